From an optimization exercise on the open Yosys and OpenROAD flow, aimed at a short achievable clock period and few clock cycles per item; shortcuts taken in it are not production practice. In this exercise RTL edits were held to simulation tests only and were not proved equivalent to the original. Runs are listed by start time; runs that overlapped did not see each other's results, and the first one shown may already differ from the original design. Some runs may be left out. An edit can pass the tests and still lose a function that they never use. In run 6 the design's own scripts or RTL, not TritonCTS, make the clock network. The clock input has no modelled driver; a real chip could not lean on it and would need a root buffer or a full tree. Power figures rest on the tool's default switching activity, not on a simulated workload.

--- design/flow/design.v ---
module seq_div #(
    parameter DW = 52,
    parameter VW = 5,
    parameter QW = 47
) (
    input  wire          clk,
    input  wire          rst,
    input  wire          start,
    input  wire [DW-1:0] dividend,
    input  wire [VW-1:0] divisor,
    output wire          busy,
    output reg  [QW-1:0] quotient
);
    localparam CW = $clog2(DW + 1);
    reg [DW-1:0] dvd;
    reg [VW-1:0] dsr;
    reg [VW-1:0] rem;
    reg [CW-1:0] count;
    wire [VW:0] trial = {rem, dvd[DW-1]};
    wire        fits  = trial >= {1'b0, dsr};
    wire [VW:0] diff  = trial - {1'b0, dsr};
    assign busy = (count != 0);
    always @(posedge clk) begin
        if (rst) begin
            count <= 0;
        end else if (start) begin
            dvd      <= dividend;
            dsr      <= divisor;
            rem      <= 0;
            quotient <= 0;
            count    <= DW[CW-1:0];
        end else if (busy) begin
            dvd      <= {dvd[DW-2:0], 1'b0};
            rem      <= fits ? diff[VW-1:0] : trial[VW-1:0];
            quotient <= {quotient[QW-2:0], fits};
            count    <= count - 1'b1;
        end
    end
endmodule
module ts_indexer (
    input  wire        clk,
    input  wire        rst,
    input  wire        start,
    input  wire        cfg_sync_abort,
    input  wire        cfg_keyframe_zero,
    input  wire [63:0] start_offset,
    input  wire        in_valid,
    output wire        in_ready,
    input  wire [7:0]  in_data,
    input  wire        in_last,
    output reg         rec_valid,
    input  wire        rec_ready,
    output reg  [63:0] rec_offset,
    output reg  [46:0] rec_pcr_ns,
    output reg  [63:0] rec_duration_ns,
    output reg         rec_keyframe,
    output wire        done,
    output reg  [3:0]  term,
    output reg  [7:0]  trunc_bytes,
    output reg  [63:0] offset,
    output reg  [31:0] pkt_count,
    output reg  [31:0] sync_faults,
    output reg  [63:0] fault_off,
    output reg  [31:0] malformed,
    output reg  [31:0] discont,
    output reg  [31:0] idx_count,
    output reg         pcr_seen,
    output reg  [46:0] pcr_base_ns,
    output reg  [46:0] pcr_prev_ns,
    output reg  [63:0] duration_ns,
    output reg  [28:0] last_delta_ns,
    output reg  [63:0] bitrate_bps
);
    localparam [3:0] TERM_NONE = 4'd0,
                     TERM_EOS  = 4'd1,
                     TERM_SYNC = 4'd6;
    localparam [2:0] S_DONE  = 3'd0,
                     S_RECV  = 3'd1,
                     S_PROC  = 3'd2,
                     S_NSDIV = 3'd3,
                     S_TRACK = 3'd4,
                     S_BRDIV = 3'd5,
                     S_EMIT  = 3'd6;
    localparam [47:0] DELTA_CEIL = 48'd500_000_000;
    reg [2:0]  state;
    reg        sync_abort_l;
    reg        keyframe_zero_l;
    reg [7:0]  byte_cnt;
    reg [7:0]  hdr [0:11];
    reg        eos_pend;
    reg [63:0] cur_off;
    reg        cur_rai;
    reg [63:0] pcr_prev_off;
    assign in_ready = (state == S_RECV) && !(byte_cnt == 8'd0 && rec_valid);
    assign done     = (state == S_DONE);
    wire in_fire = in_valid && in_ready;
    wire        sync_ok = (hdr[0] == 8'h47);
    wire        has_af  = hdr[3][5];
    wire [7:0]  af_len  = hdr[4];
    wire [7:0]  af_flag = hdr[5];
    wire        af_bad  = has_af && (af_len > 8'd183);
    wire        af_pcrf = has_af && !af_bad && (af_len >= 8'd1) && af_flag[4];
    wire        pcr_present = af_pcrf && (af_len >= 8'd7);
    wire        pcr_short   = af_pcrf && (af_len < 8'd7);
    wire        rai     = has_af && !af_bad && (af_len >= 8'd1) && af_flag[6];
    wire [47:0] pcr_field = {hdr[6], hdr[7], hdr[8], hdr[9], hdr[10], hdr[11]};
    wire [32:0] pcr_base  = pcr_field[47:15];
    wire [8:0]  pcr_ext   = pcr_field[8:0];
    wire [41:0] pcr_ticks = pcr_base * 42'd300 + {33'd0, pcr_ext};
    wire [51:0] ns_dividend = pcr_ticks * 52'd1000;
    reg         ns_start;
    wire        ns_busy;
    wire [46:0] ns_q;
    seq_div #(.DW(52), .VW(5), .QW(47)) u_nsdiv (
        .clk(clk), .rst(rst), .start(ns_start),
        .dividend(ns_dividend), .divisor(5'd27),
        .busy(ns_busy), .quotient(ns_q)
    );
    reg         br_start;
    reg  [96:0] br_dividend;
    reg  [28:0] br_divisor;
    wire        br_busy;
    wire [63:0] br_q;
    seq_div #(.DW(97), .VW(29), .QW(64)) u_brdiv (
        .clk(clk), .rst(rst), .start(br_start),
        .dividend(br_dividend), .divisor(br_divisor),
        .busy(br_busy), .quotient(br_q)
    );
    wire [47:0] delta     = {1'b0, ns_q} - {1'b0, pcr_prev_ns};
    wire        delta_neg = delta[47];
    wire        delta_ok  = !delta_neg && (delta <= DELTA_CEIL);
    wire [63:0] byte_dist      = cur_off - pcr_prev_off;
    always @(posedge clk) begin
        if (rst) begin
            state           <= S_DONE;
            sync_abort_l    <= 1'b0;
            keyframe_zero_l <= 1'b0;
            byte_cnt        <= 8'd0;
            eos_pend        <= 1'b0;
            rec_valid       <= 1'b0;
            rec_offset      <= 64'd0;
            rec_pcr_ns      <= 47'd0;
            rec_duration_ns <= 64'd0;
            rec_keyframe    <= 1'b0;
            term            <= TERM_NONE;
            trunc_bytes     <= 8'd0;
            offset          <= 64'd0;
            pkt_count       <= 32'd0;
            sync_faults     <= 32'd0;
            fault_off       <= 64'd0;
            malformed       <= 32'd0;
            discont         <= 32'd0;
            idx_count       <= 32'd0;
            pcr_seen        <= 1'b0;
            pcr_base_ns     <= 47'd0;
            pcr_prev_ns     <= 47'd0;
            pcr_prev_off    <= 64'd0;
            duration_ns     <= 64'd0;
            last_delta_ns   <= 29'd0;
            bitrate_bps     <= 64'd0;
            cur_off         <= 64'd0;
            cur_rai         <= 1'b0;
            ns_start        <= 1'b0;
            br_start        <= 1'b0;
            br_dividend     <= 97'd0;
            br_divisor      <= 29'd1;
        end else begin
            ns_start <= 1'b0;
            br_start <= 1'b0;
            if (rec_valid && rec_ready)
                rec_valid <= 1'b0;
            case (state)
            S_DONE: begin
                if (start && !rec_valid) begin
                    state           <= S_RECV;
                    sync_abort_l    <= cfg_sync_abort;
                    keyframe_zero_l <= cfg_keyframe_zero;
                    byte_cnt        <= 8'd0;
                    eos_pend        <= 1'b0;
                    term            <= TERM_NONE;
                    trunc_bytes     <= 8'd0;
                    offset          <= start_offset;
                    pkt_count       <= 32'd0;
                    sync_faults     <= 32'd0;
                    fault_off       <= 64'd0;
                    malformed       <= 32'd0;
                    discont         <= 32'd0;
                    idx_count       <= 32'd0;
                    pcr_seen        <= 1'b0;
                    pcr_base_ns     <= 47'd0;
                    pcr_prev_ns     <= 47'd0;
                    pcr_prev_off    <= 64'd0;
                    duration_ns     <= 64'd0;
                    last_delta_ns   <= 29'd0;
                    bitrate_bps     <= 64'd0;
                end
            end
            S_RECV: begin
                if (in_fire) begin
                    if (byte_cnt < 8'd12)
                        hdr[byte_cnt[3:0]] <= in_data;
                    if (byte_cnt == 8'd187) begin
                        byte_cnt <= 8'd0;
                        eos_pend <= in_last;
                        state    <= S_PROC;
                    end else if (in_last) begin
                        trunc_bytes <= byte_cnt + 8'd1;
                        term        <= TERM_EOS;
                        state       <= S_DONE;
                    end else begin
                        byte_cnt <= byte_cnt + 8'd1;
                    end
                end
            end
            S_PROC: begin
                cur_off   <= offset;
                cur_rai   <= rai;
                offset    <= offset + 64'd188;
                pkt_count <= pkt_count + 32'd1;
                if (!sync_ok) begin
                    sync_faults <= sync_faults + 32'd1;
                    fault_off   <= offset;
                    if (sync_abort_l) begin
                        term  <= TERM_SYNC;
                        state <= S_DONE;
                    end else if (eos_pend) begin
                        term  <= TERM_EOS;
                        state <= S_DONE;
                    end else begin
                        state <= S_RECV;
                    end
                end else begin
                    if (af_bad || pcr_short)
                        malformed <= malformed + 32'd1;
                    if (pcr_present) begin
                        ns_start <= 1'b1;
                        state    <= S_NSDIV;
                    end else if (eos_pend) begin
                        term  <= TERM_EOS;
                        state <= S_DONE;
                    end else begin
                        state <= S_RECV;
                    end
                end
            end
            S_NSDIV: begin
                if (!ns_start && !ns_busy)
                    state <= S_TRACK;
            end
            S_TRACK: begin
                pcr_prev_ns  <= ns_q;
                pcr_prev_off <= cur_off;
                state        <= S_EMIT;
                if (!pcr_seen) begin
                    pcr_seen    <= 1'b1;
                    pcr_base_ns <= ns_q;
                end else if (!delta_ok) begin
                    duration_ns <= duration_ns + {35'd0, last_delta_ns};
                    discont     <= discont + 32'd1;
                end else begin
                    duration_ns   <= duration_ns + {16'd0, delta};
                    last_delta_ns <= delta[28:0];
                    if (delta != 48'd0) begin
                        br_dividend <= {33'd0, byte_dist} * 97'd8_000_000_000;
                        br_divisor  <= delta[28:0];
                        br_start    <= 1'b1;
                        state       <= S_BRDIV;
                    end
                end
            end
            S_BRDIV: begin
                if (!br_start && !br_busy) begin
                    bitrate_bps <= br_q;
                    state       <= S_EMIT;
                end
            end
            S_EMIT: begin
                rec_valid       <= 1'b1;
                rec_offset      <= cur_off;
                rec_pcr_ns      <= pcr_prev_ns;
                rec_duration_ns <= duration_ns;
                rec_keyframe    <= keyframe_zero_l ? 1'b0 : cur_rai;
                idx_count       <= idx_count + 32'd1;
                if (eos_pend) begin
                    term  <= TERM_EOS;
                    state <= S_DONE;
                end else begin
                    state <= S_RECV;
                end
            end
            default: state <= S_DONE;
            endcase
        end
    end
endmodule
--- design/flow/run.sh ---
#!/bin/bash
# synth_recipe.tcl (not shown) runs the flow's synth.tcl, then flattens the netlist and writes it again
# the make line also repeats each setting of config.mk as NAME=value (left out here)
make -C /OpenROAD-flow-scripts/flow DESIGN_CONFIG=/design/flow/config.mk WORK_HOME=/design/flow/orfs CLKGATE_MAP_FILE= SYNTH_SCRIPT=/design/flow/synth_recipe.tcl finish
--- design/flow/config.mk ---
export PLATFORM = sky130hd
export DESIGN_NAME = ts_indexer
export DESIGN_NICKNAME = ts_indexer
export VERILOG_FILES = /design/flow/design.v
export SDC_FILE = /design/flow/constraint.sdc
export NUM_CORES = 4
export LEC_CHECK = 0
export CAP_MARGIN = 20
export CORE_MARGIN = 2
export CORE_UTILIZATION = 40
export SLEW_MARGIN = 20
--- design/flow/constraint.sdc ---
create_clock -name core_clock -period 11.5 [get_ports {clk}]
set_input_delay 2.3000 -clock core_clock [delete_from_list [all_inputs] [get_ports {clk}]]
set_output_delay 2.3000 -clock core_clock [all_outputs]
set_load 0.01 [all_outputs]
==> metrics.cfg, run 1 <==
[synthesis]
postSynthAreaPerCell_um2=9.24
synth_seq_cells=1370
synth_edf_count=369
yosysUniqueCellTypes=117
ys_seq_area_share_pct=30.9
yosys_warnings=3
synthFlopType=dfxtp_1
synth_top_area_cell=dfxtp_1
synth_top_area_share_pct=19.9
synthesis.area_mm2=0.101
synthArstFlopShare_pct=0
synth_area_leaders=dfxtp_1, fa_1, edfxtp_1
synthCells=10900

[worst_setup_path]
cp-end-kind=register
cp_max_fo=6
crit_arrival_ps=11410
cp_common_cell=inv_1
r2r_start=cur_off[0]
timing.setup.critical_path_class=register to register
max_stage_delay_ps=550
regToRegEndpoint=br_dividend[96]
cpMaxStageDelayCell=fa_1
startpoint_type=register
required_ps=12140
reg2regPathDepth=46
r2r_setup_slack_ps=740

[place]
port_buffers=810
place_hpwl_mm=259
place_congestion=0.927
placedCellCount=14900

[finish]
layout_common_cells=inv_1, nand2_1, a21oi_1
fillCellCount=23700
seq_area_mm2=0.0311
instances_no_fill=15200
layout.nets=13500
drive_gt1_share_pct=6.57
multiInputGateArea_mm2=0.0629
area_delta_synth_final_pct=18.1
final_common_cell=inv_1

[clock_tree]
clockBufferDepth=3
clk_latency_ps=850
htreeDepth=4
clk_pin_slew_worst_paths_ps=60
cts.sink_count=1370
cts-root-buf=clkbuf_16
cts_tree=built
numCtsBuffers=159

[sta]
finalHoldViolations=0
fin_crit_ps=10760
holdWs_ps=430
finalSetupTns_ps=0
timing.fmax_mhz=92.9
finalCritPeriodShare_pct=93.6
max-slew-margin-rel_pct=23.2
drv_slew=0
tightest_slew_ps=1150
rsz0062_at_grt=no
setup_viol=0
fin_worst_skew_ps=77.7

[global_routing]
antenna_found_initial=19
grt_pass1_wl_mm=507
grtUsageTotal_pct=25.5
grt_pass1_vias=82700
grt-ovfl-total=0
grt_max_degree=187

[floorplan]
ios=811
start_util_pct=40.2
rows=184
dieHeight_um=506
core_region_area_mm2=0.251
die_area_mm2=0.256
die_w_um=506

[pwr]
pwr_density_cell_mw_per_mm2=116
vdd_ir_drop_max_uv=161
leakage_nw=51.7

[detailed_routing]
ant_nets=0
num_vias=81000
first_pass_iters=7
wl_mm=330
wl_per_cell_um=21.7
drc_errors=0
vias_per_cell=5.33
drtIter0Drc=5821

[min_path]
whs_endpoint=u_brdiv.dsr[28]
hold_start=br_divisor[28]
hp-class=register to register
hold_depth=0

[run_status]
status=timing/DRC/antenna clean

[run]
cap_violations=0

cell type report:
cell class / count / share of cell area (%)
Clock inverter: 77 / 0.822
Antenna cell: 12 / 0.0252
Tap cell: 3348 / 3.52
Sequential cell: 1370 / 26.1
Inverter: 1451 / 4.58
Multi-Input combinational cell: 7651 / 52.8
Timing Repair Buffer: 1056 / 8.40
Clock buffer: 221 / 3.74
where the power goes:
part / switching [mW] / total, mW / internal, mW
clock network: 2.27 / 5.27 / 3.00
logic: 1.68 / 2.67 / 0.992
registers: 0.293 / 5.87 / 5.58
through the flow:
stage                     total power [mW]  cell area (um2)  util [%]  setup WS, ps
after floorplan                       7.77           101000         -           333
after global placement                8.56           113000      45.2           175
after detailed placement              8.62           114000      45.2           365
after CTS                             13.9           119000      47.4           245
after global routing                  14.4           119000      47.4          15.1
final                                 13.8           119000      47.4           735
registers in the layout (all words and copies together) (netlist names), 61 cells and up:
name and flops:
cur_off 64, pcr_prev_off 64, duration_ns 64, rec_duration_ns 64, hdr 61, u_brdiv.quotient 64, u_brdiv.dvd 85, br_dividend 85
rec_offset 64, bitrate_bps 64, offset 64, fault_off 64
worst max-delay path, delay by kind of cell (launching register included):
kind	cells	cell delay, ps
AND/OR/NAND/NOR	1	50
flip-flops	1	330
buffers and inverters	13	1340
AO/OA/AOI/OAI	20	4200
adder cells (fa/ha/maj)	10	4290
XOR/XNOR	2	320
worst max-delay path by stage:
stage,depth (start not counted),endpoint,start,slack (ps)
6_report,46,br_dividend[96],cur_off[0],740
5_1_grt,37,u_nsdiv.dvd[51],hdr[9][6],20
4_1_cts,44,br_dividend[96],cur_off[0],240
3_5_place_dp,42,br_dividend[96],cur_off[0],360
3_3_place_gp,46,br_dividend[96],cur_off[0],180
2_1_floorplan,5,u_brdiv.dvd[12],rst,330
routing by layer:
layer	vias to the layer above	global-route usage [%]	wire length [um]	part of all wire [%]
met5	-	0	34	0.010
met3	495	4.50	18200	5.5
met1	40100	32.1	138000	42
met2	2057	42.7	157000	48
met4	6	11.0	16100	4.9
li1	38400	-	-	-
cell usage after synthesis (34+ instances only):
| master | number |
|---|---|
| inv_1 | 1448 |
| nand2_1 | 1084 |
| a21oi_1 | 1036 |
| dfxtp_1 | 1001 |
| fa_1 | 871 |
| ha_1 | 840 |
| nor2_1 | 686 |
| clkbuf_1 | 388 |
| edfxtp_1 | 369 |
| nand3_1 | 316 |
| o21ai_0 | 274 |
| xnor2_1 | 263 |
| a21o_1 | 231 |
| xor2_1 | 177 |
| nor2b_1 | 166 |
| a22oi_1 | 165 |
| mux2_2 | 133 |
| nor3_1 | 115 |
| and3_1 | 101 |
| nand4_1 | 82 |
| mux2i_1 | 72 |
| a22o_1 | 70 |
| o21a_1 | 70 |
| nand2b_1 | 69 |
| a31oi_1 | 64 |
| or3_1 | 58 |
| o21bai_1 | 50 |
| a211oi_1 | 47 |
| nor4_1 | 47 |
| and2_1 | 43 |
| or2_2 | 39 |
| o211ai_1 | 38 |
| buf_2 | 34 |
| nand3b_1 | 34 |
cell families (layout without fill, tap and decap cells):
kind of cell	Yosys count	after routing	share of synthesized area (%)
and+or+nand+nor	2957	2957	13.8
adders and majority gates	1715	1715	27.7
muxes	222	222	2.39
buffers and inverters	1912	2805	7.19
DFF	1370	1370	30.9
other	1	31	0.00372
AOI/OAI and AO/OA	2296	2296	14.2
xor gates and xnor gates	442	442	3.85
repair_timing:
item / 4_1_cts / 5_1_grt
resized for setup: 0 / 16
setup buffers: 0 / 0
endpoints found under the setup margin: 0 / 19
hold buffers: 0 / 0
Testbench counts, summed over its fixed seeds: cycles 1,138,952, packets 4,698.
==> inputs of run 2 (changes only) <==
==> design/flow/design.v (replaced) <==
module cadd #(
    parameter W  = 64,
    parameter CH = 16
) (
    input  wire         clk,
    input  wire [W-1:0] a,
    input  wire [W-1:0] b,
    input  wire         cin,
    output wire [W-1:0] s,
    output wire         cout
);
    localparam N = (W + CH - 1) / CH;
    wire [N:0] c;
    assign c[0] = cin;
    assign cout = c[N];
    genvar i;
    generate
        for (i = 0; i < N; i = i + 1) begin : g_chunk
            localparam LO = i * CH;
            localparam HI = ((i + 1) * CH > W) ? W - 1 : (i + 1) * CH - 1;
            localparam CW = HI - LO + 1;
            reg [CW-1:0] sum;
            reg          co;
            always @(posedge clk)
                {co, sum} <= {1'b0, a[HI:LO]} + {1'b0, b[HI:LO]} + {{CW{1'b0}}, c[i]};
            assign s[HI:LO] = sum;
            assign c[i+1]   = co;
        end
    endgenerate
endmodule
module div27 #(
    parameter W = 42
) (
    input  wire         clk,
    input  wire [W-1:0] x,
    output wire [W-1:0] q
);
    localparam N = W / 2;
    wire [4:0] r [0:N];
    assign r[0] = 5'd0;
    genvar i;
    generate
        for (i = 0; i < N; i = i + 1) begin : g_stage
            wire [6:0] t = {r[i], x[W-1-2*i -: 2]};
            wire       ge1 = t >= 7'd27;
            wire       ge2 = t >= 7'd54;
            wire       ge3 = t >= 7'd81;
            reg  [4:0] rr;
            reg  [1:0] qq;
            always @(posedge clk) begin
                qq <= ge3 ? 2'd3 : ge2 ? 2'd2 : ge1 ? 2'd1 : 2'd0;
                rr <= ge3 ? t - 7'd81 : ge2 ? t - 7'd54 : ge1 ? t - 7'd27 : t[4:0];
            end
            assign r[i+1] = rr;
            assign q[W-1-2*i -: 2] = qq;
        end
    endgenerate
endmodule
module ts_indexer (
    input  wire        clk,
    input  wire        rst,
    input  wire        start,
    input  wire        cfg_sync_abort,
    input  wire        cfg_keyframe_zero,
    input  wire [63:0] start_offset,
    input  wire        in_valid,
    output wire        in_ready,
    input  wire [7:0]  in_data,
    input  wire        in_last,
    output reg         rec_valid,
    input  wire        rec_ready,
    output reg  [63:0] rec_offset,
    output reg  [46:0] rec_pcr_ns,
    output reg  [63:0] rec_duration_ns,
    output reg         rec_keyframe,
    output wire        done,
    output reg  [3:0]  term,
    output reg  [7:0]  trunc_bytes,
    output reg  [63:0] offset,
    output reg  [31:0] pkt_count,
    output reg  [31:0] sync_faults,
    output reg  [63:0] fault_off,
    output reg  [31:0] malformed,
    output reg  [31:0] discont,
    output reg  [31:0] idx_count,
    output reg         pcr_seen,
    output reg  [46:0] pcr_base_ns,
    output reg  [46:0] pcr_prev_ns,
    output reg  [63:0] duration_ns,
    output reg  [28:0] last_delta_ns,
    output reg  [63:0] bitrate_bps
);
    localparam [3:0] TERM_NONE = 4'd0,
                     TERM_EOS  = 4'd1,
                     TERM_SYNC = 4'd6;
    localparam [7:0] EC_DIV = 8'd64;
    localparam [20:0] FIVE9 = 21'd1953125;    
    reg        done_q;
    reg        active;
    reg        rdy_q;
    reg        st1;             
    reg        pend;            
    reg        pend_kf;
    reg        sync_abort_l;
    reg        keyframe_zero_l;
    reg [63:0] start_off_l;
    assign done     = done_q;
    assign in_ready = rdy_q;
    wire start_h = start && done_q && !rec_valid;
    reg       v1;
    reg [7:0] d1;
    reg       l1;
    reg [7:0] ic;               
    wire fire = in_valid && rdy_q;
    reg [7:0]  bc;              
    reg        sync_ok;
    reg        has_af;
    reg [7:0]  af_len;
    reg        fl_pcr, fl_rai;
    reg [47:0] pcr_field;
    reg [63:0] prev_off;
    wire is187 = (bc == 8'd187);
    wire af_bad      = has_af && (af_len > 8'd183);
    wire af_ok       = has_af && !af_bad && (af_len != 8'd0);
    wire pcr_present = af_ok && fl_pcr && (af_len >= 8'd7);
    wire pcr_short   = af_ok && fl_pcr && (af_len < 8'd7);
    wire rai         = af_ok && fl_rai;
    reg dec_pcr, dec_malf, dec_rai;
    always @(posedge clk) begin
        dec_pcr  <= sync_ok && pcr_present;
        dec_malf <= sync_ok && (af_bad || pcr_short);
        dec_rai  <= rai;
    end
    wire hold   = v1 && is187 && dec_pcr && pend;
    wire proc   = v1 && !hold;
    wire commit = proc && is187;
    wire trunc  = proc && !is187 && l1;
    wire [32:0] pcr_b = pcr_field[47:15];
    wire [8:0]  pcr_x = pcr_field[8:0];
    wire [41:0] t_a, t_c, ticks;
    wire [37:0] t_b;
    cadd #(.W(42)) u_ta (.clk(clk), .a({1'b0, pcr_b, 8'd0}), .b({4'd0, pcr_b, 5'd0}),
                         .cin(1'b0), .s(t_a), .cout());
    cadd #(.W(38)) u_tb (.clk(clk), .a({2'd0, pcr_b, 3'd0}), .b({3'd0, pcr_b, 2'd0}),
                         .cin(1'b0), .s(t_b), .cout());
    cadd #(.W(42)) u_tc (.clk(clk), .a({4'd0, t_b}), .b({33'd0, pcr_x}),
                         .cin(1'b0), .s(t_c), .cout());
    cadd #(.W(42)) u_tt (.clk(clk), .a(t_a), .b(t_c), .cin(1'b0), .s(ticks), .cout());
    wire [41:0] q27;
    div27 #(.W(42)) u_d27 (.clk(clk), .x(ticks), .q(q27));
    wire [46:0] m_a, m37, ns;
    cadd #(.W(47)) u_ma (.clk(clk), .a({ticks, 5'd0}), .b({3'd0, ticks, 2'd0}),
                         .cin(1'b0), .s(m_a), .cout());
    cadd #(.W(47)) u_mb (.clk(clk), .a(m_a), .b({5'd0, ticks}), .cin(1'b0), .s(m37), .cout());
    cadd #(.W(47)) u_ns (.clk(clk), .a(m37), .b({5'd0, q27}), .cin(1'b0), .s(ns), .cout());
    wire [47:0] delta;
    cadd #(.W(48)) u_dl (.clk(clk), .a({1'b0, ns}), .b(~{1'b0, pcr_prev_ns}), .cin(1'b1),
                         .s(delta), .cout());
    reg        d_ok, d_zero;
    reg [63:0] dur_add;
    always @(posedge clk) begin
        d_ok    <= !delta[47] && (delta[46:29] == 18'd0) && (delta[28:0] <= 29'd500_000_000);
        d_zero  <= (delta == 48'd0);
        dur_add <= !pcr_seen ? 64'd0 :
                   d_ok      ? {35'd0, delta[28:0]} : {35'd0, last_delta_ns};
    end
    wire [63:0] dur_new;
    cadd #(.W(64)) u_du (.clk(clk), .a(duration_ns), .b(dur_add), .cin(1'b0),
                         .s(dur_new), .cout());
    wire [63:0] off_next, bdist;
    cadd #(.W(64)) u_on (.clk(clk), .a(offset), .b(64'd188), .cin(1'b0), .s(off_next), .cout());
    cadd #(.W(64)) u_di (.clk(clk), .a(offset), .b(~prev_off), .cin(1'b1), .s(bdist), .cout());
    reg [63:0] m_ds;
    reg [21:0] m_acc;
    reg [63:0] m_lo;
    reg [6:0]  m_cnt;
    wire [21:0] m_sum = m_acc + (m_ds[0] ? {1'b0, FIVE9} : 22'd0);
    reg [7:0]  ec;
    reg [96:0] dv_n;
    reg [28:0] dv_r;
    reg [28:0] dv_d;
    reg [63:0] dv_q;
    reg [6:0]  dv_cnt;
    wire [29:0] dv_t   = {dv_r, dv_n[96]};
    wire [30:0] dv_dif = {1'b0, dv_t} - {2'b0, dv_d};
    wire        dv_fit = !dv_dif[30];
    always @(posedge clk) begin
        if (proc && bc == 8'd6) begin
            m_ds  <= bdist;
            m_acc <= 22'd0;
            m_cnt <= 7'd64;
        end else if (m_cnt != 7'd0) begin
            m_ds  <= {1'b0, m_ds[63:1]};
            m_acc <= {1'b0, m_sum[21:1]};
            m_lo  <= {m_sum[0], m_lo[63:1]};
            m_cnt <= m_cnt - 7'd1;
        end
        if (proc && bc == 8'd11)
            ec <= 8'd0;
        else if (ec != 8'hff)
            ec <= ec + 8'd1;
        if (ec == EC_DIV) begin
            dv_n   <= {m_acc[20:0], m_lo, 12'd0};
            dv_r   <= 29'd0;
            dv_d   <= delta[28:0];
            dv_cnt <= 7'd97;
        end else if (dv_cnt != 7'd0) begin
            dv_n   <= {dv_n[95:0], 1'b0};
            dv_r   <= dv_fit ? dv_dif[28:0] : dv_t[28:0];
            dv_q   <= {dv_q[62:0], dv_fit};
            dv_cnt <= dv_cnt - 7'd1;
        end
    end
    wire end_evt = trunc || (commit && ((!sync_ok && sync_abort_l) || l1));
    wire active_d = start_h || (active && !end_evt);
    wire pcr_commit = commit && dec_pcr;
    wire rec_free  = !rec_valid;
    wire pend_d    = pcr_commit ? !rec_free : (pend && !rec_free);
    wire risk = (dec_pcr && pend) || (!sync_ok && sync_abort_l);
    always @(posedge clk) begin
        if (rst) begin
            done_q   <= 1'b1;
            active   <= 1'b0;
            rdy_q    <= 1'b0;
            st1      <= 1'b0;
            pend     <= 1'b0;
            v1       <= 1'b0;
            ic       <= 8'd0;
            bc       <= 8'd0;
            rec_valid <= 1'b0;
        end else begin
            st1    <= start_h;
            active <= active_d;
            pend   <= pend_d;
            done_q <= !active_d && !pend_d;
            rdy_q  <= active_d && !(fire && in_last) && !(fire && ic == 8'd187 && risk) && !hold
                      && !(v1 && l1);
            v1 <= fire || hold;
            if (!active_d) begin
                ic <= 8'd0;
            end else if (fire) begin
                ic <= (ic == 8'd187) ? 8'd0 : ic + 8'd1;
            end
            if (!active_d)
                bc <= 8'd0;
            else if (proc)
                bc <= is187 ? 8'd0 : bc + 8'd1;
            if (rec_valid && rec_ready)
                rec_valid <= 1'b0;
            if ((pcr_commit && rec_free) || (pend && rec_free))
                rec_valid <= 1'b1;
        end
    end
    always @(posedge clk) begin
        if (rdy_q) begin
            d1 <= in_data;
            l1 <= in_last;
        end
        if (done_q) begin
            sync_abort_l    <= cfg_sync_abort;
            keyframe_zero_l <= cfg_keyframe_zero;
            start_off_l     <= start_offset;
        end
        if (proc) begin
            case (bc)
            8'd0: sync_ok <= (d1 == 8'h47);
            8'd3: has_af  <= d1[5];
            8'd4: af_len  <= d1;
            8'd5: begin fl_pcr <= d1[4]; fl_rai <= d1[6]; end
            8'd6, 8'd7, 8'd8, 8'd9, 8'd10, 8'd11:
                  pcr_field <= {pcr_field[39:0], d1};
            default: ;
            endcase
        end
        if (pcr_commit && rec_free) begin
            rec_offset      <= offset;
            rec_pcr_ns      <= ns;
            rec_duration_ns <= dur_new;
            rec_keyframe    <= !keyframe_zero_l && dec_rai;
        end else if (pend && rec_free) begin
            rec_offset      <= prev_off;
            rec_pcr_ns      <= pcr_prev_ns;
            rec_duration_ns <= duration_ns;
            rec_keyframe    <= pend_kf;
        end
        if (pcr_commit)
            pend_kf <= !keyframe_zero_l && dec_rai;
    end
    always @(posedge clk) begin
        if (rst || st1) begin
            term          <= TERM_NONE;
            trunc_bytes   <= 8'd0;
            offset        <= rst ? 64'd0 : start_off_l;
            pkt_count     <= 32'd0;
            sync_faults   <= 32'd0;
            fault_off     <= 64'd0;
            malformed     <= 32'd0;
            discont       <= 32'd0;
            idx_count     <= 32'd0;
            pcr_seen      <= 1'b0;
            pcr_base_ns   <= 47'd0;
            pcr_prev_ns   <= 47'd0;
            prev_off      <= 64'd0;
            duration_ns   <= 64'd0;
            last_delta_ns <= 29'd0;
            bitrate_bps   <= 64'd0;
        end else begin
            if (trunc) begin
                trunc_bytes <= bc + 8'd1;
                term        <= TERM_EOS;
            end
            if (commit) begin
                offset    <= off_next;
                pkt_count <= pkt_count + 32'd1;
                if (!sync_ok) begin
                    sync_faults <= sync_faults + 32'd1;
                    fault_off   <= offset;
                end
                if (!sync_ok && sync_abort_l)
                    term <= TERM_SYNC;
                else if (l1)
                    term <= TERM_EOS;
                if (dec_malf)
                    malformed <= malformed + 32'd1;
                if (dec_pcr) begin
                    pcr_prev_ns <= ns;
                    prev_off    <= offset;
                    idx_count   <= idx_count + 32'd1;
                    duration_ns <= dur_new;
                    if (!pcr_seen) begin
                        pcr_seen    <= 1'b1;
                        pcr_base_ns <= ns;
                    end else if (!d_ok) begin
                        discont <= discont + 32'd1;
                    end else begin
                        last_delta_ns <= delta[28:0];
                        if (!d_zero)
                            bitrate_bps <= dv_q;
                    end
                end
            end
        end
    end
endmodule
==> metrics.cfg, run 2 <==
[place]
place_congestion=0.914
place_hpwl_mm=186
port_buffers=810
placedCellCount=12700
dpl_worst_slack_ps=5820

[min_path]
hold_start=u_tc.g_chunk[0].sum[0]
hp-class=register to register

[global_routing]
grt-ovfl-total=0
antenna_found_initial=10
grtUsageTotal_pct=21.9
grt_max_degree=152
grt_pass1_wl_mm=392
grt_pass1_vias=65200

[synthesis]
yosysMostFrequentCell=nand2_1
synth_xor_area_share_pct=6.10
ys_seq_area_share_pct=53.2
synth_fa_ha_area_share_pct=8.77
synth_common_cells=nand2_1, dfxtp_1, a21oi_1
synth_area_leaders=dfxtp_1, edfxtp_1, ha_1
yosys.area_share.simple_pct=15.7
yosys_warnings=7
yosysUniqueCellTypes=90
synth_top_area_cell=dfxtp_1
synth_top_area_share_pct=30.5
synthArstFlopShare_pct=0
postSynthAreaPerCell_um2=9.86
synthCells=9136
synth_seq_cells=2052
synth_compound_area_share_pct=11.0
synth_comb_area_leader=simple AND/OR/NAND/NOR gates
synthesis.area_mm2=0.0901
synthFlopType=dfxtp_1
synth.area.mux_share_pct=1.95
synth_edf_count=682

[detailed_routing]
num_vias=67700
drtIter0Drc=4967
wl_per_cell_um=19.7
ant_nets=0
first_pass_iters=6
wl_mm=258
vias_per_cell=5.16
drc_errors=0

[sta]
max-slew-margin-rel_pct=24.3
timing.fmax_mhz=180
finalSetupTns_ps=0
tightest_slew_ps=1130
finalHoldViolations=0
holdWs_ps=327
rsz0062_at_grt=no
finalCritPeriodShare_pct=48.3
fin_crit_ps=5550
drv_slew=0
timing.final.ws_setup_ps=5950
fin_worst_skew_ps=35.6
setup_viol=0

[floorplan]
rows=174
ios=811
dieHeight_um=479
start_util_pct=40.2
core_region_area_mm2=0.224
die_w_um=479
die_area_mm2=0.229

[pwr]
p_sw_mw=4.33
vdd_ir_drop_max_uv=125
internal_power_mw=13.0
swShare_pct=25.0
leakage_nw=42.2
power_frac_clock_pct=41.0
p_comb_share_pct=9.7
seqPwrFrac_pct=49.3
pwr_density_cell_mw_per_mm2=160

[clock_tree]
cts_tree=built
numCtsBuffers=217
clk_latency_ps=860
clockBufferDepth=3
htreeDepth=4
cts_resized=0
cts-root-buf=clkbuf_16
post_cts_buffers=0
clk_pin_slew_worst_paths_ps=60
holdBufCountCts=0
cts.sink_count=2052

[finish]
final_common_cell=nand2_1
multiInputGateArea_mm2=0.0393
top_regs=u_d27.g_stage.rr x96, dv_n x85
fillCellCount=20600
instances_no_fill=13100
drive_gt1_share_pct=5.57
finish.utilization_pct=48.4
layout_common_cells=nand2_1, dfxtp_1, clkdlybuf4s50_1
seq_area_mm2=0.0479
largest_reg_flops=96
layout.nets=10600
top_register=u_d27.g_stage.rr
area_delta_synth_final_pct=20.6

[worst_setup_path]
r2r_start=bc[0]
required_ps=12260
startpoint_type=register
timing.setup.critical_path_class=register to register
crit_arrival_ps=6310
cp_max_fo=93
cp-end-kind=register
cp-startpoint=bc[0]

[run_status]
status=timing/DRC/antenna clean

[run]
cap_violations=0

## run 2: changes by cell type after synthesis, moves of 106 or more
cell	previous run	this run
a21o_1	231	76
a21oi_1	1036	761
a22oi_1	165	12
clkbuf_1	388	253
dfxtp_1	1001	1370
edfxtp_1	369	682
fa_1	871	46
ha_1	840	558
inv_1	1448	483
nand2_1	1084	1789
nor2_1	686	529
o21ai_0	274	380
xnor2_1	263	370
## run 2: final cells by class
type | count | share of cell area [%]
clock inverters | 111 | 1.09
flip-flops and latches | 2052 | 44.1
clock buffers | 301 | 5.59
diodes | 5 | 0.0115
inverters | 486 | 1.69
multi-input cells | 6303 | 36.1
repair buffers | 869 | 7.90
well taps | 2992 | 3.45
## run 2: worst paths after layout
| kind | cells past startpoint | to | slack (ps) |
|---|---|---|---|
| setup / recovery | 13 | bitrate_bps[49] | 5950 |
| hold / removal | 0 | u_tt.g_chunk[0].sum[0] | 330 |
| setup reg to reg | 13 | bitrate_bps[49] | 5950 |
| hold reg to reg | 0 | u_tt.g_chunk[0].sum[0] | 330 |
## run 2: power groups by stage
stage / Clock [mW] / Combinational (mW) / Sequential (mW)
after global routing: 7.59 / 1.90 / 8.63
final: 7.11 / 1.68 / 8.55
after floorplan: 0 / 1.28 / 8.57
after CTS: 7.29 / 1.68 / 8.56
after detailed placement: 0 / 1.67 / 8.70
after global placement: 0 / 1.62 / 8.69
## run 2: metal layers
layer  routed length, um  track usage [%]  part of all wire (%)
met2              120000             36.1                    47
met1              113000             28.3                    44
met5                  49                0                 0.019
met3               13400             3.97                   5.2
met4               11000             8.70                   4.3
## run 2: stage by stage
stage	cell area, um2	total power, mW
after floorplan	90100	9.86
after global placement	101000	10.3
after detailed placement	101000	10.4
after CTS	109000	17.5
after global routing	109000	18.1
final	109000	17.4
## run 2: kinds of logic after synthesis
| logic type | count (synthesis) |
|---|---|
| adders and majority gates | 604 |
| DFF | 2052 |
| muxes | 167 |
| xor gates and xnor gates | 627 |
| and+or+nand+nor | 3221 |
| buffers and inverters | 781 |
| AOI/OAI and AO/OA | 1684 |
## run 2: critical path: stages (launching register included)
cell and delay (ps):
dfxtp_1 430, ha_1 470, nand4bb_4 190, nor3_2 170, buf_4 230, nand2_4 350
buf_4 570, inv_8 560, buf_4 490, nand3_2 680, nor2_4 260, buf_4 610
nand2_1 140, a21oi_1 180
Testbench counts for the RTL of run 2, summed over its fixed seeds: cycles 886,468, packets 4,698.
==> inputs of run 3 (changes only) <==
--- a/design/flow/design.v
+++ b/design/flow/design.v
@@ -100,6 +100,7 @@
     reg        rdy_q;
     reg        st1;             
     reg        pend;            
+    reg        pend_age;        
     reg        pend_kf;
     reg        sync_abort_l;
     reg        keyframe_zero_l;
@@ -113,13 +114,19 @@
     reg [7:0] ic;               
     wire fire = in_valid && rdy_q;
     reg [7:0]  bc;              
+    reg        c187;            
     reg        sync_ok;
     reg        has_af;
     reg [7:0]  af_len;
     reg        fl_pcr, fl_rai;
     reg [47:0] pcr_field;
     reg [63:0] prev_off;
-    wire is187 = (bc == 8'd187);
+    reg [63:0] off_i;
+    reg [31:0] pkt_i, sf_i, malf_i, disc_i, idx_i;
+    reg [46:0] prev_ns_i;
+    reg [63:0] dur_i;
+    reg [28:0] ld_i;
+    reg        seen_i;
     wire af_bad      = has_af && (af_len > 8'd183);
     wire af_ok       = has_af && !af_bad && (af_len != 8'd0);
     wire pcr_present = af_ok && fl_pcr && (af_len >= 8'd7);
@@ -131,10 +138,10 @@
         dec_malf <= sync_ok && (af_bad || pcr_short);
         dec_rai  <= rai;
     end
-    wire hold   = v1 && is187 && dec_pcr && pend;
+    wire hold   = c187 && dec_pcr && pend;
     wire proc   = v1 && !hold;
-    wire commit = proc && is187;
-    wire trunc  = proc && !is187 && l1;
+    wire commit = c187 && !hold;
+    wire trunc  = v1 && !c187 && l1;
     wire [32:0] pcr_b = pcr_field[47:15];
     wire [8:0]  pcr_x = pcr_field[8:0];
     wire [41:0] t_a, t_c, ticks;
@@ -154,28 +161,30 @@
     cadd #(.W(47)) u_mb (.clk(clk), .a(m_a), .b({5'd0, ticks}), .cin(1'b0), .s(m37), .cout());
     cadd #(.W(47)) u_ns (.clk(clk), .a(m37), .b({5'd0, q27}), .cin(1'b0), .s(ns), .cout());
     wire [47:0] delta;
-    cadd #(.W(48)) u_dl (.clk(clk), .a({1'b0, ns}), .b(~{1'b0, pcr_prev_ns}), .cin(1'b1),
+    cadd #(.W(48)) u_dl (.clk(clk), .a({1'b0, ns}), .b(~{1'b0, prev_ns_i}), .cin(1'b1),
                          .s(delta), .cout());
     reg        d_ok, d_zero;
     reg [63:0] dur_add;
     always @(posedge clk) begin
         d_ok    <= !delta[47] && (delta[46:29] == 18'd0) && (delta[28:0] <= 29'd500_000_000);
         d_zero  <= (delta == 48'd0);
-        dur_add <= !pcr_seen ? 64'd0 :
-                   d_ok      ? {35'd0, delta[28:0]} : {35'd0, last_delta_ns};
+        dur_add <= !seen_i ? 64'd0 :
+                   d_ok    ? {35'd0, delta[28:0]} : {35'd0, ld_i};
     end
     wire [63:0] dur_new;
-    cadd #(.W(64)) u_du (.clk(clk), .a(duration_ns), .b(dur_add), .cin(1'b0),
+    cadd #(.W(64)) u_du (.clk(clk), .a(dur_i), .b(dur_add), .cin(1'b0),
                          .s(dur_new), .cout());
     wire [63:0] off_next, bdist;
-    cadd #(.W(64)) u_on (.clk(clk), .a(offset), .b(64'd188), .cin(1'b0), .s(off_next), .cout());
-    cadd #(.W(64)) u_di (.clk(clk), .a(offset), .b(~prev_off), .cin(1'b1), .s(bdist), .cout());
+    cadd #(.W(64)) u_on (.clk(clk), .a(off_i), .b(64'd188), .cin(1'b0), .s(off_next), .cout());
+    cadd #(.W(64)) u_di (.clk(clk), .a(off_i), .b(~prev_off), .cin(1'b1), .s(bdist), .cout());
+    reg        go_m, go_e;
     reg [63:0] m_ds;
     reg [21:0] m_acc;
     reg [63:0] m_lo;
     reg [6:0]  m_cnt;
     wire [21:0] m_sum = m_acc + (m_ds[0] ? {1'b0, FIVE9} : 22'd0);
     reg [7:0]  ec;
+    reg        dv_ld;
     reg [96:0] dv_n;
     reg [28:0] dv_r;
     reg [28:0] dv_d;
@@ -185,7 +194,9 @@
     wire [30:0] dv_dif = {1'b0, dv_t} - {2'b0, dv_d};
     wire        dv_fit = !dv_dif[30];
     always @(posedge clk) begin
-        if (proc && bc == 8'd6) begin
+        go_m <= fire && ic == 8'd6;
+        go_e <= fire && ic == 8'd11;
+        if (go_m) begin
             m_ds  <= bdist;
             m_acc <= 22'd0;
             m_cnt <= 7'd64;
@@ -195,11 +206,12 @@
             m_lo  <= {m_sum[0], m_lo[63:1]};
             m_cnt <= m_cnt - 7'd1;
         end
-        if (proc && bc == 8'd11)
+        if (go_e)
             ec <= 8'd0;
         else if (ec != 8'hff)
             ec <= ec + 8'd1;
-        if (ec == EC_DIV) begin
+        dv_ld <= (ec == EC_DIV);
+        if (dv_ld) begin
             dv_n   <= {m_acc[20:0], m_lo, 12'd0};
             dv_r   <= 29'd0;
             dv_d   <= delta[28:0];
@@ -211,44 +223,67 @@
             dv_cnt <= dv_cnt - 7'd1;
         end
     end
-    wire end_evt = trunc || (commit && ((!sync_ok && sync_abort_l) || l1));
+    reg en_c, en_sf, en_malf, en_pcr, en_first, en_disc, en_ok, en_br;
+    reg rec_ld, pend_ld;
+    wire end_evt  = trunc || (commit && ((!sync_ok && sync_abort_l) || l1));
     wire active_d = start_h || (active && !end_evt);
-    wire pcr_commit = commit && dec_pcr;
-    wire rec_free  = !rec_valid;
-    wire pend_d    = pcr_commit ? !rec_free : (pend && !rec_free);
+    wire pend_d   = (en_pcr && !rec_ld) || (pend && !pend_ld);
+    wire rv_d     = (rec_valid && !rec_ready) || rec_ld || pend_ld;
+    wire c187_d   = (fire && ic == 8'd187) || hold;
+    wire commit_d = c187_d && !(dec_pcr && pend_d);
     wire risk = (dec_pcr && pend) || (!sync_ok && sync_abort_l);
     always @(posedge clk) begin
         if (rst) begin
-            done_q   <= 1'b1;
-            active   <= 1'b0;
-            rdy_q    <= 1'b0;
-            st1      <= 1'b0;
-            pend     <= 1'b0;
-            v1       <= 1'b0;
-            ic       <= 8'd0;
-            bc       <= 8'd0;
+            done_q    <= 1'b1;
+            active    <= 1'b0;
+            rdy_q     <= 1'b0;
+            st1       <= 1'b0;
+            pend      <= 1'b0;
+            pend_age  <= 1'b0;
+            v1        <= 1'b0;
+            c187      <= 1'b0;
+            ic        <= 8'd0;
+            bc        <= 8'd0;
             rec_valid <= 1'b0;
+            en_c      <= 1'b0;
+            en_sf     <= 1'b0;
+            en_malf   <= 1'b0;
+            en_pcr    <= 1'b0;
+            en_first  <= 1'b0;
+            en_disc   <= 1'b0;
+            en_ok     <= 1'b0;
+            en_br     <= 1'b0;
+            rec_ld    <= 1'b0;
+            pend_ld   <= 1'b0;
         end else begin
-            st1    <= start_h;
-            active <= active_d;
-            pend   <= pend_d;
-            done_q <= !active_d && !pend_d;
-            rdy_q  <= active_d && !(fire && in_last) && !(fire && ic == 8'd187 && risk) && !hold
-                      && !(v1 && l1);
-            v1 <= fire || hold;
-            if (!active_d) begin
+            st1       <= start_h;
+            active    <= active_d;
+            pend      <= pend_d;
+            pend_age  <= pend;
+            done_q    <= !active_d && !pend_d;
+            rdy_q     <= active_d && !(fire && in_last) && !(fire && ic == 8'd187 && risk)
+                         && !hold && !(v1 && l1);
+            rec_valid <= rv_d;
+            v1   <= fire || hold;
+            c187 <= c187_d;
+            if (!active_d)
                 ic <= 8'd0;
-            end else if (fire) begin
+            else if (fire)
                 ic <= (ic == 8'd187) ? 8'd0 : ic + 8'd1;
-            end
             if (!active_d)
                 bc <= 8'd0;
             else if (proc)
-                bc <= is187 ? 8'd0 : bc + 8'd1;
-            if (rec_valid && rec_ready)
-                rec_valid <= 1'b0;
-            if ((pcr_commit && rec_free) || (pend && rec_free))
-                rec_valid <= 1'b1;
+                bc <= c187 ? 8'd0 : bc + 8'd1;
+            en_c     <= commit_d;
+            en_sf    <= commit_d && !sync_ok;
+            en_malf  <= commit_d && dec_malf;
+            en_pcr   <= commit_d && dec_pcr;
+            en_first <= commit_d && dec_pcr && !seen_i;
+            en_disc  <= commit_d && dec_pcr && seen_i && !d_ok;
+            en_ok    <= commit_d && dec_pcr && seen_i && d_ok;
+            en_br    <= commit_d && dec_pcr && seen_i && d_ok && !d_zero;
+            rec_ld   <= commit_d && dec_pcr && !rv_d;
+            pend_ld  <= pend_d && pend && !rv_d;
         end
     end
     always @(posedge clk) begin
@@ -256,7 +291,7 @@
             d1 <= in_data;
             l1 <= in_last;
         end
-        if (done_q) begin
+        if (!active) begin
             sync_abort_l    <= cfg_sync_abort;
             keyframe_zero_l <= cfg_keyframe_zero;
             start_off_l     <= start_offset;
@@ -272,19 +307,29 @@
             default: ;
             endcase
         end
-        if (pcr_commit && rec_free) begin
-            rec_offset      <= offset;
+        if (rec_ld) begin
+            rec_offset      <= off_i;
             rec_pcr_ns      <= ns;
             rec_duration_ns <= dur_new;
             rec_keyframe    <= !keyframe_zero_l && dec_rai;
-        end else if (pend && rec_free) begin
+        end else if (pend_ld) begin
             rec_offset      <= prev_off;
-            rec_pcr_ns      <= pcr_prev_ns;
-            rec_duration_ns <= duration_ns;
+            rec_pcr_ns      <= prev_ns_i;
+            rec_duration_ns <= dur_i;
             rec_keyframe    <= pend_kf;
         end
-        if (pcr_commit)
+        if (en_pcr)
             pend_kf <= !keyframe_zero_l && dec_rai;
+        off_i     <= offset;
+        pkt_i     <= pkt_count;
+        sf_i      <= sync_faults;
+        malf_i    <= malformed;
+        disc_i    <= discont;
+        idx_i     <= idx_count;
+        prev_ns_i <= pcr_prev_ns;
+        dur_i     <= duration_ns;
+        ld_i      <= last_delta_ns;
+        seen_i    <= pcr_seen;
     end
     always @(posedge clk) begin
         if (rst || st1) begin
@@ -309,36 +354,36 @@
                 trunc_bytes <= bc + 8'd1;
                 term        <= TERM_EOS;
             end
-            if (commit) begin
-                offset    <= off_next;
-                pkt_count <= pkt_count + 32'd1;
-                if (!sync_ok) begin
-                    sync_faults <= sync_faults + 32'd1;
-                    fault_off   <= offset;
-                end
+            if (en_c) begin
                 if (!sync_ok && sync_abort_l)
                     term <= TERM_SYNC;
                 else if (l1)
                     term <= TERM_EOS;
-                if (dec_malf)
-                    malformed <= malformed + 32'd1;
-                if (dec_pcr) begin
-                    pcr_prev_ns <= ns;
-                    prev_off    <= offset;
-                    idx_count   <= idx_count + 32'd1;
-                    duration_ns <= dur_new;
-                    if (!pcr_seen) begin
-                        pcr_seen    <= 1'b1;
-                        pcr_base_ns <= ns;
-                    end else if (!d_ok) begin
-                        discont <= discont + 32'd1;
-                    end else begin
-                        last_delta_ns <= delta[28:0];
-                        if (!d_zero)
-                            bitrate_bps <= dv_q;
-                    end
-                end
+                offset    <= off_next;
+                pkt_count <= pkt_i + 32'd1;
+            end
+            if (en_sf) begin
+                sync_faults <= sf_i + 32'd1;
+                fault_off   <= off_i;
+            end
+            if (en_malf)
+                malformed <= malf_i + 32'd1;
+            if (en_pcr) begin
+                pcr_prev_ns <= ns;
+                prev_off    <= off_i;
+                idx_count   <= idx_i + 32'd1;
+                duration_ns <= dur_new;
+            end
+            if (en_first) begin
+                pcr_seen    <= 1'b1;
+                pcr_base_ns <= ns;
             end
+            if (en_disc)
+                discont <= disc_i + 32'd1;
+            if (en_ok)
+                last_delta_ns <= delta[28:0];
+            if (en_br)
+                bitrate_bps <= dv_q;
         end
     end
 endmodule
--- a/design/flow/config.mk
+++ b/design/flow/config.mk
@@ -5,7 +5,9 @@
 export SDC_FILE = /design/flow/constraint.sdc
 export NUM_CORES = 4
 export LEC_CHECK = 0
+export ABC_CLOCK_PERIOD_IN_PS = 3000
 export CAP_MARGIN = 20
 export CORE_MARGIN = 2
-export CORE_UTILIZATION = 40
+export CORE_UTILIZATION = 55
+export SETUP_SLACK_MARGIN = 5
 export SLEW_MARGIN = 20
==> metrics.cfg, run 3 <==
[run_status]
status=timing/DRC/antenna clean

[pwr]
vdd_ir_drop_max_uv=159
pwr_density_cell_mw_per_mm2=154
leakage_nw=44.6

[sta]
finalSetupTns_ps=0
timing.final.ws_setup_ps=7050
fin_crit_ps=4450
finalCritPeriodShare_pct=38.7
fin_worst_skew_ps=31.7
setup_viol=0
rsz0062_at_grt=no
holdWs_ps=324
tightest_slew_ps=1120
finalHoldViolations=0
timing.fmax_mhz=225
drv_slew=0
max-slew-margin-rel_pct=25.3

[synthesis]
ys_seq_area_share_pct=56.3
yosysUniqueCellTypes=81
synth_edf_count=682
yosysMostFrequentCell=dfxtp_1
synth_area_leaders=dfxtp_1, edfxtp_1, ha_1
synth_common_cells=dfxtp_1, nor2_1, edfxtp_1
synthCells=8830
synthFlopType=dfxtp_1
synthesis.area_mm2=0.0986
yosys_warnings=7
postSynthAreaPerCell_um2=11.2
synthArstFlopShare_pct=0
synth_seq_cells=2431
synth_top_area_cell=dfxtp_1
synth_top_area_share_pct=35.5

[place]
port_buffers=810
dpl_worst_slack_ps=6200
place_hpwl_mm=178
place_congestion=0.902

[worst_setup_path]
critPathTopFamily=buffers and inverters
cp_common_cell=buf_4
crit_arrival_ps=5160
r2r_setup_slack_ps=7290
cp.depth=5
cpMaxStageDelayCell=buf_4
regToRegEndpoint=dv_r[20]
timing.setup.critical_path_class=input pin to register
reg2regPathDepth=13
cp-end-kind=register
cp_max_fo=88
r2r_start=dv_d[0]
cp_num_buf_inv=3
cp-startpoint=rst
startpoint_type=input pin
max_stage_delay_ps=930
required_ps=12210
cp_cell_sequence=buf_4 > or2_4 > buf_4 > buf_4 > nor2_1

[min_path]
hold_depth=0
hp-class=register to register
hold_start=u_tc.g_chunk[0].sum[4]
whs_endpoint=u_tt.g_chunk[0].sum[4]

[detailed_routing]
wl_mm=248
drc_errors=0
ant_nets=0
vias_per_cell=5.43
wl_per_cell_um=20.3
drtIter0Drc=4027
first_pass_iters=8
num_vias=66400

[clock_tree]
clockBufferDepth=3
clk_latency_ps=880
clk_pin_slew_worst_paths_ps=60
cts_tree=built
cts_resized=0
holdBufCountCts=0
cts-root-buf=clkbuf_16
cts.sink_count=2431
htreeDepth=4
numCtsBuffers=240
post_cts_buffers=0

[floorplan]
core_region_area_mm2=0.178
rows=155
start_util_pct=55.3
ios=811
die_area_mm2=0.183
dieHeight_um=427
die_w_um=427

[run]
cap_violations=0

[global_routing]
grt-ovfl-total=0
grt_max_degree=153
grtUsageTotal_pct=26.4
antenna_found_initial=8
grt_pass1_vias=64300
grt_pass1_wl_mm=376

[finish]
drive_gt1_share_pct=7.39
area_delta_synth_final_pct=19.0
layout_common_cells=dfxtp_1, nor2_1, clkdlybuf4s50_1
top_regs=u_d27.g_stage.rr x96, dv_n x85
finish.utilization_pct=65.9
top_register=u_d27.g_stage.rr
fillCellCount=13900
largest_reg_flops=96
layout.nets=10300
final_common_cell=dfxtp_1

run 3: changes by cell type after synthesis, sizes merged, moves of 49 or more:
cell    previous run  this run
mux2              66       219
a211oi            23       171
o21ai            400       341
nor2             529       981
a21oi            761       358
nand2           1790       521
dfxtp           1370      1749
xnor2            370       419
mux2i            101       498
run 3: metal layers:
| metal | vias up | wire [um] | GRT usage [%] |
|---|---|---|---|
| met5 | - | 0 | 0 |
| met4 | 0 | 12300 | 12.3 |
| met3 | 437 | 9110 | 3.39 |
| met2 | 1298 | 119000 | 44.3 |
| met1 | 32000 | 107000 | 33.9 |
| li1 | 32600 | - | - |
run 3: cell type report:
class                      count  area, um2  share of cell area (%)
multi-input combinational   5673      40400                    34.4
tap                         2355       2950                    2.51
antenna                        7       17.5                  0.0149
inverter                     456       1710                    1.46
timing repair buffer         853       8440                    7.19
clock inverter               102       1180                    1.00
clock buffer                 358       7170                    6.11
sequential                  2431      55500                    47.3
run 3: worst max path at each step:
stage	to
CTS	offset[63]
detailed placement	duration_ns[9]
finish	duration_ns[9]
global placement	duration_ns[45]
floorplan	pend_ld
global route	dv_r[13]
run 3: logic make-up after synthesis:
kind of cell / synth area share [%]
adder cells (fa/ha/maj): 8.01
multiplexers: 7.55
XOR/XNOR: 5.77
buffers and inverters: 2.81
AND/OR/NAND/NOR: 10.5
AO/OA/AOI/OAI: 9.08
flip-flops: 56.3
run 3: where the power goes:
| group | internal, mW | switching [mW] |
|---|---|---|
| registers | 9.06 | 0.189 |
| clock network | 4.82 | 3.32 |
| logic | 0.328 | 0.400 |
run 3: metrics by stage:
stage | area [um2] | cells | power [mW]
floorplan | 98600 | 8830 | 9.86
global route | 117000 | 12200 | 18.7
global placement | 109000 | 11800 | 10.1
CTS | 117000 | 12200 | 18.3
finish | 117000 | 12200 | 18.1
detailed placement | 109000 | 11800 | 10.2
Testbench counts for the RTL of run 3, summed over its fixed seeds: cycles 886,468, packets 4,698.
==> inputs of run 4 (changes only) <==
==> design/flow/flow/run.sh (new file) <==
#!/bin/bash
# Own layout flow: the standard synthesis and layout steps, with the
# port buffers made as buf_4 cells and timing repair aimed well below the
# clock period (the SDC and clock period are unchanged).
set -euo pipefail
bash standard.sh synth > synth.log 2>&1
bash standard.sh \
  "BUFFER_PORTS_ARGS=-buffer_cell sky130_fd_sc_hd__buf_4" \
  SETUP_SLACK_MARGIN=8 \
  finish > layout.log 2>&1
==> design/flow/standard.sh (new file) <==
#!/bin/bash
# synth_recipe.tcl (not shown) runs the flow's synth.tcl, then flattens the netlist and writes it again
# the make line also repeats each setting of config.mk as NAME=value (left out here)
make -C /OpenROAD-flow-scripts/flow DESIGN_CONFIG=/design/flow/config.mk WORK_HOME=/design/flow/orfs CLKGATE_MAP_FILE= SYNTH_SCRIPT=/design/flow/synth_recipe.tcl "${@:-finish}"
removed: design/flow/run.sh
==> metrics.cfg, run 4 <==
[pwr]
internal_power_mw=14.0
pwr_density_cell_mw_per_mm2=148
p_comb_share_pct=4.2
seqPwrFrac_pct=51.4
power_frac_clock_pct=44.4
vdd_ir_drop_max_uv=129
swShare_pct=22.1
p_total_mw=18.0
leakage_nw=48.7
p_sw_mw=3.97

[synthesis]
synthCells=8830
ys_seq_area_share_pct=56.3
synth_top_area_cell=dfxtp_1
yosysMostFrequentCell=dfxtp_1
yosysUniqueCellTypes=81
synth_edf_count=682
synth_common_cells=dfxtp_1, nor2_1, edfxtp_1
synthFlopType=dfxtp_1
synth_top_area_share_pct=35.5
yosys_warnings=7
synth_area_leaders=dfxtp_1, edfxtp_1, ha_1
synthArstFlopShare_pct=0
synth_seq_cells=2431
synthesis.area_mm2=0.0986
postSynthAreaPerCell_um2=11.2

[detailed_routing]
wl_met2_mm=119
wl_per_cell_um=20.0
vias_per_cell=5.40
wl_mm=252
ant_nets=0
drtIter0Drc=3931
num_vias=68000
routed-wl-met3_mm=10.7
drc_errors=0
wl_met1_mm=108
first_pass_iters=5
top_layer_used=met4

[sta]
rsz0062_at_grt=yes
timing.fmax_mhz=258
setup_viol=0
fin_worst_skew_ps=26.8
tightest_slew_ps=1150
timing.final.ws_setup_ps=7620
drv_slew=0
fin_crit_ps=3880
finalSetupTns_ps=0
holdWs_ps=324
max-slew-margin-rel_pct=23.4
finalCritPeriodShare_pct=33.8
finalHoldViolations=0

[clock_tree]
cts_tree=built
cts.sink_count=2431
clk_latency_ps=880
clockBufferDepth=3
holdBufCountCts=0
clk_pin_slew_worst_paths_ps=60
numCtsBuffers=241
htreeDepth=4
cts-root-buf=clkbuf_16

[place]
placedCellCount=11800
port_buffers=810
dpl_worst_slack_ps=5830
place_hpwl_mm=176
place_congestion=0.873
placedInstanceArea_mm2=0.107

[run]
cap_violations=0

[worst_setup_path]
crit_arrival_ps=1580
startpoint_type=register
cp-end-kind=output port
required_ps=9200
timing.setup.critical_path_class=register to output port
cp_max_fo=2

[floorplan]
rows=155
ios=811
core_region_area_mm2=0.178
start_util_pct=55.3
dieHeight_um=427
die_w_um=427
die_area_mm2=0.183

[finish]
layout.nets=10700
final_common_cell=dfxtp_1
top_regs=u_d27.g_stage.rr x96, dv_n x85
instances_no_fill=12600
finish.utilization_pct=68.1
top_register=u_d27.g_stage.rr
area_delta_synth_final_pct=23.1
drive_gt1_share_pct=23.5
finalInstanceArea_mm2=0.121
layout_common_cells=dfxtp_1, nor2_1, buf_6
largest_reg_flops=96

[run_status]
status=timing/DRC/antenna clean

[global_routing]
grt-ovfl-total=0
grt_max_degree=98
grtUsageTotal_pct=26.7
grt_pass1_wl_mm=381
antenna_found_initial=5
grt_pass1_vias=65800

[min_path]
hp-class=register to register

run 4: cell counts after synthesis:
Identical to the previous run, type by type.
run 4: cells by family (layout without fill, tap and decap cells):
group,after synthesis,count (layout),share of synthesized area (%)
AOI/OAI and AO/OA,1411,1411,9.08
xor gates and xnor gates,650,650,5.77
adders and majority gates,604,604,8.01
buffers and inverters,726,2122,2.81
DFF,2431,2431,56.3
muxes,717,717,7.55
other,0,6,0
and+or+nand+nor,2291,2294,10.5
run 4: final timing paths:
check	slack, ps	end	startpoint	depth (start not counted)
max	7620	offset[63]	offset[63]	2
min	320	u_tt.g_chunk[0].sum[3]	u_tc.g_chunk[0].sum[3]	0
max reg2reg	8210	u_di.g_chunk[3].sum[14]	prev_off[48]	12
min reg2reg	320	u_tt.g_chunk[0].sum[3]	u_tc.g_chunk[0].sum[3]	0
run 4: metal layers:
metal	up-vias	global-route usage, %
li1	33300	-
met1	32700	34.2
met2	1502	44.1
met3	489	3.87
met4	0	13.9
met5	-	0
run 4: cell type report:
type                            count  area (um2)
Tap cell                         2355        2950
Fill cell                       13400       56800
Inverter                          456        1720
Multi-Input combinational cell   5676       40500
Sequential cell                  2431       56200
Antenna cell                        6        15.0
Clock buffer                      352        7060
Timing Repair inverter              1        7.51
Timing Repair Buffer             1204       11900
Clock inverter                    109        1120
run 4: repair_timing:
item,CTS,global route
gates resized for setup,1225,45
endpoints found under the setup margin,1311,909
setup buffers,275,77
pin swaps,1,1
gates cloned,5,0
run 4: critical path: stages (launching register included):
cell      delay [ps]
edfxtp_1         420
buf_12           170
buf_6            120
run 4: power by group through the flow:
stage	logic [mW]	clock network (mW)	registers, mW
detailed placement	0.705	0	9.43
global placement	0.691	0	9.42
finish	0.752	7.98	9.24
floorplan	0.503	0	9.35
CTS	0.745	8.13	9.24
global route	0.835	8.49	9.26
==> inputs of run 5 (changes only) <==
--- a/design/flow/design.v
+++ b/design/flow/design.v
@@ -99,6 +99,7 @@
     reg        active;
     reg        rdy_q;
     reg        st1;             
+    reg        rst_q;           
     reg        pend;            
     reg        pend_age;        
     reg        pend_kf;
@@ -307,7 +308,12 @@
             default: ;
             endcase
         end
-        if (rec_ld) begin
+        if (rst_q) begin
+            rec_offset      <= 64'd0;
+            rec_pcr_ns      <= 47'd0;
+            rec_duration_ns <= 64'd0;
+            rec_keyframe    <= 1'b0;
+        end else if (rec_ld) begin
             rec_offset      <= off_i;
             rec_pcr_ns      <= ns;
             rec_duration_ns <= dur_new;
@@ -320,6 +326,7 @@
         end
         if (en_pcr)
             pend_kf <= !keyframe_zero_l && dec_rai;
+        rst_q     <= rst;
         off_i     <= offset;
         pkt_i     <= pkt_count;
         sf_i      <= sync_faults;
@@ -332,10 +339,27 @@
         seen_i    <= pcr_seen;
     end
     always @(posedge clk) begin
-        if (rst || st1) begin
+        if (rst) begin
+            term          <= TERM_NONE;
+            trunc_bytes   <= 8'd0;
+            offset        <= 64'd0;
+            pkt_count     <= 32'd0;
+            sync_faults   <= 32'd0;
+            fault_off     <= 64'd0;
+            malformed     <= 32'd0;
+            discont       <= 32'd0;
+            idx_count     <= 32'd0;
+            pcr_seen      <= 1'b0;
+            pcr_base_ns   <= 47'd0;
+            pcr_prev_ns   <= 47'd0;
+            prev_off      <= 64'd0;
+            duration_ns   <= 64'd0;
+            last_delta_ns <= 29'd0;
+            bitrate_bps   <= 64'd0;
+        end else if (st1) begin
             term          <= TERM_NONE;
             trunc_bytes   <= 8'd0;
-            offset        <= rst ? 64'd0 : start_off_l;
+            offset        <= start_off_l;
             pkt_count     <= 32'd0;
             sync_faults   <= 32'd0;
             fault_off     <= 64'd0;
--- a/design/flow/flow/run.sh
+++ b/design/flow/flow/run.sh
@@ -6,5 +6,5 @@
 bash standard.sh synth > synth.log 2>&1
 bash standard.sh \
   "BUFFER_PORTS_ARGS=-buffer_cell sky130_fd_sc_hd__buf_4" \
-  SETUP_SLACK_MARGIN=8 \
+  SETUP_SLACK_MARGIN=9 \
   finish > layout.log 2>&1
==> metrics.cfg, run 5 <==
[run_status]
status=timing/DRC/antenna clean

[detailed_routing]
top_layer_used=met4
first_pass_iters=7
wl_mm=298
drtIter0Drc=4637
drc_errors=0
ant_nets=0
wl_met2_mm=138
vias_per_cell=5.54
wl_per_cell_um=21.9
routed-wl-met3_mm=14.9
num_vias=75400
wl_met1_mm=125

[worst_setup_path]
required_ps=9200
regToRegEndpoint=dv_r[12]
cp_num_buf_inv=1
r2r_setup_slack_ps=8350
cp-startpoint=fault_off[61]
cp.depth=1
cpMaxStageDelayCell=dfxtp_4
cp-end-kind=output port
crit_arrival_ps=1470
critPathTopFamily=flip-flops
reg2regPathDepth=14
timing.setup.critical_path_class=register to output port
cp_cell_sequence=buf_6
r2r_start=dv_d[19]
startpoint_type=register
crit_path_end=fault_off[61]
cp_max_fo=2
max_stage_delay_ps=440

[finish]
layout_common_cells=nor2_1, dfxtp_1, buf_6
top_regs=u_d27.g_stage.rr x96, dv_n x85
layout.nets=11700
instances_no_fill=13600
top_register=u_d27.g_stage.rr
largest_reg_flops=96
final_common_cell=nor2_1
area_delta_synth_final_pct=34.4
drive_gt1_share_pct=34.6

[synthesis]
postSynthAreaPerCell_um2=10.6
synth_seq_cells=2432
synthesis.area_mm2=0.0989
synth_edf_count=442
yosys_warnings=7
yosysUniqueCellTypes=78
yosys.area_share.simple_pct=11.5
yosysMostFrequentCell=dfxtp_1
synth_fa_ha_area_share_pct=7.99
synth_top_area_share_pct=40.3
synth_area_leaders=dfxtp_1, edfxtp_1, ha_1
synth_common_cells=dfxtp_1, nor2_1, mux2i_1
synth_top_area_cell=dfxtp_1
synth_compound_area_share_pct=9.68
synthArstFlopShare_pct=0
synth_xor_area_share_pct=5.68
synth_comb_area_leader=simple AND/OR/NAND/NOR gates
synth.area.mux_share_pct=8.45
synthFlopType=dfxtp_1
synthCells=9368
ys_seq_area_share_pct=53.7

[pwr]
pwr_density_cell_mw_per_mm2=138
leakage_nw=52.9
vdd_ir_drop_max_uv=158

[place]
place_hpwl_mm=188
port_buffers=810
placedCellCount=12300
place_congestion=0.876

[clock_tree]
clk_latency_ps=920
numCtsBuffers=274
cts.sink_count=2432
cts_tree=built
clk_pin_slew_worst_paths_ps=60
cts-root-buf=clkbuf_16
clockBufferDepth=4
htreeDepth=5

[global_routing]
grt_pass1_wl_mm=427
antenna_found_initial=10
grtUsageTotal_pct=29.8
grt_max_degree=109
grt_pass1_vias=72100
grt-ovfl-total=0

[sta]
timing.fmax_mhz=265
fin_crit_ps=3770
finalHoldViolations=0
tightest_slew_ps=1130
finalCritPeriodShare_pct=32.8
setup_viol=0
max-slew-margin-rel_pct=24.4
rsz0062_at_grt=yes
drv_slew=0
fin_worst_skew_ps=48.8
finalSetupTns_ps=0

[floorplan]
ios=811
rows=155
die_area_mm2=0.183
die_w_um=428
dieHeight_um=428
start_util_pct=55.4
core_region_area_mm2=0.179

[run]
cap_violations=0

[min_path]
hp-class=register to register

run 5: cell types whose count changed in the layout (fill, tap and decap cells not counted), sizes merged, moves of 25 or more:
cell / before / now
mux2: 219 / 149
a21oi: 358 / 563
a211oi: 171 / 213
buf: 1203 / 1690
mux2i: 498 / 667
nor2: 981 / 1343
edfxtp: 682 / 442
a31oi: 89 / 64
o21ai: 341 / 241
dfxtp: 1749 / 1990
nand2: 521 / 428
clkinv: 81 / 46
clkbuf: 352 / 436
nor2b: 93 / 133
run 5: final cells by class:
type	instances	area, um2
flip-flops and latches	2432	54400
multi-input cells	6147	47000
fillers	12100	45600
repair buffers	1719	18000
clock buffers	408	8160
well taps	2355	2950
inverters	472	1820
clock inverters	62	596
diodes	6	15.0
repair inverters	1	7.51
run 5: per-stage QoR:
stage	area [um2]	hold WS [ps]	util, %	worst slack [ps]	total power [mW]
final	133000	321	74.4	7730	18.3
after global routing	133000	326	74.4	7700	18.8
after CTS	128000	323	71.6	7660	18.3
after detailed placement	108000	312	60.7	6120	9.58
after global placement	108000	311	60.7	6140	9.57
after floorplan	101000	310	-	8110	9.42
run 5: per-layer routing:
metal	GRT usage [%]	vias up
met4	17.6	0
met2	48.3	2057
li1	-	35900
met5	0	-
met1	38.0	36700
met3	4.30	718
run 5: power breakdown:
group | total, mW | internal (mW) | switching (mW)
Sequential | 8.89 | 8.80 | 0.0899
Clock | 8.55 | 5.14 | 3.41
Combinational | 0.873 | 0.423 | 0.450
Total | 18.3 | 14.4 | 3.95
run 5: logic make-up (layout without fill, tap and decap cells):
logic type | after synthesis | in the layout
other | 0 | 6
flip-flops | 2432 | 2432
multiplexers | 816 | 816
buffers and inverters | 794 | 2662
XOR/XNOR | 641 | 641
AND/OR/NAND/NOR | 2568 | 2573
adder cells (fa/ha/maj) | 604 | 604
AO/OA/AOI/OAI | 1513 | 1513
run 5: repair_timing:
item | 4_1_cts | 5_1_grt
setup buffers | 602 | 183
resized for setup | 1426 | 673
setup endpoints to repair | 1899 | 1802
pin swaps | 273 | 342
gates cloned | 42 | 42
hold buffers | 0 | 0
run 5: worst min path at each step:
stage / to / depth (start not counted) / slack, ps / start
2_1_floorplan: u_d27.g_stage[1].rr[2] / 0 / 310 / u_d27.g_stage[0].rr[0]
3_3_place_gp: u_tt.g_chunk[0].sum[3] / 0 / 310 / u_tc.g_chunk[0].sum[3]
3_5_place_dp: u_tt.g_chunk[0].sum[2] / 0 / 310 / u_tc.g_chunk[0].sum[2]
4_1_cts: u_tt.g_chunk[0].sum[4] / 0 / 320 / u_tc.g_chunk[0].sum[4]
5_1_grt: u_tt.g_chunk[0].sum[3] / 0 / 330 / u_tc.g_chunk[0].sum[3]
6_report: u_tt.g_chunk[0].sum[4] / 0 / 320 / u_tc.g_chunk[0].sum[4]
run 5: worst reg2reg max path, cell delays in order, from the launching register on:
cell and delay [ps]:
edfxtp_1 380, inv_2 80, ha_4 210, a21o_1 180, a21o_1 190, a21oi_2 150, o21ai_1 110, or3b_4 400
a21oi_4 160, o21bai_4 90, o41ai_4 370, buf_6 200, buf_12 160, mux2i_1 220, a211oi_1 90
Testbench counts for the RTL of run 5, summed over its fixed seeds: cycles 886,468, packets 4,698.
==> inputs of run 6 (changes only) <==
==> design/flow/flow/run.sh (replaced) <==
#!/bin/bash
# Own layout flow: the standard synthesis and layout steps, with
#  - the port buffers made as buf_4 cells,
#  - timing repair aimed well below the clock period (the SDC and the clock
#    period are unchanged),
#  - a two-level clock tree built at the end of the CTS step (post_cts.tcl).
set -euo pipefail
HERE=$(pwd)
bash standard.sh synth > synth.log 2>&1
bash standard.sh \
  "BUFFER_PORTS_ARGS=-buffer_cell sky130_fd_sc_hd__buf_4" \
  SETUP_SLACK_MARGIN=9 \
  POST_CTS_TCL=$HERE/flow/post_cts.tcl \
  finish > layout.log 2>&1
==> design/flow/flow/mktree.tcl (new file) <==
# Build a two-level clock tree on net clk: the clock port feeds NROOT root
# buffers, each root feeds leaf buffers, each leaf feeds up to LEAFMAX sinks.
# Clusters come from recursive balanced bisection of the sink locations.
proc ctree_bisect {items maxn} {
  # items: list of {iterm x y}; returns list of clusters
  if {[llength $items] <= $maxn} { return [list $items] }
  set xs [lmap it $items {lindex $it 1}]
  set ys [lmap it $items {lindex $it 2}]
  set dx [expr {[tcl::mathfunc::max {*}$xs] - [tcl::mathfunc::min {*}$xs]}]
  set dy [expr {[tcl::mathfunc::max {*}$ys] - [tcl::mathfunc::min {*}$ys]}]
  set k [expr {$dx >= $dy ? 1 : 2}]
  set s [lsort -integer -index $k $items]
  # split so that both halves hold whole numbers of clusters
  set n [llength $s]
  set nc [expr {int(ceil(double($n) / $maxn))}]
  set h [expr {int(round(double($n) * ($nc / 2) / $nc))}]
  return [concat [ctree_bisect [lrange $s 0 [expr {$h - 1}]] $maxn] \
                 [ctree_bisect [lrange $s $h end] $maxn]]
}

proc ctree_centroid {items} {
  set sx 0; set sy 0
  foreach it $items { set sx [expr {$sx + [lindex $it 1]}]; set sy [expr {$sy + [lindex $it 2]}] }
  set n [llength $items]
  return [list [expr {int($sx / $n)}] [expr {int($sy / $n)}]]
}

proc ctree_build {clkname nroot leafmax bufname {leafname ""}} {
  if {$leafname eq ""} { set leafname $bufname }
  set block [ord::get_db_block]
  set db [ord::get_db]
  set master [$db findMaster $bufname]
  set lmaster [$db findMaster $leafname]
  set clk [$block findNet $clkname]
  set items {}
  foreach it [$clk getITerms] {
    set inst [$it getInst]
    set bb [$inst getBBox]
    lappend items [list $it [expr {([$bb xMin] + [$bb xMax]) / 2}] [expr {([$bb yMin] + [$bb yMax]) / 2}]]
  }
  puts "ctree: [llength $items] sinks"
  # roots: balanced groups
  set per [expr {int(ceil(double([llength $items]) / $nroot))}]
  set groups [ctree_bisect $items $per]
  set ri 0; set li 0
  foreach g $groups {
    set leaves [ctree_bisect $g $leafmax]
    set rnet [odb::dbNet_create $block "ctree_rnet_$ri"]
    $rnet setSigType CLOCK
    set lpos {}
    foreach cl $leaves {
      set c [ctree_centroid $cl]
      set lb [odb::dbInst_create $block $lmaster "ctree_leaf_$li"]
      $lb setLocation [lindex $c 0] [lindex $c 1]
      $lb setPlacementStatus PLACED
      set lnet [odb::dbNet_create $block "ctree_lnet_$li"]
      $lnet setSigType CLOCK
      foreach it $cl {
        set iterm [lindex $it 0]
        $iterm disconnect
        $iterm connect $lnet
      }
      [$lb findITerm X] connect $lnet
      [$lb findITerm A] connect $rnet
      lappend lpos [list $lb [lindex $c 0] [lindex $c 1]]
      incr li
    }
    set c [ctree_centroid $lpos]
    set rb [odb::dbInst_create $block $master "ctree_root_$ri"]
    $rb setLocation [lindex $c 0] [lindex $c 1]
    $rb setPlacementStatus PLACED
    [$rb findITerm X] connect $rnet
    [$rb findITerm A] connect $clk
    incr ri
  }
  puts "ctree: $ri roots, $li leaves"
}

# Remove the buffers (and dummy loads) of an existing tree under net clk and
# reconnect every register clock pin straight to clk.
proc ctree_rip {clkname} {
  set block [ord::get_db_block]
  set clk [$block findNet $clkname]
  set sinks {}
  set bufs {}
  set nets {}
  set todo [list $clk]
  while {[llength $todo]} {
    set net [lindex $todo 0]
    set todo [lrange $todo 1 end]
    foreach it [$net getITerms] {
      if {![$it isInputSignal] && [$it getIoType] ne "INPUT"} { continue }
      set inst [$it getInst]
      if {[[$inst getMaster] isSequential]} {
        lappend sinks $it
        continue
      }
      lappend bufs $inst
      foreach oit [$inst getITerms] {
        if {[$oit getIoType] ne "OUTPUT"} { continue }
        set on [$oit getNet]
        if {$on ne "NULL" && $on ne ""} { lappend todo $on; lappend nets $on }
      }
    }
  }
  foreach it $sinks { $it disconnect; $it connect $clk }
  foreach inst $bufs { odb::dbInst_destroy $inst }
  foreach net $nets { odb::dbNet_destroy $net }
  puts "ctree: ripped [llength $bufs] buffers, [llength $nets] nets, [llength $sinks] sinks"
}
==> design/flow/flow/post_cts.tcl (new file) <==
# Runs at the end of ORFS's CTS step (POST_CTS_TCL). Replaces TritonCTS's
# three-level clock tree with a two-level one: the clock port feeds four
# clkbuf_16 roots, each root feeds leaf clkbuf_16s, each leaf drives at most
# 26 register clock pins of one compact cluster. Then legalizes and repairs
# timing again, as the CTS step does.
source [file join [file dirname [info script]] mktree.tcl]
ctree_rip clk
ctree_build clk 4 26 sky130_fd_sc_hd__clkbuf_16
set_propagated_clock [all_clocks]
estimate_parasitics -placement
detailed_placement
estimate_parasitics -placement
report_clock_latency
repair_timing_helper
detailed_placement
check_placement -verbose
estimate_parasitics -placement
report_clock_latency
report_worst_slack -max
report_worst_slack -min
==> metrics.cfg, run 6 <==
[synthesis]
ys_seq_area_share_pct=53.7
synth.area.mux_share_pct=8.45
yosys_warnings=7
synth_common_cells=dfxtp_1, nor2_1, mux2i_1
synth_compound_area_share_pct=9.68
synth_fa_ha_area_share_pct=7.99
synth_top_area_share_pct=40.3
yosysUniqueCellTypes=78
synth_xor_area_share_pct=5.68
synth_area_leaders=dfxtp_1, edfxtp_1, ha_1
yosys.area_share.simple_pct=11.5
synth_edf_count=442
synth_comb_area_leader=simple AND/OR/NAND/NOR gates
synthesis.area_mm2=0.0989
synthCells=9368
yosysMostFrequentCell=dfxtp_1
synth_seq_cells=2432
synth_top_area_cell=dfxtp_1
synthFlopType=dfxtp_1
synthArstFlopShare_pct=0
postSynthAreaPerCell_um2=10.6

[detailed_routing]
wl_mm=299
first_pass_iters=6
ant_nets=0
num_vias=75100
drtIter0Drc=4580
vias_per_cell=5.60
wl_per_cell_um=22.3
drc_errors=0

[sta]
max-slew-margin-rel_pct=24.4
tightest_slew_ps=1130
rsz0062_at_grt=yes
finalHoldViolations=0
finalCritPeriodShare_pct=30.5
fin_worst_skew_ps=48.9
finalSetupTns_ps=0
timing.final.ws_setup_ps=8000
timing.fmax_mhz=285
setup_viol=0
drv_slew=0
fin_crit_ps=3500

[pwr]
pwr_density_cell_mw_per_mm2=107
leakage_nw=50.9
vdd_ir_drop_max_uv=170

[finish]
top_regs=u_d27.g_stage.rr x96, dv_n x85
multiInputGateArea_mm2=0.0489
finish.utilization_pct=73.3
seq_area_mm2=0.0544
fillCellCount=12300
drive_gt1_share_pct=36.8
final_common_cell=dfxtp_1
layout_common_cells=dfxtp_1, nor2_1, buf_4
top_register=u_d27.g_stage.rr
layout.nets=11700
area_delta_synth_final_pct=32.4
finalInstanceArea_mm2=0.131
largest_reg_flops=96

[worst_setup_path]
reg2regPathDepth=14
regToRegEndpoint=dv_r[25]
r2r_setup_slack_ps=8380
cp-end-kind=output port
cpMaxStageDelayCell=dfxtp_4
crit_arrival_ps=1200
cp_num_buf_inv=1
startpoint_type=register
cp-startpoint=fault_off[61]
timing.setup.critical_path_class=register to output port
required_ps=9200
r2r_start=dv_d[19]
max_stage_delay_ps=460
crit_path_end=fault_off[61]
cp.depth=1
cp_max_fo=2
critPathTopFamily=flip-flops
cp_cell_sequence=buf_6

[run]
cap_violations=0

[global_routing]
antenna_found_initial=7
grt-ovfl-total=0
grt_max_degree=109
grt_pass1_wl_mm=441
grtUsageTotal_pct=30.9
grt_pass1_vias=72900

[clock_tree]
clk_pin_slew_worst_paths_ps=110
clk_latency_ps=640
cts.sink_count=2432

[place]
place_hpwl_mm=188
placedInstanceArea_mm2=0.108
port_buffers=810
dpl_worst_slack_ps=6120
place_congestion=0.876

[floorplan]
start_util_pct=55.4
rows=155
dieHeight_um=428
ios=811
die_w_um=428
die_area_mm2=0.183
core_region_area_mm2=0.179

[run_status]
status=timing/DRC/antenna clean

[min_path]
hp-class=register to register

[run 6: cell counts after synthesis]
No cell type changed its count.
[run 6: final cells by class]
class	instances	area share, %
multi-input cells	6152	37.3
well taps	2355	2.25
inverters	472	1.39
flip-flops and latches	2432	41.5
plain buffers	100	1.91
repair inverters	1	0.00573
diodes	6	0.0115
repair buffers	1893	15.6
[run 6: cells by family (layout without fill, tap and decap cells)]
family,after synthesis,count (layout)
adders and majority gates,604,604
other,0,6
and+or+nand+nor,2568,2578
xor gates and xnor gates,641,641
DFF,2432,2432
muxes,816,816
AOI/OAI and AO/OA,1513,1513
buffers and inverters,794,2466
[run 6: through the flow]
step,total power [mW],hold WS [ps],instances
final,14.0,328,13400
after global routing,14.4,333,13400
after detailed placement,9.58,312,12300
after global placement,9.57,311,12300
after floorplan,9.42,310,9368
[run 6: power breakdown]
group / leakage [nW] / switching (mW) / total, mW / internal [mW]
registers: 20.6 / 0.0910 / 8.88 / 8.79
logic: 29.1 / 0.519 / 1.04 / 0.519
clock network: 1.23 / 2.52 / 4.05 / 1.54
total: 50.9 / 3.13 / 14.0 / 10.8
[run 6: routing by layer]
metal	share of wire, %	global-route usage [%]
met5	0	0
met4	6.9	17.8
met3	4.5	3.58
met2	47	50.6
met1	42	39.5
[run 6: worst min-delay path by stage]
stage | end | slack (ps) | depth (start not counted) | from
finish | u_d27.g_stage[1].rr[2] | 330 | 0 | u_d27.g_stage[0].rr[0]
floorplan | u_d27.g_stage[1].rr[2] | 310 | 0 | u_d27.g_stage[0].rr[0]
global placement | u_tt.g_chunk[0].sum[3] | 310 | 0 | u_tc.g_chunk[0].sum[3]
global route | u_tt.g_chunk[0].sum[3] | 330 | 0 | u_tc.g_chunk[0].sum[3]
detailed placement | u_tt.g_chunk[0].sum[2] | 310 | 0 | u_tc.g_chunk[0].sum[2]

-- port drivers added, routing unchanged --
The flow's constraints put no driver on any port. The routed layouts listed below were extracted and timed again, unchanged, in two steps. Step 1, drivers: a clkbuf_16 drives clk and a buf_2 each remaining input, both assumed. Step 2 times the ports against the registers' clock, not the clock port: input delays grow and output delays shrink by t, the midpoint of the rising clock arrivals with the driver on. Slacks: ideal ports / drivers / drivers and shift; pairs: ideal ports / drivers.
| run | t, ns | slack for setup (ns) | hold slack, ns | worst setup path at the end | worst slew at a driven data input, ns |
|---|---|---|---|---|---|
| run 1 | 0.927 | 0.735 / 0.735 / 0.735 | 0.430 / 0.430 / 0.430 | register to register | 0.14 |
| run 2 | 0.928 | 5.945 / 5.945 / 5.945 | 0.327 / 0.327 / 0.327 | register to register | 0.15 |
| run 3 | 0.944 | 7.046 / 7.054 / 6.150 | 0.324 / 0.324 / 0.324 | input to register | 0.21 |
| run 4 | 0.943 | 7.617 / 7.535 / 7.285 | 0.324 / 0.324 / 0.324 | input to register | 0.26 |
| run 5 | 0.981 | 7.729 / 7.645 / 7.661 | 0.321 / 0.321 / 0.321 | input to register | 0.18 |
| run 6 | 0.809 | 7.996 / 7.802 / 7.664 | 0.328 / 0.328 / 0.328 | input to register | 0.18 |
After both steps every run listed still meets setup and hold. The setup slack of run 3, which loses most, moves by +0.008 ns with the drivers and by -0.896 ns with both steps.
